Context: an optimization exercise on an open-source flow, tuned for small area. The choices shown serve that exercise and are no tape-out recipe.
RTL that was checked went through simulation tests only; none was proved equivalent to the original.
Runs are listed by start time; runs that overlapped did not see each other's results, and the first one shown may already differ from the original design.
Not every run is shown, and edits may drop behaviour that the tests do not exercise.
Only the layout flow was run in runs 3 and 4; the RTL was not checked for function there.

==> flow/design.v <==
module p1load_sync (
    input  wire        clk,
    input  wire        rst,
    input  wire        cmd_valid,
    output wire        cmd_ready,
    input  wire [71:0] cmd_data,
    output wire        rsp_valid,
    output wire [2:0]  rsp_status,
    output reg  [31:0] rsp_data,
    output wire        trst_req,
    input  wire        trst_ack,
    output wire        tx_valid,
    input  wire        tx_ready,
    output wire [7:0]  tx_data,
    output wire        tx_last,
    output wire        rx_req,
    output wire [3:0]  rx_max,
    output wire [31:0] rx_timeout,
    input  wire        rx_valid,
    input  wire [7:0]  rx_data,
    input  wire        rx_last,
    input  wire        rx_empty,
    output wire        prog_valid,
    output wire [2:0]  prog_phase,
    output wire [31:0] prog_offset,
    output wire [31:0] prog_total,
    output wire [12:0] img_addr,
    input  wire [31:0] img_data,
    input  wire [31:0] img_len
);
    localparam [2:0] S_OK = 3'd0, S_TIMEOUT = 3'd1, S_ERROR = 3'd2,
                     S_PRECOND = 3'd3, S_ILLEGAL = 3'd4;
    localparam [1:0] SESS_READY = 2'd0, SESS_LINKED = 2'd1,
                     SESS_DONE = 2'd2, SESS_FAILED = 2'd3;
    localparam [7:0] OP_INIT = 8'h01, OP_READ_REG = 8'h02, OP_LFSR_SEED = 8'h03,
                     OP_LFSR_STEP = 8'h04, OP_APPEND_BYTE = 8'h05,
                     OP_APPEND_WORD = 8'h06, OP_FLUSH = 8'h07,
                     OP_RECEIVE_BIT = 8'h08, OP_HANDSHAKE = 8'h09,
                     OP_WAIT_FOR_ACK = 8'h0A, OP_LOAD_IMAGE = 8'h0B,
                     OP_SHUTDOWN = 8'h0C;
    localparam [2:0] O_NONE = 3'd0, O_RR = 3'd1, O_STEP = 3'd2, O_RB = 3'd3,
                     O_HS = 3'd4, O_WA = 3'd5, O_LI = 3'd6, O_SD = 3'd7;
    localparam [4:0]
        T_IDLE = 5'd0,
        T_RESP = 5'd1,
        T_AB   = 5'd2,    
        T_AW   = 5'd3,    
        T_AS1  = 5'd4,    
        T_AS2  = 5'd5,
        T_AS3  = 5'd6,
        T_FLC  = 5'd7,    
        T_SDF  = 5'd8,    
        T_RB   = 5'd9,    
        T_RXQ  = 5'd10,   
        T_RXA  = 5'd11,   
        T_WAW  = 5'd12,   
        T_WAP  = 5'd13,   
        T_WKW  = 5'd14,   
        T_WAK  = 5'd15,   
        T_WAA  = 5'd16,   
        T_WAF  = 5'd17,   
        T_WAR  = 5'd18,   
        T_HST  = 5'd19,   
        T_HSB  = 5'd20,   
        T_HSF  = 5'd21,   
        T_HSR  = 5'd22,   
        T_LKW  = 5'd23,   
        T_LKP  = 5'd24,   
        T_LT   = 5'd25,   
        T_LIW  = 5'd26,   
        T_LIP  = 5'd27,   
        T_LF   = 5'd28;   
    reg [7:0]  lfsr;
    reg [7:0]  version;
    reg [4:0]  txcur;
    reg [3:0]  rxcur;
    reg [3:0]  rxlen;
    reg [1:0]  hs;           
    reg [1:0]  sess;
    reg [2:0]  ls;           
    reg [7:0]  ring [0:15];
    reg [4:0]  tc;
    reg [3:0]  fl_idx;
    reg        tv;
    reg [7:0]  th;
    reg [1:0]  win [0:7];
    reg [4:0]  st;
    reg [2:0]  op;
    reg [2:0]  ph;           
    reg [31:0] A;
    reg [13:0] sz;           
    reg [13:0] li;           
    reg [3:0]  aw_i;
    reg        k1;
    reg        bw, nz;
    reg        dbit;
    reg        pv;
    wire [7:0]  opc = cmd_data[7:0];
    wire [31:0] a0  = cmd_data[39:8];
    wire [31:0] a1  = cmd_data[71:40];
    wire [7:0] lfsr_next = {lfsr[6:0], lfsr[7] ^ lfsr[5] ^ lfsr[4] ^ lfsr[1]};
    wire z1 = (a1 == 32'd0);
    wire zh = (a0[31:8] == 24'd0);
    wire zm = (a0[7:2] == 6'd0);
    wire zl = (a0[1:0] == 2'd0);
    reg  mbz_bad;
    reg  allowed;
    always @(*) begin
        case (opc)
            OP_INIT, OP_LFSR_STEP, OP_FLUSH, OP_HANDSHAKE, OP_SHUTDOWN:
                mbz_bad = !(zh & zm & zl & z1);
            OP_READ_REG, OP_LFSR_SEED, OP_APPEND_BYTE:
                mbz_bad = !(zh & z1);
            OP_APPEND_WORD, OP_RECEIVE_BIT, OP_WAIT_FOR_ACK:
                mbz_bad = !z1;
            OP_LOAD_IMAGE:
                mbz_bad = !(zh & zm);
            default:
                mbz_bad = 1'b0;
        endcase
        case (opc)
            OP_INIT, OP_READ_REG:       allowed = 1'b1;
            OP_HANDSHAKE:               allowed = (sess == SESS_READY);
            OP_LOAD_IMAGE, OP_SHUTDOWN: allowed = (sess == SESS_LINKED);
            default:                    allowed = (sess != SESS_FAILED);
        endcase
    end
    wire illegal = (opc == 8'd0) || (opc > OP_SHUTDOWN) || mbz_bad ||
                   (opc == OP_READ_REG && a0[7:0] > 8'd8);
    wire load_bad = (a1[1:0] != 2'd0) || (a1[31:16] != 16'd0) ||
                    (a1[15] && a1[14:2] != 13'd0) ||
                    ((img_len[31:16] == 16'd0) && (a1[15:2] > img_len[15:2]));
    wire full    = txcur[4];
    wire slot    = (tc[3:0] == txcur[3:0]);
    wire app_st  = (st == T_AB) || (st == T_AW) || (st == T_WAA) || (st == T_HSB);
    wire fl_st   = (st == T_FLC) || (st == T_SDF) || (st == T_WAF) ||
                   (st == T_HSF) || (st == T_LF);
    wire flushing = (fl_st && txcur != 5'd0) || (app_st && full);
    wire inj     = app_st && !full && slot;
    wire fl_done = tv && tx_ready && tx_last;
    wire last   = (aw_i == 4'd10);
    wire hs_pat = (li != 14'd0) && (li <= 14'd250);
    reg [7:0] ibyte;
    always @(*) begin
        case (st)
            T_AB:    ibyte = A[7:0];
            T_AW:    ibyte = {1'b1, last | A[2], last, 1'b1, A[1], 1'b0, 1'b1, A[0]};
            T_HSB:   ibyte = hs_pat ? {7'h7F, lfsr[0]} : 8'hF9;
            default: ibyte = 8'hF9;
        endcase
    end
    integer k;
    always @(posedge clk) begin
        ring[0] <= inj ? ibyte : ring[15];
        for (k = 1; k < 16; k = k + 1)
            ring[k] <= ring[k-1];
    end
    always @(posedge clk) begin
        if (rst) begin
            tv     <= 1'b0;
            fl_idx <= 4'd0;
        end else if (flushing) begin
            if (!tv) begin
                if (tc[3:0] == fl_idx) begin
                    th <= ring[15];
                    tv <= 1'b1;
                end
            end else if (tx_ready) begin
                tv     <= 1'b0;
                fl_idx <= tx_last ? 4'd0 : fl_idx + 4'd1;
            end
        end
    end
    assign tx_valid = tv;
    assign tx_data  = th;
    assign tx_last  = (fl_idx == txcur[3:0] - 4'd1);
    wire sh = (st == T_AS1) || (st == T_AS2) || (st == T_AS3) || (st == T_WAP) ||
              (st == T_WAK) || (st == T_LKP) || (st == T_LIP);
    reg kbit;
    always @(*) begin
        case (ph)
            3'd4:    kbit = (tc == 5'd4) || (tc == 5'd7) || (tc == 5'd8);   
            3'd5:    kbit = (tc == 5'd3) || (tc == 5'd6) || (tc == 5'd7);   
            default: kbit = (tc == 5'd4) || (tc == 5'd6);                   
        endcase
    end
    reg sin;
    always @(*) begin
        case (st)
            T_WAK:   sin = kbit;
            T_LKP:   sin = (tc < 5'd14) ? sz[tc[3:0]] : 1'b0;
            T_LIP:   sin = img_data[tc];
            default: sin = A[0] ^ bw;
        endcase
    end
    wire accept = (st == T_IDLE) && cmd_valid;
    always @(posedge clk) begin
        if (accept)
            A <= a0;
        else if (sh)
            A <= {sin, A[31:1]};
    end
    wire rb_take = (st == T_RB) && (rxcur != rxlen);
    wire rx_beat = (st == T_RXQ) && rx_valid && !rx_empty;
    wire wsh     = rb_take || rx_beat || ((st == T_RXA) && !rxcur[3]);
    always @(posedge clk) begin
        if (wsh) begin
            for (k = 0; k < 7; k = k + 1)
                win[k] <= win[k+1];
            win[7] <= {rx_data[7:1] == 7'h7F, rx_data[0]};
        end
    end
    assign cmd_ready  = (st == T_IDLE);
    assign rsp_valid  = (st == T_RESP);
    assign rsp_status = (op == O_RR) ? S_OK : ls;
    assign trst_req   = (st == T_HST);
    assign rx_req     = (st == T_RXQ) || (st == T_WAR);
    assign rx_max     = (st == T_WAR) ? 4'd1 : 4'd8;
    assign rx_timeout = (st == T_WAR) ? 32'd25 :
                        (op == O_HS)  ? ((ph == 3'd1) ? 32'd100 : 32'd50) : A;
    assign prog_valid  = pv;
    assign prog_phase  = ph;
    assign prog_offset = {16'd0, li, 2'd0};
    assign prog_total  = {16'd0, sz, 2'd0};
    assign img_addr    = li[12:0];
    always @(*) begin
        rsp_data = 32'd0;
        case (op)
            O_RR: begin
                case (A[3:0])
                    4'd0: rsp_data = {23'd0, hs[1], ~hs[1] & hs[0], ~hs[1] & hs[0], hs[0], ls, sess};
                    4'd1: rsp_data = {24'd0, lfsr};
                    4'd2: rsp_data = {24'd0, version};
                    4'd3: rsp_data = {27'd0, txcur};
                    4'd4: rsp_data = {28'd0, rxcur};
                    4'd5: rsp_data = {28'd0, rxlen};
                    4'd6: rsp_data = 32'd16;
                    4'd7: rsp_data = 32'd8;
                    default: rsp_data = 32'd32768;
                endcase
            end
            O_STEP: rsp_data = {31'd0, lfsr[1]};
            O_RB:   rsp_data = {31'd0, dbit};
            O_HS:   rsp_data = {24'd0, version};
            default: rsp_data = 32'd0;
        endcase
    end
    wire rb_hit   = rb_take && win[0][1];
    wire rb_tmo   = (st == T_RXQ) && rx_valid && rx_empty;
    wire rb_fin   = rb_hit || rb_tmo;
    wire rb_bit   = rb_hit && win[0][0];
    wire wa_tmo   = (st == T_WAP) && (tc == 5'd31) && !(nz | sin);
    wire wa_ans   = (st == T_WAR) && rx_valid && !rx_empty;
    wire wa_fin   = wa_tmo || wa_ans;
    wire [2:0] wa_st = wa_tmo ? S_TIMEOUT : (rx_data == 8'hFE) ? S_OK : S_ERROR;
    wire clr = rst || (accept && !illegal && opc == OP_INIT);
    always @(posedge clk) begin
        if (rst)
            tc <= 5'd0;
        else
            tc <= tc + 5'd1;
    end
    always @(posedge clk) begin
        if (clr) begin
            txcur   <= 5'd0;
            rxcur   <= 4'd0;
            rxlen   <= 4'd0;
            lfsr    <= 8'h00;
            version <= 8'h00;
            hs      <= 2'd0;
            sess    <= SESS_READY;
        end
        if (rst) begin
            st <= T_IDLE;
            ls <= S_OK;
            pv <= 1'b0;
        end else begin
            pv <= 1'b0;
            if (fl_done)
                txcur <= 5'd0;
            else if (inj)
                txcur <= txcur + 5'd1;
            case (st)
                T_IDLE: begin
                    if (cmd_valid) begin
                        sz   <= a1[15:2];
                        li   <= 14'd0;
                        aw_i <= 4'd0;
                        k1   <= a0[1];
                        bw   <= 1'b0;
                        op   <= O_NONE;
                        st   <= T_RESP;
                        if (illegal) begin
                            ls <= S_ILLEGAL;
                        end else if (!allowed || (opc == OP_LOAD_IMAGE && load_bad)) begin
                            ls <= S_PRECOND;
                        end else begin
                            if (opc != OP_READ_REG)
                                ls <= S_OK;
                            case (opc)
                                OP_READ_REG:     op <= O_RR;
                                OP_LFSR_SEED:    lfsr <= a0[7:0];
                                OP_LFSR_STEP: begin
                                    lfsr <= lfsr_next;
                                    op   <= O_STEP;
                                end
                                OP_APPEND_BYTE:  st <= T_AB;
                                OP_APPEND_WORD:  st <= T_AW;
                                OP_FLUSH:        st <= T_FLC;
                                OP_RECEIVE_BIT: begin
                                    op <= O_RB;
                                    st <= T_RB;
                                end
                                OP_HANDSHAKE: begin
                                    op <= O_HS;
                                    ph <= 3'd0;
                                    pv <= 1'b1;
                                    st <= T_HST;
                                end
                                OP_WAIT_FOR_ACK: begin
                                    op <= O_WA;
                                    st <= T_WAW;
                                end
                                OP_LOAD_IMAGE: begin
                                    op <= O_LI;
                                    ph <= 3'd0;
                                    st <= T_AW;
                                end
                                OP_SHUTDOWN: begin
                                    op <= O_SD;
                                    st <= T_AW;
                                end
                                default: ;   
                            endcase
                        end
                    end
                end
                T_RESP: begin
                    if (op == O_RR)
                        ls <= S_OK;
                    st <= T_IDLE;
                end
                T_AB: if (inj) st <= T_RESP;
                T_AW: begin
                    if (inj) begin
                        if (last) begin
                            aw_i <= 4'd0;
                            case (op)
                                O_SD: st <= T_SDF;
                                O_LI: begin
                                    if (ph == 3'd0) begin
                                        ph <= 3'd1;
                                        st <= T_LKW;
                                    end else if (ph == 3'd1) begin
                                        ph <= 3'd4;
                                        st <= T_LT;
                                    end else begin
                                        li <= li + 14'd1;
                                        st <= T_LT;
                                    end
                                end
                                default: st <= T_RESP;
                            endcase
                        end else begin
                            st <= T_AS1;
                        end
                    end
                end
                T_AS1: st <= T_AS2;
                T_AS2: st <= T_AS3;
                T_AS3: begin
                    aw_i <= aw_i + 4'd1;
                    st   <= T_AW;
                end
                T_FLC: if (txcur == 5'd0) st <= T_RESP;
                T_SDF: begin
                    if (txcur == 5'd0) begin
                        sess <= SESS_DONE;
                        st   <= T_RESP;
                    end
                end
                T_RB: begin
                    if (rxcur == rxlen) begin
                        rxcur <= 4'd0;
                        rxlen <= 4'd0;
                        st    <= T_RXQ;
                    end else begin
                        rxcur <= rxcur + 4'd1;
                    end
                end
                T_RXQ: begin
                    if (rx_beat) begin
                        rxcur <= rxcur + 4'd1;
                        rxlen <= rxlen + 4'd1;
                        if (rx_last)
                            st <= T_RXA;
                    end
                end
                T_RXA: begin
                    if (rxcur[3]) begin
                        rxcur <= 4'd0;
                        st    <= T_RB;
                    end else begin
                        rxcur <= rxcur + 4'd1;
                    end
                end
                T_WAW: begin
                    nz <= 1'b0;
                    if (tc == 5'd31)
                        st <= T_WAP;
                end
                T_WAP: begin
                    nz <= nz | sin;
                    bw <= bw & ~A[0];
                    if (tc == 5'd31 && (nz | sin))
                        st <= T_WAA;
                end
                T_WKW: if (tc == 5'd31) st <= T_WAK;
                T_WAK: if (tc == 5'd31) st <= T_WAA;
                T_WAA: if (inj) st <= T_WAF;
                T_WAF: if (txcur == 5'd0) st <= T_WAR;
                T_WAR: begin
                    if (rx_valid && rx_empty) begin
                        bw <= 1'b1;
                        st <= T_WAW;
                    end
                end
                T_HST: begin
                    if (trst_ack) begin
                        lfsr <= 8'h50;
                        st   <= T_HSB;
                    end
                end
                T_HSB: begin
                    if (inj) begin
                        if (hs_pat)
                            lfsr <= lfsr_next;
                        li <= li + 14'd1;
                        if (li == 14'd508)
                            st <= T_HSF;
                    end
                end
                T_HSF: begin
                    if (txcur == 5'd0) begin
                        ph <= 3'd1;
                        pv <= 1'b1;
                        li <= 14'd0;
                        st <= T_HSR;
                    end
                end
                T_HSR: begin
                    if (ph == 3'd1 && li == 14'd250) begin
                        ph <= 3'd2;
                        pv <= 1'b1;
                        li <= 14'd0;
                    end else if (ph == 3'd2 && li == 14'd8) begin
                        ph   <= 3'd3;
                        pv   <= 1'b1;
                        li   <= 14'd0;
                        hs   <= 2'd1;
                        sess <= SESS_LINKED;
                        st   <= T_RESP;
                    end else begin
                        st <= T_RB;
                    end
                end
                T_LKW: if (tc == 5'd31) st <= T_LKP;
                T_LKP: if (tc == 5'd31) st <= T_AW;
                T_LT: begin
                    if (li == sz) begin
                        li <= 14'd0;
                        st <= T_LF;
                    end else begin
                        if (li[7:0] == 8'd0)
                            pv <= 1'b1;
                        st <= T_LIW;
                    end
                end
                T_LIW: if (tc == 5'd31) st <= T_LIP;
                T_LIP: if (tc == 5'd31) st <= T_AW;
                T_LF:  if (txcur == 5'd0) st <= T_WKW;
                default: st <= T_IDLE;
            endcase
            if (rb_fin) begin
                if (op == O_RB) begin
                    dbit <= rb_bit;
                    if (rb_tmo) begin
                        ls   <= S_TIMEOUT;
                        sess <= SESS_FAILED;
                    end
                    st <= T_RESP;
                end else if (ph == 3'd1) begin
                    if (rb_tmo) begin
                        hs   <= 2'd3;
                        ls   <= S_TIMEOUT;
                        sess <= SESS_FAILED;
                        st   <= T_RESP;
                    end else begin
                        lfsr <= lfsr_next;
                        if (rb_bit != lfsr[0]) begin
                            hs   <= 2'd2;
                            ls   <= S_ERROR;
                            sess <= SESS_FAILED;
                            st   <= T_RESP;
                        end else begin
                            li <= li + 14'd1;
                            st <= T_HSR;
                        end
                    end
                end else begin
                    if (rb_tmo) begin
                        hs      <= 2'd3;
                        ls      <= S_TIMEOUT;
                        sess    <= SESS_FAILED;
                        version <= 8'h00;
                        st      <= T_RESP;
                    end else begin
                        version <= {rb_bit, version[7:1]};
                        li      <= li + 14'd1;
                        st      <= T_HSR;
                    end
                end
            end
            if (wa_fin) begin
                if (wa_st != S_OK) begin
                    ls   <= wa_st;
                    sess <= SESS_FAILED;
                    st   <= T_RESP;
                end else if (op == O_LI) begin
                    pv <= 1'b1;
                    if (ph == 3'd4 && k1) begin
                        ph <= 3'd5;
                        st <= T_WKW;
                    end else if (ph == 3'd5) begin
                        ph <= 3'd6;
                        st <= T_WKW;
                    end else begin
                        ph   <= 3'd7;
                        sess <= SESS_DONE;
                        st   <= T_RESP;
                    end
                end else begin
                    st <= T_RESP;
                end
            end
        end
    end
endmodule
==> flow/run.sh <==
#!/bin/bash
# synth_recipe.tcl (not shown) runs the flow's synth.tcl, then flattens the netlist and writes it again
# the make line also repeats each setting of config.mk as NAME=value (left out here)
make -C /OpenROAD-flow-scripts/flow DESIGN_CONFIG=/design/flow/config.mk WORK_HOME=/design/flow/orfs CLKGATE_MAP_FILE= SYNTH_SCRIPT=/design/flow/synth_recipe.tcl finish
==> flow/config.mk <==
export PLATFORM = sky130hd
export DESIGN_NAME = p1load_sync
export DESIGN_NICKNAME = p1load_sync
export VERILOG_FILES = /design/flow/design.v
export SDC_FILE = /design/flow/constraint.sdc
export NUM_CORES = 4
export LEC_CHECK = 0
export CAP_MARGIN = 20
export CORE_MARGIN = 2
export CORE_UTILIZATION = 65
export CTS_BUF_LIST = sky130_fd_sc_hd__clkbuf_4
export PLACE_DENSITY = 0.75
export SLEW_MARGIN = 20
==> flow/constraint.sdc <==
create_clock -name core_clock -period 8.0 [get_ports {clk}]
set_input_delay 1.6000 -clock core_clock [delete_from_list [all_inputs] [get_ports {clk}]]
set_output_delay 1.6000 -clock core_clock [all_outputs]
set_load 0.01 [all_outputs]
==> results.yml, run 1 <==
outcome:
  outcome: "complete, no violations"
timing:
  setup_violations: 0
  tightest_slew_ps: 1105
  hold_viol_final: 0
  slew_violations: 0
  rsz0062_at_grt: "false"
  fin_crit_ps: 4941
  fmax_mhz: 202.4
  clock_skew_ps: 45.40
  slew_headroom_pct: 25.80
  fin_crit_sh_pct: 61.76
  finalSetupTns_ps: 0
place:
  hpwl_mm: 31.60
  portBuffers: 255
  placed_area_um2: 16300
  gp_congestion: 1.024
global_routing:
  grt_pass1_vias: 12570
  grt_antenna_before_repair: 1
  grt_pass1_wl_mm: 68.92
  grt_usage_pct: 39.64
  grt_max_degree: 53
  grt-ovfl-total: 0
critical_path:
  r2r-end: "li[11]"
  critPathRequiredTime_ps: 8450
  critPathCaptureType: "flop"
  worst_path_max_delay_cell: "nor4_4"
  path_buf_inv: 1
  critPathMaxFanout: 19
  crit_type: "in2reg"
  critPathTopFamily: "simple AND/OR/NAND/NOR gates"
  critPathLaunchType: "input port"
  crit_chain: "clkdlybuf4s50_1 -> nand2b_1 -> or4_1 -> a21oi_1 -> o22ai_1 -> nor4_4 -> nand3_1 -> a2111oi_0 -> nor3_1"
  cp.arrival_ps: 5390
  ff2ff_setup_slack_ps: 3690
  reg2regPathDepth: 8
  slowest_delay_ps: 880
  critPathLaunch: "cmd_data[0]"
  r2r-start: "tc[0]"
floorplanning:
  dieWidth_um: 150.3
  start_util_pct: 66.18
  die_height_um: 150.3
  num_rows: 53
  dieArea_um2: 22590
  io_pins: 318
  core-area_um2: 21020
clocking:
  cts_tree: "built"
  clockBufferDepth: 3
  h-tree-depth: 3
  clock_latency_ps: 720
  root_buffer: "clkbuf_4"
  cts.sinks: 278
  clk_pin_slew_ps: 80
  cts_setup_buffers: 0
  cts_resized: 0
  cts_hold_buf: 0
  numCtsBuffers: 72
synth:
  ys_seq_elements: 278
  ys_async_sr_fraction_pct: 0
  ys_warn_count: 3
  ys_types: 85
  syn_area_per_cell_um2: 9.324
  ys_seq_area_share_pct: 47.05
  synth_edf_count: 98
  syn_area_um2: 13910
  synthFlopType: "dfxtp_1"
  synth_cells: 1492
drt:
  routedWlPerCell_um: 22.00
  firstDrtPassIters: 8
  routed_wl_mm: 45.63
  route.vias.total: 13170
  antenna_left: 0
  viasPerCell: 6.348
  drc: 0
  drt-initial-drc-count: 1658
cells_and_area:
  drive_above_1_share_pct: 10.24
  final_common_cell: "clkdlybuf4s50_1"
  layout_common_cells: "clkdlybuf4s50_1, nand2_1, dfxtp_1"
  postLayoutCellArea_um2: 17270
  area_growth_pct: 24.13
  fin_nets: 1925
min_path:
  min_to: "ring[11][0]"
  holdPathStages: 0
  hold_start: "ring[10][0]"
  worstHoldPathType: "reg2reg"
flow_run:
  max_cap_violations: 0
==> how the worst max path moves through the flow <==
stage	to	cells after the start
after detailed placement	ph[0]	9
after floorplan	ph[1]	8
after global routing	ph[0]	9
after CTS	rx_timeout[2]	6
after global placement	ph[0]	9
final	ph[0]	9
==> cell usage after synthesis (all sizes together), types with 6 or more instances <==
| cell type | number | area [um2] |
|---|---|---|
| nor2b | 17 | 106.4 |
| nand3b | 14 | 105.1 |
| a31oi | 12 | 75.07 |
| nor3 | 47 | 245.2 |
| ha | 31 | 387.9 |
| a311oi | 9 | 78.83 |
| xor2 | 27 | 236.5 |
| a211oi | 17 | 137.6 |
| a22oi | 19 | 142.6 |
| a21boi | 7 | 60.06 |
| or4 | 9 | 78.82 |
| nor4 | 38 | 252.7 |
| or2 | 8 | 50.05 |
| a221oi | 7 | 61.31 |
| dfxtp | 180 | 3603 |
| nand2 | 187 | 701.9 |
| a21o | 6 | 45.04 |
| a21oi | 71 | 355.3 |
| and3 | 49 | 306.5 |
| a22o | 7 | 61.31 |
| and2 | 12 | 75.07 |
| nand2b | 22 | 137.6 |
| mux4 | 12 | 270.3 |
| nor3b | 8 | 65.06 |
| or3 | 10 | 62.56 |
| edfxtp | 98 | 2943 |
| o22ai | 12 | 75.07 |
| o21ai | 51 | 255.2 |
| nor2 | 120 | 450.4 |
| clkbuf | 72 | 270.3 |
| buf | 86 | 614.3 |
| xnor2 | 24 | 210.2 |
| mux2i | 13 | 130.1 |
| nand3 | 39 | 195.2 |
| o211ai | 7 | 52.55 |
| inv | 43 | 161.4 |
| a41o | 6 | 60.06 |
| nand4 | 22 | 137.6 |
==> metrics by stage <==
step | cells | worst slack (ps) | hold slack (ps) | util, %
floorplan | 1551 | 3841 | 309.6 | -
global placement | 1943 | 2608 | 311.3 | 77.53
detailed placement | 1943 | 2433 | 312.1 | 77.53
CTS | 2072 | 2758 | 298.5 | 82.10
global route | 2074 | 2869 | 291.8 | 82.15
finish | 2074 | 3059 | 307.0 | 82.15
==> kinds of logic (layout without fill, tap and decap cells) <==
family | count (synthesis) | after routing | synth area share [%]
xor+xnor | 51 | 51 | 3.211
simple gates | 618 | 618 | 22.42
buf+inv | 202 | 448 | 7.546
flops | 278 | 278 | 47.05
compound gates | 284 | 284 | 13.91
other cells | 1 | 62 | 0.02695
mux | 27 | 27 | 3.040
fa+ha+maj | 31 | 31 | 2.788
==> sequential cells by signal, summed over array words and instances, names as in the netlist, 2 cells and up <==
register	count
ring	128
A	32
win	16
li	14
sz	14
lfsr	8
th	8
version	8
st	5
tc	5
txcur	5
aw_i	4
fl_idx	4
rxcur	4
rxlen	4
ls	3
op	3
ph	3
hs	2
sess	2
==> per-layer routing <==
layer | vias up | part of all wire [%] | global-route usage [%]
met3 | 209 | 11 | 9.364
met1 | 6135 | 36 | 49.06
met4 | 0 | 5.2 | 20.24
met5 | - | 0 | 0
met2 | 1000 | 48 | 64.77
li1 | 5822 | - | -
==> area by class of cell <==
class                      instances  area (um2)
antenna                            2       5.005
clock buffer                     110       825.8
clock inverter                    19       135.1
fill                            1232        3752
inverter                          44       165.2
multi-input combinational       1071        6550
sequential                       278        6546
tap                              275       344.1
timing repair buffer             275        2698
Power of run 1 is not shown: the default activity estimate is doubtful for this run.
==> run 2, diff against run 1 <==
--- a/flow/config.mk
+++ b/flow/config.mk
@@ -7,7 +7,5 @@
 export LEC_CHECK = 0
 export CAP_MARGIN = 20
 export CORE_MARGIN = 2
-export CORE_UTILIZATION = 65
-export CTS_BUF_LIST = sky130_fd_sc_hd__clkbuf_4
-export PLACE_DENSITY = 0.75
+export CORE_UTILIZATION = 40
 export SLEW_MARGIN = 20
==> results.yml, run 2 <==
outcome:
  outcome: "complete, no violations"
floorplanning:
  die_height_um: 190.5
  dieArea_um2: 36290
  io_pins: 318
  num_rows: 68
  core-area_um2: 34370
  dieWidth_um: 190.5
  start_util_pct: 40.47
critical_path:
  critPathMaxFanout: 11
  critPathLaunchType: "flop"
  cp.arrival_ps: 3490
  critPathCaptureType: "output port"
  critPathRequiredTime_ps: 6400
  crit_type: "reg2out"
drt:
  antenna_left: 0
  routedWlPerCell_um: 20.00
  drc: 0
  routed_wl_mm: 43.54
  firstDrtPassIters: 6
  drt-initial-drc-count: 968
  route.vias.total: 12090
  viasPerCell: 5.552
timing:
  fin_crit_ps: 5092
  fmax_mhz: 196.4
  slew_headroom_pct: 18.85
  finalSetupTns_ps: 0
  tightest_slew_ps: 1200
  hold_viol_final: 0
  rsz0062_at_grt: "false"
  setup_violations: 0
  fin_crit_sh_pct: 63.65
  slew_violations: 0
  clock_skew_ps: 13.46
clocking:
  h-tree-depth: 1
  numCtsBuffers: 30
  cts_tree: "built"
  clk_pin_slew_ps: 60
  clock_latency_ps: 570
  cts_hold_buf: 0
  root_buffer: "clkbuf_16"
  cts.sinks: 278
  clockBufferDepth: 3
  cts_resized: 0
  cts_setup_buffers: 0
global_routing:
  grt_antenna_before_repair: 0
  grt_pass1_wl_mm: 66.63
  grt_pass1_vias: 11600
  grt_usage_pct: 23.44
  grt_max_degree: 53
  grt-ovfl-total: 0
place:
  portBuffers: 255
  gp_congestion: 0.9547
  hpwl_mm: 32.15
synth:
  synth_edf_count: 98
  ys_warn_count: 3
  synth_area_leaders: "dfxtp_1, edfxtp_1, nand2_1"
  syn_area_um2: 13910
  ys_types: 85
  ys_seq_elements: 278
  synth_common_cells: "nand2_1, dfxtp_1, nor2_1"
  syn_area_per_cell_um2: 9.324
  synthFlopType: "dfxtp_1"
  yosysTopAreaCellShare_pct: 25.90
  yosysMostFrequentCell: "nand2_1"
  ys_seq_area_share_pct: 47.05
  ys_async_sr_fraction_pct: 0
  yosysTopAreaCell: "dfxtp_1"
  synth_cells: 1492
cells_and_area:
  top_register: "ring"
  final_common_cell: "clkdlybuf4s50_1"
  drive_above_1_share_pct: 6.620
  antennaDiodeCount: 0
  layout_common_cells: "clkdlybuf4s50_1, nand2_1, dfxtp_1"
  fin_nets: 1881
  area_growth_pct: 26.56
  largestRegisters: "ring: 128 flops, A: 32 flops, win: 16 flops"
  largest_register_ffs: 128
  fill_cells: 3240
min_path:
  worstHoldPathType: "reg2reg"
flow_run:
  max_cap_violations: 0
==> run 2: cell counts after synthesis <==
Identical to the previous run, type by type.
==> run 2: layer usage <==
layer  GRT usage (%)  wire length [um]  up-vias
met5               0                 0        -
met4           8.676              1649        0
met3           4.637              3374      105
met2           38.13             20070      554
met1           30.86             18440     5723
li1                -                 -     5704
==> run 2: layout make-up <==
class | instances | area (um2) | area share [%]
clock inverter | 15 | 172.7 | 0.9807
tap | 455 | 569.3 | 3.233
clock buffer | 41 | 893.4 | 5.074
inverter | 44 | 165.2 | 0.9380
sequential | 278 | 6546 | 37.18
timing repair buffer | 273 | 2703 | 15.35
multi-input combinational | 1071 | 6558 | 37.24
==> run 2: final timing paths <==
path / from / end / slack, ps / depth (start not counted)
worst min-delay path: ring[6][0] / ring[7][0] / 320 / 0
worst max register to register: tc[0] / li[13] / 3680 / 8
worst min register to register: ring[6][0] / ring[7][0] / 320 / 0
worst max-delay path: op[2] / rsp_data[7] / 2910 / 6
==> run 2: stage by stage <==
step | setup WS (ps) | cells | cell area, um2 | hold WS [ps] | util (%)
after floorplan | 3841 | 1551 | 14130 | 309.6 | -
after global placement | 3019 | 2120 | 16510 | 310.6 | 48.02
after detailed placement | 2997 | 2120 | 16510 | 312.1 | 48.02
after CTS | 2944 | 2176 | 17570 | 323.6 | 51.12
after global routing | 2693 | 2177 | 17610 | 328.7 | 51.22
final | 2908 | 2177 | 17610 | 323.1 | 51.22
==> run 2: critical path, stage by stage (launching register included) <==
cell             delay [ps]
edfxtp_1                570
nor3b_1                 870
nand2_1                 180
o21ai_0                 470
nand2_1                 100
o21ai_0                 150
clkdlybuf4s50_1         600
==> run 2: cells by family (layout without fill, tap and decap cells) <==
family | Yosys count | in the layout | synth area share, %
muxes | 27 | 27 | 3.040
xor gates and xnor gates | 51 | 51 | 3.211
AOI/OAI and AO/OA | 284 | 284 | 13.91
and+or+nand+nor | 618 | 618 | 22.42
DFF | 278 | 278 | 47.05
adders and majority gates | 31 | 31 | 2.788
other | 1 | 60 | 0.02695
buffers and inverters | 202 | 373 | 7.546
Power of run 2 is not shown: the default activity estimate is doubtful for this run.
==> run 3, diff against run 2 <==
--- a/flow/design.v
+++ b/flow/design.v
@@ -41,35 +41,35 @@
     localparam [2:0] O_NONE = 3'd0, O_RR = 3'd1, O_STEP = 3'd2, O_RB = 3'd3,
                      O_HS = 3'd4, O_WA = 3'd5, O_LI = 3'd6, O_SD = 3'd7;
     localparam [4:0]
-        T_IDLE = 5'd0,
-        T_RESP = 5'd1,
-        T_AB   = 5'd2,    
-        T_AW   = 5'd3,    
-        T_AS1  = 5'd4,    
-        T_AS2  = 5'd5,
-        T_AS3  = 5'd6,
-        T_FLC  = 5'd7,    
-        T_SDF  = 5'd8,    
-        T_RB   = 5'd9,    
-        T_RXQ  = 5'd10,   
-        T_RXA  = 5'd11,   
-        T_WAW  = 5'd12,   
-        T_WAP  = 5'd13,   
-        T_WKW  = 5'd14,   
-        T_WAK  = 5'd15,   
-        T_WAA  = 5'd16,   
-        T_WAF  = 5'd17,   
-        T_WAR  = 5'd18,   
-        T_HST  = 5'd19,   
-        T_HSB  = 5'd20,   
-        T_HSF  = 5'd21,   
-        T_HSR  = 5'd22,   
-        T_LKW  = 5'd23,   
-        T_LKP  = 5'd24,   
-        T_LT   = 5'd25,   
-        T_LIW  = 5'd26,   
-        T_LIP  = 5'd27,   
-        T_LF   = 5'd28;   
+        T_IDLE = 5'b00000,
+        T_RESP = 5'b00001,
+        T_HST  = 5'b00010,   
+        T_HSR  = 5'b00011,   
+        T_LT   = 5'b00100,   
+        T_WAR  = 5'b00101,   
+        T_RXA  = 5'b00110,   
+        T_RXQ  = 5'b00111,   
+        T_FLC  = 5'b01000,   
+        T_SDF  = 5'b01001,   
+        T_WAF  = 5'b01010,   
+        T_HSF  = 5'b01011,   
+        T_LF   = 5'b01100,   
+        T_RB   = 5'b01101,   
+        T_AB   = 5'b10000,   
+        T_AW   = 5'b10001,   
+        T_WAA  = 5'b10010,   
+        T_HSB  = 5'b10011,   
+        T_AS1  = 5'b10100,   
+        T_AS2  = 5'b10101,
+        T_AS3  = 5'b10110,
+        T_WAW  = 5'b11000,   
+        T_WKW  = 5'b11001,
+        T_LKW  = 5'b11010,
+        T_LIW  = 5'b11011,
+        T_WAP  = 5'b11100,   
+        T_WAK  = 5'b11101,   
+        T_LKP  = 5'b11110,   
+        T_LIP  = 5'b11111;   
     reg [7:0]  lfsr;
     reg [7:0]  version;
     reg [4:0]  txcur;
@@ -132,9 +132,8 @@
                     ((img_len[31:16] == 16'd0) && (a1[15:2] > img_len[15:2]));
     wire full    = txcur[4];
     wire slot    = (tc[3:0] == txcur[3:0]);
-    wire app_st  = (st == T_AB) || (st == T_AW) || (st == T_WAA) || (st == T_HSB);
-    wire fl_st   = (st == T_FLC) || (st == T_SDF) || (st == T_WAF) ||
-                   (st == T_HSF) || (st == T_LF);
+    wire app_st  = (st[4:2] == 3'b100);
+    wire fl_st   = (st[4:3] == 2'b01) && !(st[2] && st[0]);
     wire flushing = (fl_st && txcur != 5'd0) || (app_st && full);
     wire inj     = app_st && !full && slot;
     wire fl_done = tv && tx_ready && tx_last;
@@ -142,10 +141,10 @@
     wire hs_pat = (li != 14'd0) && (li <= 14'd250);
     reg [7:0] ibyte;
     always @(*) begin
-        case (st)
-            T_AB:    ibyte = A[7:0];
-            T_AW:    ibyte = {1'b1, last | A[2], last, 1'b1, A[1], 1'b0, 1'b1, A[0]};
-            T_HSB:   ibyte = hs_pat ? {7'h7F, lfsr[0]} : 8'hF9;
+        case (st[1:0])
+            2'd0:    ibyte = A[7:0];
+            2'd1:    ibyte = {1'b1, last | A[2], last, 1'b1, A[1], 1'b0, 1'b1, A[0]};
+            2'd3:    ibyte = hs_pat ? {7'h7F, lfsr[0]} : 8'hF9;
             default: ibyte = 8'hF9;
         endcase
     end
@@ -174,8 +173,7 @@
     assign tx_valid = tv;
     assign tx_data  = th;
     assign tx_last  = (fl_idx == txcur[3:0] - 4'd1);
-    wire sh = (st == T_AS1) || (st == T_AS2) || (st == T_AS3) || (st == T_WAP) ||
-              (st == T_WAK) || (st == T_LKP) || (st == T_LIP);
+    wire sh = st[4] && st[2];
     reg kbit;
     always @(*) begin
         case (ph)
@@ -186,10 +184,10 @@
     end
     reg sin;
     always @(*) begin
-        case (st)
-            T_WAK:   sin = kbit;
-            T_LKP:   sin = (tc < 5'd14) ? sz[tc[3:0]] : 1'b0;
-            T_LIP:   sin = img_data[tc];
+        case (st[1:0])
+            2'd1:    sin = kbit;
+            2'd2:    sin = (tc < 5'd14) ? sz[tc[3:0]] : 1'b0;
+            2'd3:    sin = img_data[tc];
             default: sin = A[0] ^ bw;
         endcase
     end
@@ -220,7 +218,7 @@
                         (op == O_HS)  ? ((ph == 3'd1) ? 32'd100 : 32'd50) : A;
     assign prog_valid  = pv;
     assign prog_phase  = ph;
-    assign prog_offset = {16'd0, li, 2'd0};
+    assign prog_offset = {17'd0, li[12:0], 2'd0};
     assign prog_total  = {16'd0, sz, 2'd0};
     assign img_addr    = li[12:0];
     always @(*) begin
@@ -404,10 +402,10 @@
                         rxcur <= rxcur + 4'd1;
                     end
                 end
-                T_WAW: begin
+                T_WAW, T_WKW, T_LKW, T_LIW: begin
                     nz <= 1'b0;
                     if (tc == 5'd31)
-                        st <= T_WAP;
+                        st <= {3'b111, st[1:0]};
                 end
                 T_WAP: begin
                     nz <= nz | sin;
@@ -415,7 +413,6 @@
                     if (tc == 5'd31 && (nz | sin))
                         st <= T_WAA;
                 end
-                T_WKW: if (tc == 5'd31) st <= T_WAK;
                 T_WAK: if (tc == 5'd31) st <= T_WAA;
                 T_WAA: if (inj) st <= T_WAF;
                 T_WAF: if (txcur == 5'd0) st <= T_WAR;
@@ -464,8 +461,7 @@
                         st <= T_RB;
                     end
                 end
-                T_LKW: if (tc == 5'd31) st <= T_LKP;
-                T_LKP: if (tc == 5'd31) st <= T_AW;
+                T_LKP, T_LIP: if (tc == 5'd31) st <= T_AW;
                 T_LT: begin
                     if (li == sz) begin
                         li <= 14'd0;
@@ -476,8 +472,6 @@
                         st <= T_LIW;
                     end
                 end
-                T_LIW: if (tc == 5'd31) st <= T_LIP;
-                T_LIP: if (tc == 5'd31) st <= T_AW;
                 T_LF:  if (txcur == 5'd0) st <= T_WKW;
                 default: st <= T_IDLE;
             endcase
==> flow/flow/run.sh (new file) <==
#!/bin/bash
# Layout flow: the standard ORFS flow (standard.sh), with small port
# buffers, a clock tree of small buffers without dummy loads.
set -euo pipefail
bash standard.sh synth > synth.log 2>&1
bash standard.sh finish \
  "BUFFER_PORTS_ARGS=-buffer_cell sky130_fd_sc_hd__buf_1" \
  "CTS_ARGS=-sink_clustering_enable -repair_clock_nets -dont_use_dummy_load -buf_list sky130_fd_sc_hd__clkbuf_4" \
  > finish.log 2>&1
==> flow/standard.sh (new file) <==
#!/bin/bash
# synth_recipe.tcl (not shown) runs the flow's synth.tcl, then flattens the netlist and writes it again
# the make line also repeats each setting of config.mk as NAME=value (left out here)
make -C /OpenROAD-flow-scripts/flow DESIGN_CONFIG=/design/flow/config.mk WORK_HOME=/design/flow/orfs CLKGATE_MAP_FILE= SYNTH_SCRIPT=/design/flow/synth_recipe.tcl "${@:-finish}"
--- a/flow/config.mk
+++ b/flow/config.mk
@@ -7,5 +7,5 @@
 export LEC_CHECK = 0
 export CAP_MARGIN = 20
 export CORE_MARGIN = 2
-export CORE_UTILIZATION = 40
+export CORE_UTILIZATION = 55
 export SLEW_MARGIN = 20
removed: flow/run.sh
==> results.yml, run 3 <==
outcome:
  outcome: "complete, no violations"
cells_and_area:
  multiInputGateArea_um2: 6227
  layout_common_cells: "buf_1, nand2_1, dfxtp_1"
  fin_nets: 1856
  seq_area_um2: 6546
  largestRegisters: "ring: 128 flops, A: 32 flops, win: 16 flops"
  area_growth_pct: 9.737
  largest_register_ffs: 128
  final_common_cell: "buf_1"
  fill_cells: 2146
  final_util_pct: 61.58
  top_register: "ring"
  drive_above_1_share_pct: 8.199
floorplanning:
  start_util_pct: 56.11
  core-area_um2: 24320
  dieArea_um2: 26090
  dieWidth_um: 161.5
  die_height_um: 161.5
  num_rows: 57
  io_pins: 318
synth:
  synth_cells: 1432
  ys_types: 89
  synth_edf_count: 98
  yosysTopAreaCellShare_pct: 26.41
  ys_seq_area_share_pct: 47.97
  yosysMostFrequentCell: "nand2_1"
  syn_area_um2: 13650
  syn_area_per_cell_um2: 9.530
  ys_seq_elements: 278
  yosysTopAreaCell: "dfxtp_1"
  synthFlopType: "dfxtp_1"
  synth_common_cells: "nand2_1, dfxtp_1, nor2_1"
  synth_area_leaders: "dfxtp_1, edfxtp_1, nand2_1"
  ys_warn_count: 3
  ys_async_sr_fraction_pct: 0
clocking:
  h-tree-depth: 3
  cts_setup_buffers: 0
  clockBufferDepth: 3
  clk_pin_slew_ps: 70
  numCtsBuffers: 73
  cts_hold_buf: 0
  cts.sinks: 278
  cts_resized: 0
  root_buffer: "clkbuf_4"
  cts_tree: "built"
  clock_latency_ps: 700
global_routing:
  grt_antenna_before_repair: 3
  grt_pass1_wl_mm: 59.71
  grt_usage_pct: 29.44
  grt-ovfl-total: 0
  grt_pass1_vias: 10820
  grt_max_degree: 48
drt:
  antenna_left: 0
  routedWlPerCell_um: 19.57
  firstDrtPassIters: 5
  route.vias.total: 11450
  drc: 0
  routed_wl_mm: 39.09
  viasPerCell: 5.735
  drt-initial-drc-count: 1042
critical_path:
  slowest_delay_ps: 770
  crit_type: "reg2out"
  cp.arrival_ps: 3710
  critPathRequiredTime_ps: 6400
  worst_path_max_delay_cell: "nor3b_1"
  critPathLaunchType: "flop"
  critPathCaptureType: "output port"
  crit_chain: "nor3b_1 -> nor2b_1 -> nand3_1 -> o21ai_0 -> a22o_1 -> buf_1"
  critPathMaxFanout: 9
place:
  hpwl_mm: 28.16
  gp_congestion: 0.9358
  portBuffers: 254
timing:
  rsz0062_at_grt: "false"
  setup_violations: 0
  hold_viol_final: 0
  fin_crit_sh_pct: 66.32
  tightest_slew_ps: 981.2
  fmax_mhz: 188.5
  slew_violations: 0
  fin_crit_ps: 5306
  slew_headroom_pct: 34.59
  finalSetupTns_ps: 0
  clock_skew_ps: 65.00
flow_run:
  max_cap_violations: 0
min_path:
  worstHoldPathType: "reg2reg"
[run 3: cell count changes in the layout (fill, tap and decap cells not counted), moves of 7 or more]
cell,previous run,this run
nor4_1,36,25
clkdlybuf4s50_1,254,0
nor2_1,120,106
nor3_1,45,23
o21ai_0,51,66
clkbuf_8,8,0
a21oi_1,71,50
clkbuf_4,0,73
buf_1,0,253
a31oi_1,12,23
o211ai_1,7,14
clkbuf_16,31,0
[run 3: final timing paths]
check | depth (start not counted) | start | to | slack (ps)
hold reg to reg | 0 | ring[2][3] | ring[3][3] | 280
setup reg to reg | 9 | st[0] | li[6] | 4270
hold / removal | 0 | ring[2][3] | ring[3][3] | 280
setup / recovery | 6 | op[1] | rsp_data[1] | 2690
[run 3: area by class of cell]
class                      count  area share, %
tap                          324          2.707
timing repair buffer         270          7.177
antenna                        2        0.03342
clock buffer                  73          3.659
inverter                      45          1.128
sequential                   278          43.71
multi-input combinational   1005          41.58
[run 3: per-stage QoR]
stage	setup slack, ps	hold WS (ps)	std cells	area (um2)
CTS	2717	265.7	1995	14960
finish	2694	282.2	1997	14980
floorplan	4157	309.6	1492	13870
global placement	3163	311.3	1922	14410
detailed placement	3131	312.1	1922	14410
global route	2377	274.7	1997	14980
[run 3: kinds of logic after synthesis]
family / count (synthesis) / synth area share [%]
multiplexers: 34 / 3.814
XOR/XNOR: 53 / 3.401
other: 1 / 0.02748
buffers and inverters: 209 / 8.270
adder cells (fa/ha/maj): 31 / 2.842
AND/OR/NAND/NOR: 552 / 20.24
flip-flops: 278 / 47.97
AO/OA/AOI/OAI: 274 / 13.44
[run 3: worst max-delay path: cells and delay by family (launching register included)]
| family | cells | cell delay (ps) |
|---|---|---|
| AOI/OAI and AO/OA | 2 | 840 |
| buffers and inverters | 1 | 150 |
| DFF | 1 | 570 |
| and+or+nand+nor | 3 | 1460 |
[run 3: routing by layer]
| metal | global-route usage (%) | part of all wire (%) | vias up |
|---|---|---|---|
| met5 | 0 | 0.036 | - |
| met4 | 10.55 | 3.2 | 2 |
| met3 | 7.319 | 7.9 | 89 |
| met2 | 47.13 | 47 | 527 |
| met1 | 38.94 | 42 | 5357 |
| li1 | - | - | 5477 |
Power of run 3 is not shown: the default activity estimate is doubtful for this run.
==> run 4, diff against run 3 <==
--- a/flow/design.v
+++ b/flow/design.v
@@ -38,8 +38,8 @@
                      OP_RECEIVE_BIT = 8'h08, OP_HANDSHAKE = 8'h09,
                      OP_WAIT_FOR_ACK = 8'h0A, OP_LOAD_IMAGE = 8'h0B,
                      OP_SHUTDOWN = 8'h0C;
-    localparam [2:0] O_NONE = 3'd0, O_RR = 3'd1, O_STEP = 3'd2, O_RB = 3'd3,
-                     O_HS = 3'd4, O_WA = 3'd5, O_LI = 3'd6, O_SD = 3'd7;
+    localparam [2:0] O_NONE = 3'd0, O_WA = 3'd1, O_RR = 3'd2, O_HS = 3'd3,
+                     O_STEP = 3'd4, O_RB = 3'd5, O_LI = 3'd6, O_SD = 3'd7;
     localparam [4:0]
         T_IDLE = 5'b00000,
         T_RESP = 5'b00001,
@@ -55,6 +55,8 @@
         T_HSF  = 5'b01011,   
         T_LF   = 5'b01100,   
         T_RB   = 5'b01101,   
+        T_LCW  = 5'b01110,   
+        T_LCP  = 5'b01111,   
         T_AB   = 5'b10000,   
         T_AW   = 5'b10001,   
         T_WAA  = 5'b10010,   
@@ -80,7 +82,7 @@
     reg [2:0]  ls;           
     reg [7:0]  ring [0:15];
     reg [4:0]  tc;
-    reg [3:0]  fl_idx;
+    reg        fl;           
     reg        tv;
     reg [7:0]  th;
     reg [1:0]  win [0:7];
@@ -128,17 +130,18 @@
     wire illegal = (opc == 8'd0) || (opc > OP_SHUTDOWN) || mbz_bad ||
                    (opc == OP_READ_REG && a0[7:0] > 8'd8);
     wire load_bad = (a1[1:0] != 2'd0) || (a1[31:16] != 16'd0) ||
-                    (a1[15] && a1[14:2] != 13'd0) ||
-                    ((img_len[31:16] == 16'd0) && (a1[15:2] > img_len[15:2]));
+                    (a1[15] && a1[14:2] != 13'd0);
+    wire len_hi   = (img_len[31:16] != 16'd0);
     wire full    = txcur[4];
     wire slot    = (tc[3:0] == txcur[3:0]);
     wire app_st  = (st[4:2] == 3'b100);
-    wire fl_st   = (st[4:3] == 2'b01) && !(st[2] && st[0]);
-    wire flushing = (fl_st && txcur != 5'd0) || (app_st && full);
-    wire inj     = app_st && !full && slot;
-    wire fl_done = tv && tx_ready && tx_last;
+    wire fl_st   = (st[4:3] == 2'b01) && (!st[2] || st[1:0] == 2'b00);
+    wire fl_need = (fl_st && txcur != 5'd0) || (app_st && full);
+    wire inj     = app_st && !fl && !full && slot;
+    wire tx_go   = tv && tx_ready;
+    wire cap     = fl && !tv && (tc[3:0] == 4'd0);
     wire last   = (aw_i == 4'd10);
-    wire hs_pat = (li != 14'd0) && (li <= 14'd250);
+    wire hs_pat = (li[8:0] != 9'd0) && !li[8] && (li[7:0] <= 8'd250);
     reg [7:0] ibyte;
     always @(*) begin
         case (st[1:0])
@@ -155,24 +158,25 @@
             ring[k] <= ring[k-1];
     end
     always @(posedge clk) begin
+        if (cap)
+            th <= ring[15];
         if (rst) begin
-            tv     <= 1'b0;
-            fl_idx <= 4'd0;
-        end else if (flushing) begin
-            if (!tv) begin
-                if (tc[3:0] == fl_idx) begin
-                    th <= ring[15];
-                    tv <= 1'b1;
-                end
-            end else if (tx_ready) begin
-                tv     <= 1'b0;
-                fl_idx <= tx_last ? 4'd0 : fl_idx + 4'd1;
-            end
+            tv <= 1'b0;
+            fl <= 1'b0;
+        end else begin
+            if (cap)
+                tv <= 1'b1;
+            else if (tx_ready)
+                tv <= 1'b0;
+            if (!fl)
+                fl <= fl_need;
+            else if (tx_go && tx_last)
+                fl <= 1'b0;
         end
     end
     assign tx_valid = tv;
     assign tx_data  = th;
-    assign tx_last  = (fl_idx == txcur[3:0] - 4'd1);
+    assign tx_last  = (txcur[4:1] == 4'd0);    
     wire sh = st[4] && st[2];
     reg kbit;
     always @(*) begin
@@ -186,7 +190,7 @@
     always @(*) begin
         case (st[1:0])
             2'd1:    sin = kbit;
-            2'd2:    sin = (tc < 5'd14) ? sz[tc[3:0]] : 1'b0;
+            2'd2:    sin = (tc < 5'd14) ? szb : 1'b0;
             2'd3:    sin = img_data[tc];
             default: sin = A[0] ^ bw;
         endcase
@@ -194,7 +198,7 @@
     wire accept = (st == T_IDLE) && cmd_valid;
     always @(posedge clk) begin
         if (accept)
-            A <= a0;
+            A <= {a0[31:2], a0[1] | (opc == OP_HANDSHAKE), a0[0]};   
         else if (sh)
             A <= {sin, A[31:1]};
     end
@@ -211,6 +215,8 @@
     assign cmd_ready  = (st == T_IDLE);
     assign rsp_valid  = (st == T_RESP);
     assign rsp_status = (op == O_RR) ? S_OK : ls;
+    wire   szb = sz[tc[3:0]];
+    wire   lnb = img_len[tc[3:0] + 5'd2];
     assign trst_req   = (st == T_HST);
     assign rx_req     = (st == T_RXQ) || (st == T_WAR);
     assign rx_max     = (st == T_WAR) ? 4'd1 : 4'd8;
@@ -223,25 +229,21 @@
     assign img_addr    = li[12:0];
     always @(*) begin
         rsp_data = 32'd0;
-        case (op)
-            O_RR: begin
-                case (A[3:0])
-                    4'd0: rsp_data = {23'd0, hs[1], ~hs[1] & hs[0], ~hs[1] & hs[0], hs[0], ls, sess};
-                    4'd1: rsp_data = {24'd0, lfsr};
-                    4'd2: rsp_data = {24'd0, version};
-                    4'd3: rsp_data = {27'd0, txcur};
-                    4'd4: rsp_data = {28'd0, rxcur};
-                    4'd5: rsp_data = {28'd0, rxlen};
-                    4'd6: rsp_data = 32'd16;
-                    4'd7: rsp_data = 32'd8;
-                    default: rsp_data = 32'd32768;
-                endcase
-            end
-            O_STEP: rsp_data = {31'd0, lfsr[1]};
-            O_RB:   rsp_data = {31'd0, dbit};
-            O_HS:   rsp_data = {24'd0, version};
-            default: rsp_data = 32'd0;
-        endcase
+        if (op[2:1] == 2'b01) begin
+            case (A[3:0])
+                4'd0: rsp_data = {23'd0, hs[1], ~hs[1] & hs[0], ~hs[1] & hs[0], hs[0], ls, sess};
+                4'd1: rsp_data = {24'd0, lfsr};
+                4'd2: rsp_data = {24'd0, version};
+                4'd3: rsp_data = {27'd0, txcur};
+                4'd4: rsp_data = {28'd0, rxcur};
+                4'd5: rsp_data = {28'd0, rxlen};
+                4'd6: rsp_data = 32'd16;
+                4'd7: rsp_data = 32'd8;
+                default: rsp_data = 32'd32768;
+            endcase
+        end else if (op[2:1] == 2'b10) begin
+            rsp_data = {31'd0, dbit};
+        end
     end
     wire rb_hit   = rb_take && win[0][1];
     wire rb_tmo   = (st == T_RXQ) && rx_valid && rx_empty;
@@ -256,7 +258,7 @@
         if (rst)
             tc <= 5'd0;
         else
-            tc <= tc + 5'd1;
+            tc <= tc + {4'd0, !cap};
     end
     always @(posedge clk) begin
         if (clr) begin
@@ -274,8 +276,8 @@
             pv <= 1'b0;
         end else begin
             pv <= 1'b0;
-            if (fl_done)
-                txcur <= 5'd0;
+            if (tx_go)
+                txcur <= txcur - 5'd1;
             else if (inj)
                 txcur <= txcur + 5'd1;
             case (st)
@@ -300,6 +302,7 @@
                                 OP_LFSR_SEED:    lfsr <= a0[7:0];
                                 OP_LFSR_STEP: begin
                                     lfsr <= lfsr_next;
+                                    dbit <= lfsr[0];
                                     op   <= O_STEP;
                                 end
                                 OP_APPEND_BYTE:  st <= T_AB;
@@ -322,7 +325,7 @@
                                 OP_LOAD_IMAGE: begin
                                     op <= O_LI;
                                     ph <= 3'd0;
-                                    st <= T_AW;
+                                    st <= T_LCW;
                                 end
                                 OP_SHUTDOWN: begin
                                     op <= O_SD;
@@ -433,7 +436,7 @@
                         if (hs_pat)
                             lfsr <= lfsr_next;
                         li <= li + 14'd1;
-                        if (li == 14'd508)
+                        if (li[8:2] == 7'h7F)    
                             st <= T_HSF;
                     end
                 end
@@ -446,11 +449,11 @@
                     end
                 end
                 T_HSR: begin
-                    if (ph == 3'd1 && li == 14'd250) begin
+                    if (ph == 3'd1 && li[7:3] == 5'h1F && li[1]) begin    
                         ph <= 3'd2;
                         pv <= 1'b1;
                         li <= 14'd0;
-                    end else if (ph == 3'd2 && li == 14'd8) begin
+                    end else if (ph == 3'd2 && li[3]) begin    
                         ph   <= 3'd3;
                         pv   <= 1'b1;
                         li   <= 14'd0;
@@ -462,6 +465,22 @@
                     end
                 end
                 T_LKP, T_LIP: if (tc == 5'd31) st <= T_AW;
+                T_LCW: begin
+                    nz <= 1'b0;
+                    if (tc == 5'd31)
+                        st <= T_LCP;
+                end
+                T_LCP: begin
+                    nz <= szb ? (!lnb || nz) : (!lnb && nz);
+                    if (tc[3:0] == 4'd14) begin
+                        if (nz && !len_hi) begin
+                            ls <= S_PRECOND;
+                            st <= T_RESP;
+                        end else begin
+                            st <= T_AW;
+                        end
+                    end
+                end
                 T_LT: begin
                     if (li == sz) begin
                         li <= 14'd0;
==> flow/flow/run.sh (replaced) <==
#!/bin/bash
# Layout flow: the standard ORFS flow (standard.sh) with
# - synthesis as standard.sh runs it, but with an area-oriented ABC script
#   (flow/abc_area.script) in place of ORFS's delay-oriented one; registers
#   are mapped exactly as in the standard synthesis;
# - small port buffers (buf_1);
# - a clock tree of small clock buffers in small clusters, without dummy loads.
# Each tool's output goes to a log file in this folder.
set -euo pipefail
here=$(pwd)
rm -rf scripts_area
cp -r "$FLOW_HOME/scripts" scripts_area
cp flow/abc_area.script scripts_area/abc_speed.script
bash standard.sh synth "SCRIPTS_DIR=$here/scripts_area" > synth.log 2>&1
bash standard.sh finish \
  "BUFFER_PORTS_ARGS=-buffer_cell sky130_fd_sc_hd__buf_1" \
  "CTS_ARGS=-sink_clustering_enable -repair_clock_nets -dont_use_dummy_load -buf_list sky130_fd_sc_hd__clkbuf_4 -sink_clustering_size 8 -sink_clustering_max_diameter 50" \
  > finish.log 2>&1
==> flow/flow/abc_area.script (new file) <==
strash
dch -f
map -a
mfs2
strash
dch -f
map -a
mfs2
strash
dch -f
map -a
topo
==> results.yml, run 4 <==
drt:
  viasPerCell: 5.722
  routed_wl_mm: 38.62
  firstDrtPassIters: 6
  route.vias.total: 11760
  routedWlPerCell_um: 18.79
  antenna_left: 0
  drt-initial-drc-count: 1044
  drc: 0
critical_path:
  ff2ff_setup_slack_ps: 2860
  worst_path_max_delay_cell: "nand2_1"
  critPathCaptureType: "output port"
  slowest_delay_ps: 720
  crit_type: "reg2out"
  crit_chain: "clkinv_1 -> nor2_1 -> clkinv_1 -> nor2_1 -> buf_4 -> clkinv_1 -> nand2_1 -> nor2_1 -> buf_1"
  critPathRequiredTime_ps: 6400
  critPathMaxFanout: 25
  critPathTopFamily: "buffers and inverters"
  reg2regPathDepth: 16
  critPathLaunchType: "flop"
  r2r-start: "tc[1]"
  path_buf_inv: 5
  cp.arrival_ps: 3840
  r2r-end: "ph[0]"
global_routing:
  grt_pass1_vias: 10940
  grt_max_degree: 64
  grt-ovfl-total: 0
  grt_pass1_wl_mm: 59.12
  grt_usage_pct: 31.38
  grt_antenna_before_repair: 1
cells_and_area:
  layout_common_cells: "buf_1, nor2_1, clkinv_1"
  largest_register_ffs: 128
  drive_above_1_share_pct: 3.955
  final_common_cell: "buf_1"
  area_growth_pct: 10.53
  top_register: "ring"
  largestRegisters: "ring: 128 flops, A: 32 flops, win: 16 flops"
  fin_nets: 1941
timing:
  rsz0062_at_grt: "false"
  slew_violations: 0
  tightest_slew_ps: 943.7
  finalSetupTns_ps: 0
  setup_violations: 0
  hold_viol_final: 0
  fmax_mhz: 184.0
  fin_crit_sh_pct: 67.94
  slew_headroom_pct: 35.46
  clock_skew_ps: 66.27
  fin_crit_ps: 5435
min_path:
  min_to: "ring[6][5]"
  worstHoldPathType: "reg2reg"
  holdPathStages: 0
  hold_start: "ring[5][5]"
synth:
  syn_area_per_cell_um2: 8.540
  yosysTopAreaCell: "dfxtp_1"
  ys_types: 40
  ys_seq_elements: 275
  ys_async_sr_fraction_pct: 0
  yosysTopAreaCellShare_pct: 27.94
  syn_area_um2: 12680
  synth_area_leaders: "dfxtp_1, edfxtp_1, nor2_1"
  synth_common_cells: "nor2_1, clkinv_1, dfxtp_1"
  synth_cells: 1485
  synth_edf_count: 98
  ys_warn_count: 3
  yosysMostFrequentCell: "nor2_1"
  synthFlopType: "dfxtp_1"
  ys_seq_area_share_pct: 51.14
place:
  portBuffers: 254
  gp_congestion: 0.9789
  hpwl_mm: 29.27
floorplanning:
  dieArea_um2: 24290
  dieWidth_um: 155.9
  io_pins: 318
  num_rows: 55
  die_height_um: 155.9
  start_util_pct: 56.02
  core-area_um2: 22640
clocking:
  root_buffer: "clkbuf_4"
  cts.sinks: 275
  clk_pin_slew_ps: 100
  clockBufferDepth: 3
  cts_hold_buf: 0
  h-tree-depth: 2
  cts_setup_buffers: 0
  cts_tree: "built"
  cts_resized: 0
  numCtsBuffers: 43
  clock_latency_ps: 700
flow_run:
  max_cap_violations: 0
outcome:
  outcome: "complete, no violations"
==> run 4: kinds of logic after synthesis <==
kind of cell    share of synthesized area (%)
xor+xnor                                1.865
compound gates                          16.33
flops                                   51.14
fa+ha+maj                               1.677
buf+inv                                 11.28
other cells                           0.02957
simple gates                            17.68
==> run 4: metrics by stage <==
step	setup WS (ps)	utilization [%]	cells	hold slack (ps)	instance area (um2)
3_5_place_dp	2392	60.48	2012	312.1	13690
3_3_place_gp	2400	60.48	2012	309.9	13690
2_1_floorplan	2564	-	1545	309.6	12910
4_1_cts	2619	61.90	2055	303.6	14010
6_report	2565	61.91	2056	294.8	14020
5_1_grt	2325	61.91	2056	289.1	14020
==> run 4: cell type report <==
| cell class | instances | area [um2] |
|---|---|---|
| diodes | 1 | 2.502 |
| clock buffers | 43 | 322.8 |
| fillers | 2084 | 8623 |
| inverters | 207 | 777.0 |
| multi-input cells | 976 | 5005 |
| flip-flops and latches | 275 | 6486 |
| well taps | 285 | 356.6 |
| repair buffers | 269 | 1067 |
==> run 4: how the worst max path moves through the flow <==
stage | startpoint | end | slack, ps | depth (start not counted)
2_1_floorplan | cmd_valid | lfsr[3] | 2560 | 11
3_3_place_gp | cmd_data[7] | version[7] | 2400 | 14
3_5_place_dp | cmd_data[18] | lfsr[1] | 2390 | 16
4_1_cts | st[0] | rx_timeout[30] | 2620 | 9
5_1_grt | tc[1] | ph[0] | 2320 | 16
6_report | st[0] | rx_timeout[14] | 2560 | 9
==> run 4: layer usage <==
metal  global-route usage, %  up-vias  share of wire, %
li1                        -     5589                 -
met1                   41.97     5508                42
met2                   51.05      579                46
met3                   6.222       88               8.8
met4                   11.10        0               2.9
met5                       0        -                 0
Power of run 4 is not shown: the default activity estimate is doubtful for this run.
==> run 5, diff against run 4 <==
--- a/flow/design.v
+++ b/flow/design.v
@@ -82,7 +82,7 @@
     reg [2:0]  ls;           
     reg [7:0]  ring [0:15];
     reg [4:0]  tc;
-    reg        fl;           
+    reg [3:0]  fl_idx;
     reg        tv;
     reg [7:0]  th;
     reg [1:0]  win [0:7];
@@ -136,10 +136,9 @@
     wire slot    = (tc[3:0] == txcur[3:0]);
     wire app_st  = (st[4:2] == 3'b100);
     wire fl_st   = (st[4:3] == 2'b01) && (!st[2] || st[1:0] == 2'b00);
-    wire fl_need = (fl_st && txcur != 5'd0) || (app_st && full);
-    wire inj     = app_st && !fl && !full && slot;
-    wire tx_go   = tv && tx_ready;
-    wire cap     = fl && !tv && (tc[3:0] == 4'd0);
+    wire flushing = (fl_st && txcur != 5'd0) || (app_st && full);
+    wire inj     = app_st && !full && slot;
+    wire fl_done = tv && tx_ready && tx_last;
     wire last   = (aw_i == 4'd10);
     wire hs_pat = (li[8:0] != 9'd0) && !li[8] && (li[7:0] <= 8'd250);
     reg [7:0] ibyte;
@@ -158,25 +157,24 @@
             ring[k] <= ring[k-1];
     end
     always @(posedge clk) begin
-        if (cap)
-            th <= ring[15];
         if (rst) begin
-            tv <= 1'b0;
-            fl <= 1'b0;
-        end else begin
-            if (cap)
-                tv <= 1'b1;
-            else if (tx_ready)
-                tv <= 1'b0;
-            if (!fl)
-                fl <= fl_need;
-            else if (tx_go && tx_last)
-                fl <= 1'b0;
+            tv     <= 1'b0;
+            fl_idx <= 4'd0;
+        end else if (flushing) begin
+            if (!tv) begin
+                if (tc[3:0] == fl_idx) begin
+                    th <= ring[15];
+                    tv <= 1'b1;
+                end
+            end else if (tx_ready) begin
+                tv     <= 1'b0;
+                fl_idx <= tx_last ? 4'd0 : fl_idx + 4'd1;
+            end
         end
     end
     assign tx_valid = tv;
     assign tx_data  = th;
-    assign tx_last  = (txcur[4:1] == 4'd0);    
+    assign tx_last  = (fl_idx == txcur[3:0] - 4'd1);
     wire sh = st[4] && st[2];
     reg kbit;
     always @(*) begin
@@ -258,7 +256,7 @@
         if (rst)
             tc <= 5'd0;
         else
-            tc <= tc + {4'd0, !cap};
+            tc <= tc + 5'd1;
     end
     always @(posedge clk) begin
         if (clr) begin
@@ -276,8 +274,8 @@
             pv <= 1'b0;
         end else begin
             pv <= 1'b0;
-            if (tx_go)
-                txcur <= txcur - 5'd1;
+            if (fl_done)
+                txcur <= 5'd0;
             else if (inj)
                 txcur <= txcur + 5'd1;
             case (st)
==> flow/flow/run.sh (replaced) <==
#!/bin/bash
# Layout flow: the standard ORFS flow (standard.sh) with
# - synthesis as standard.sh runs it, but with an area-oriented ABC script
#   (flow/abc_area.script) in place of ORFS's delay-oriented one; registers
#   are mapped exactly as in the standard synthesis;
# - small port buffers (buf_1);
# - a clock tree of small clock buffers without dummy loads.
# Each tool's output goes to a log file in this folder.
set -euo pipefail
here=$(pwd)
rm -rf scripts_area
cp -r "$FLOW_HOME/scripts" scripts_area
cp flow/abc_area.script scripts_area/abc_speed.script
bash standard.sh synth "SCRIPTS_DIR=$here/scripts_area" > synth.log 2>&1
bash standard.sh finish \
  "BUFFER_PORTS_ARGS=-buffer_cell sky130_fd_sc_hd__buf_1" \
  "CTS_ARGS=-sink_clustering_enable -repair_clock_nets -dont_use_dummy_load -buf_list sky130_fd_sc_hd__clkbuf_4" \
  > finish.log 2>&1
==> results.yml, run 5 <==
drt:
  firstDrtPassIters: 5
  drc: 0
  route.vias.total: 12180
  drt-initial-drc-count: 1042
  routed_wl_mm: 38.72
  antenna_left: 0
  viasPerCell: 5.628
  routedWlPerCell_um: 17.89
synth:
  yosysTopAreaCellShare_pct: 27.79
  synth_area_leaders: "dfxtp_1, edfxtp_1, nor2_1"
  synth_cells: 1536
  ys_types: 42
  ys_seq_area_share_pct: 50.48
  syn_area_per_cell_um2: 8.443
  yosysTopAreaCell: "dfxtp_1"
  synthFlopType: "dfxtp_1"
  synth_edf_count: 98
  ys_async_sr_fraction_pct: 0
  yosysMostFrequentCell: "nor2_1"
  syn_area_um2: 12970
  synth_common_cells: "nor2_1, clkinv_1, dfxtp_1"
  ys_seq_elements: 278
  ys_warn_count: 3
clocking:
  h-tree-depth: 3
  cts_tree: "built"
  root_buffer: "clkbuf_4"
  cts_setup_buffers: 0
  cts.sinks: 278
  clock_latency_ps: 690
  clockBufferDepth: 3
  numCtsBuffers: 72
  clk_pin_slew_ps: 60
  cts_resized: 0
  cts_hold_buf: 0
floorplanning:
  start_util_pct: 55.58
  dieArea_um2: 24820
  dieWidth_um: 157.6
  num_rows: 56
  core-area_um2: 23330
  io_pins: 318
  die_height_um: 157.6
global_routing:
  grt_pass1_vias: 11080
  grt_usage_pct: 30.44
  grt_max_degree: 64
  grt_antenna_before_repair: 1
  grt-ovfl-total: 0
  grt_pass1_wl_mm: 57.98
critical_path:
  cp.arrival_ps: 5740
  crit_top_cell: "a21oi_1"
  critPathRequiredTime_ps: 8470
  critPathCaptureType: "flop"
  critPathMaxFanout: 34
  crit_type: "reg2reg"
  worst_path_max_delay_cell: "clkinv_1"
  slowest_delay_ps: 690
  crit_chain: "clkinv_1 -> ha_1 -> a21oi_1 -> o21ai_0 -> a32oi_1 -> o21ai_0 -> a32oi_1 -> nand2_1 -> nor2_1 -> clkinv_1 -> nor3_1 -> a21oi_1 -> clkinv_1 -> nor2_1 -> o41ai_1 -> nand2_1 -> a21oi_1 -> nand2_1 -> a21oi_1 -> a211oi_1"
  critPathLaunchType: "flop"
flow_run:
  max_cap_violations: 0
cells_and_area:
  drive_above_1_share_pct: 5.477
  largest_register_ffs: 128
  area_growth_pct: 12.05
  fill_cells: 2227
  top_register: "ring"
  layout_common_cells: "buf_1, nor2_1, clkinv_1"
  final_common_cell: "buf_1"
  fin_nets: 2015
  largestRegisters: "ring: 128 flops, A: 32 flops, win: 16 flops"
timing:
  rsz0062_at_grt: "false"
  fin_crit_sh_pct: 65.88
  fin_crit_ps: 5271
  tightest_slew_ps: 1069
  slew_headroom_pct: 28.49
  finalSetupTns_ps: 0
  setup_violations: 0
  hold_viol_final: 0
  slew_violations: 0
  clock_skew_ps: 83.09
  fmax_mhz: 189.7
place:
  portBuffers: 254
  hpwl_mm: 29.24
  gp_congestion: 0.9818
min_path:
  worstHoldPathType: "reg2reg"
outcome:
  outcome: "complete, no violations"
## run 5: changes by cell type in the layout (fill, tap and decap cells not counted), moves of 9 or more
cell | previous run | this run
o22ai_1 | 28 | 16
a21oi_1 | 68 | 77
clkbuf_4 | 43 | 72
nand3_1 | 25 | 61
nand2_1 | 154 | 169
nand4_1 | 22 | 11
## run 5: logic make-up after synthesis
family | after synthesis | synth area share (%)
AO/OA/AOI/OAI | 348 | 16.21
XOR/XNOR | 29 | 1.958
adder cells (fa/ha/maj) | 17 | 1.640
buffers and inverters | 298 | 11.14
flip-flops | 278 | 50.48
other | 1 | 0.02892
AND/OR/NAND/NOR | 565 | 18.54
## run 5: critical path, delay by kind of cell (launching register included)
family | cells | cell delay, ps
AOI/OAI and AO/OA | 10 | 2060
adders and majority gates | 1 | 580
buffers and inverters | 3 | 950
DFF | 1 | 330
and+or+nand+nor | 6 | 1160
## run 5: layer usage
metal  up-vias  share of wire [%]  GRT usage [%]
li1       5814                  -              -
met1      5596                 43          40.46
met2       655                 44          48.31
met3       113                9.0          6.911
met4         0                3.6          12.12
met5         -                  0              0
## run 5: cell type report
cell class                      instances  area [um2]  area share, %
Clock buffer                           72       540.5          3.720
Inverter                              211       792.0          5.450
Antenna cell                            1       2.502        0.01722
Timing Repair Buffer                  263        1021          7.026
Sequential cell                       278        6546          45.05
Multi-Input combinational cell       1020        5230          35.99
Tap cell                              319       399.1          2.747
## run 5: worst paths after layout
path	startpoint	endpoint	slack (ps)	cells past startpoint
setup / recovery	tc[0]	st[4]	2730	20
hold / removal	ring[12][5]	ring[13][5]	280	0
setup reg to reg	tc[0]	st[4]	2730	20
hold reg to reg	ring[12][5]	ring[13][5]	280	0
## run 5: through the flow
| stage | hold WS (ps) | cells | instance area, um2 | worst slack [ps] | utilization (%) |
|---|---|---|---|---|---|
| after detailed placement | 312.1 | 2091 | 13990 | 2427 | 59.95 |
| after global placement | 310.0 | 2091 | 13990 | 2457 | 59.95 |
| after CTS | 283.9 | 2163 | 14530 | 2973 | 62.27 |
| final | 281.1 | 2164 | 14530 | 2729 | 62.28 |
| after floorplan | 309.6 | 1596 | 13190 | 2328 | - |
| after global routing | 292.9 | 2164 | 14530 | 2344 | 62.28 |
Power of run 5 is not shown: the default activity estimate is doubtful for this run.
==> run 6, diff against run 5 <==
==> flow/design.v (replaced) <==
module p1load_sync (
    input  wire        clk,
    input  wire        rst,
    input  wire        cmd_valid,
    output wire        cmd_ready,
    input  wire [71:0] cmd_data,
    output wire        rsp_valid,
    output wire [2:0]  rsp_status,
    output reg  [31:0] rsp_data,
    output wire        trst_req,
    input  wire        trst_ack,
    output wire        tx_valid,
    input  wire        tx_ready,
    output wire [7:0]  tx_data,
    output wire        tx_last,
    output wire        rx_req,
    output wire [3:0]  rx_max,
    output wire [31:0] rx_timeout,
    input  wire        rx_valid,
    input  wire [7:0]  rx_data,
    input  wire        rx_last,
    input  wire        rx_empty,
    output wire        prog_valid,
    output wire [2:0]  prog_phase,
    output wire [31:0] prog_offset,
    output wire [31:0] prog_total,
    output wire [12:0] img_addr,
    input  wire [31:0] img_data,
    input  wire [31:0] img_len
);
    localparam [2:0] S_OK = 3'd0, S_TIMEOUT = 3'd1, S_ERROR = 3'd2,
                     S_PRECOND = 3'd3, S_ILLEGAL = 3'd4;
    localparam [1:0] SESS_READY = 2'd0, SESS_LINKED = 2'd1,
                     SESS_DONE = 2'd2, SESS_FAILED = 2'd3;
    localparam [7:0] OP_INIT = 8'h01, OP_READ_REG = 8'h02, OP_LFSR_SEED = 8'h03,
                     OP_LFSR_STEP = 8'h04, OP_APPEND_BYTE = 8'h05,
                     OP_APPEND_WORD = 8'h06, OP_FLUSH = 8'h07,
                     OP_RECEIVE_BIT = 8'h08, OP_HANDSHAKE = 8'h09,
                     OP_WAIT_FOR_ACK = 8'h0A, OP_LOAD_IMAGE = 8'h0B,
                     OP_SHUTDOWN = 8'h0C;
    localparam [2:0] O_NONE = 3'd0, O_WA = 3'd1, O_RR = 3'd2, O_HS = 3'd3,
                     O_STEP = 3'd4, O_RB = 3'd5, O_LI = 3'd6, O_SD = 3'd7;
    localparam [4:0]
        T_IDLE = 5'b00000,
        T_RESP = 5'b00001,
        T_HST  = 5'b00010,   
        T_HSR  = 5'b00011,   
        T_LT   = 5'b00100,   
        T_WAR  = 5'b00101,   
        T_RXA  = 5'b00110,   
        T_RXQ  = 5'b00111,   
        T_FLC  = 5'b01000,   
        T_INIT = 5'b01100,   
        T_SEED = 5'b10111,   
        T_WAF  = 5'b01010,   
        T_HSF  = 5'b01011,   
        T_LF   = 5'b01001,   
        T_RB   = 5'b01101,   
        T_LCW  = 5'b01110,   
        T_LCP  = 5'b01111,   
        T_AB   = 5'b10000,   
        T_AW   = 5'b10001,   
        T_WAA  = 5'b10010,   
        T_HSB  = 5'b10011,   
        T_AS1  = 5'b10100,   
        T_AS2  = 5'b10101,
        T_AS3  = 5'b10110,
        T_WAW  = 5'b11000,   
        T_WKW  = 5'b11001,
        T_LKW  = 5'b11010,
        T_LIW  = 5'b11011,
        T_WAP  = 5'b11100,   
        T_WAK  = 5'b11101,   
        T_LKP  = 5'b11110,   
        T_LIP  = 5'b11111;   
    reg [7:0]  lfsr;
    reg [7:0]  version;
    reg [4:0]  txcur;
    reg [3:0]  rxcur;
    reg [3:0]  rxlen;
    reg [1:0]  hs;           
    reg [1:0]  sess;
    reg [2:0]  ls;           
    reg [7:0]  ring [0:15];
    reg [4:0]  tc;
    reg        fl;           
    reg        tv;
    reg [7:0]  th;
    reg [1:0]  win [0:7];
    reg [4:0]  st;
    reg [2:0]  op;
    reg [2:0]  ph;           
    reg [31:0] A;
    reg [13:0] sz;           
    reg [13:0] li;           
    reg [3:0]  aw_i;
    reg        k1;
    reg        bw, nz;
    reg        dbit;
    reg        pv;
    wire [7:0]  opc = cmd_data[7:0];
    wire [31:0] a0  = cmd_data[39:8];
    wire [31:0] a1  = cmd_data[71:40];
    wire [7:0] lfsr_next = {lfsr[6:0], lfsr[7] ^ lfsr[5] ^ lfsr[4] ^ lfsr[1]};
    wire z1 = (a1 == 32'd0);
    wire zh = (a0[31:8] == 24'd0);
    wire zm = (a0[7:2] == 6'd0);
    wire zl = (a0[1:0] == 2'd0);
    reg  mbz_bad;
    reg  allowed;
    always @(*) begin
        case (opc)
            OP_INIT, OP_LFSR_STEP, OP_FLUSH, OP_HANDSHAKE, OP_SHUTDOWN:
                mbz_bad = !(zh & zm & zl & z1);
            OP_READ_REG, OP_LFSR_SEED, OP_APPEND_BYTE:
                mbz_bad = !(zh & z1);
            OP_APPEND_WORD, OP_RECEIVE_BIT, OP_WAIT_FOR_ACK:
                mbz_bad = !z1;
            OP_LOAD_IMAGE:
                mbz_bad = !(zh & zm);
            default:
                mbz_bad = 1'b0;
        endcase
        case (opc)
            OP_INIT, OP_READ_REG:       allowed = 1'b1;
            OP_HANDSHAKE:               allowed = (sess == SESS_READY);
            OP_LOAD_IMAGE, OP_SHUTDOWN: allowed = (sess == SESS_LINKED);
            default:                    allowed = (sess != SESS_FAILED);
        endcase
    end
    wire illegal = (opc == 8'd0) || (opc > OP_SHUTDOWN) || mbz_bad ||
                   (opc == OP_READ_REG && a0[7:0] > 8'd8);
    wire load_bad = (a1[1:0] != 2'd0) || (a1[31:16] != 16'd0) ||
                    (a1[15] && a1[14:2] != 13'd0);
    wire len_hi   = (img_len[31:16] != 16'd0);
    wire full    = txcur[4];
    wire slot    = (tc[3:0] == txcur[3:0]);
    wire app_st  = (st[4:2] == 3'b100);
    wire fl_st   = (st[4:3] == 2'b01) && !st[2];
    wire fl_need = (fl_st && txcur != 5'd0) || (app_st && full);
    wire inj     = app_st && !fl && !full && slot;
    wire tx_go   = tv && tx_ready;
    wire cap     = fl && !tv && (tc[3:0] == 4'd0);
    wire last   = (aw_i == 4'd10);
    wire hs_pat = (li[8:0] != 9'd0) && !li[8] && (li[7:0] <= 8'd250);
    reg [7:0] ibyte;
    always @(*) begin
        case (st[1:0])
            2'd0:    ibyte = A[7:0];
            2'd1:    ibyte = {1'b1, last | A[2], last, 1'b1, A[1], 1'b0, 1'b1, A[0]};
            2'd3:    ibyte = hs_pat ? {7'h7F, lfsr[0]} : 8'hF9;
            default: ibyte = 8'hF9;
        endcase
    end
    integer k;
    always @(posedge clk) begin
        ring[0] <= inj ? ibyte : ring[15];
        for (k = 1; k < 16; k = k + 1)
            ring[k] <= ring[k-1];
    end
    always @(posedge clk) begin
        if (cap)
            th <= ring[15];
        if (rst) begin
            tv <= 1'b0;
            fl <= 1'b0;
        end else begin
            if (cap)
                tv <= 1'b1;
            else if (tx_ready)
                tv <= 1'b0;
            if (!fl)
                fl <= fl_need;
            else if (tx_go && tx_last)
                fl <= 1'b0;
        end
    end
    assign tx_valid = tv;
    assign tx_data  = th;
    assign tx_last  = (txcur[4:1] == 4'd0);    
    wire sh = st[4] && st[2];
    reg kbit;
    always @(*) begin
        case (ph)
            3'd4:    kbit = (tc == 5'd4) || (tc == 5'd7) || (tc == 5'd8);   
            3'd5:    kbit = (tc == 5'd3) || (tc == 5'd6) || (tc == 5'd7);   
            default: kbit = (tc == 5'd4) || (tc == 5'd6);                   
        endcase
    end
    reg sin;
    always @(*) begin
        case (st[1:0])
            2'd1:    sin = kbit;
            2'd2:    sin = (tc < 5'd14) ? szb : 1'b0;
            2'd3:    sin = img_data[tc];
            default: sin = A[0] ^ bw;
        endcase
    end
    wire accept = (st == T_IDLE) && cmd_valid;
    always @(posedge clk) begin
        if (accept)
            A <= {a0[31:2], a0[1] | (opc == OP_HANDSHAKE), a0[0]};   
        else if (sh)
            A <= {sin, A[31:1]};
    end
    wire rb_take = (st == T_RB) && (rxcur != rxlen);
    wire rx_beat = (st == T_RXQ) && rx_valid && !rx_empty;
    wire wsh     = rb_take || rx_beat || ((st == T_RXA) && !rxcur[3]);
    always @(posedge clk) begin
        if (wsh) begin
            for (k = 0; k < 7; k = k + 1)
                win[k] <= win[k+1];
            win[7] <= {rx_data[7:1] == 7'h7F, rx_data[0]};
        end
    end
    assign cmd_ready  = (st == T_IDLE);
    assign rsp_valid  = (st == T_RESP);
    assign rsp_status = (op == O_RR) ? S_OK : ls;
    wire   szb = sz[tc[3:0]];
    wire   lnb = img_len[tc[3:0] + 5'd2];
    assign trst_req   = (st == T_HST);
    assign rx_req     = (st == T_RXQ) || (st == T_WAR);
    assign rx_max     = (st == T_WAR) ? 4'd1 : 4'd8;
    assign rx_timeout = (st == T_WAR) ? 32'd25 :
                        (op == O_HS)  ? ((ph == 3'd1) ? 32'd100 : 32'd50) : A;
    assign prog_valid  = pv;
    assign prog_phase  = ph;
    assign prog_offset = {17'd0, li[12:0], 2'd0};
    assign prog_total  = {16'd0, sz, 2'd0};
    assign img_addr    = li[12:0];
    always @(*) begin
        rsp_data = 32'd0;
        if (op[2:1] == 2'b01) begin
            case (A[3:0])
                4'd0: rsp_data = {23'd0, hs[1], ~hs[1] & hs[0], ~hs[1] & hs[0], hs[0], ls, sess};
                4'd1: rsp_data = {24'd0, lfsr};
                4'd2: rsp_data = {24'd0, version};
                4'd3: rsp_data = {27'd0, txcur};
                4'd4: rsp_data = {28'd0, rxcur};
                4'd5: rsp_data = {28'd0, rxlen};
                4'd6: rsp_data = 32'd16;
                4'd7: rsp_data = 32'd8;
                default: rsp_data = 32'd32768;
            endcase
        end else if (op[2:1] == 2'b10) begin
            rsp_data = {31'd0, op[0] ? dbit : lfsr[0]};
        end
    end
    wire t31     = (tc == 5'd31);
    wire fl_end  = (txcur == 5'd0);             
    wire rb_hit  = rb_take && win[0][1];
    wire rb_tmo  = (st == T_RXQ) && rx_valid && rx_empty;
    wire rb_fin  = rb_hit || rb_tmo;
    wire rb_bit  = rb_hit && win[0][0];
    wire is_hs   = (op == O_HS);
    wire is_li   = (op == O_LI);
    wire hs_fin  = rb_fin && is_hs;
    wire hs_bad  = hs_fin && (rb_tmo || (ph[0] && rb_bit != lfsr[0]));
    wire hs_bit  = hs_fin && !hs_bad;
    wire hs_p1   = (st == T_HSR) && (ph == 3'd1) && li[7:3] == 5'h1F && li[1];   
    wire hs_done = (st == T_HSR) && (ph == 3'd2) && li[3];                      
    wire hsf_end = (st == T_HSF) && fl_end;
    wire wa_tmo  = (st == T_WAP) && t31 && !(nz | sin);
    wire wa_ans  = (st == T_WAR) && rx_valid && !rx_empty;
    wire wa_ok   = wa_ans && (rx_data == 8'hFE);
    wire wa_err  = wa_ans && !wa_ok;
    wire li_more = wa_ok && is_li && ((ph == 3'd4 && k1) || ph == 3'd5);
    wire li_done = wa_ok && is_li && !li_more;
    wire aw_end  = (st == T_AW) && inj && last;
    wire lt_end  = (st == T_LT) && (li == sz);
    wire tmo     = rb_tmo || wa_tmo;
    wire fail    = (rb_tmo && op == O_RB) || hs_bad || wa_tmo || wa_err;
    wire clr = rst || (st == T_INIT);
    always @(posedge clk) begin
        if (rst)
            tc <= 5'd0;
        else
            tc <= tc + {4'd0, !cap};
    end
    wire li_clr = accept || hsf_end || hs_p1 || hs_done || lt_end;
    wire li_inc = (aw_end && ph[2]) || ((st == T_HSB) && inj) || hs_bit;
    always @(posedge clk) begin
        if (li_clr)
            li <= 14'd0;
        else if (li_inc)
            li <= li + 14'd1;
    end
    wire ph_inc = (aw_end && is_li && !ph[2]) || hsf_end || hs_p1 || hs_done || li_more;
    always @(posedge clk) begin
        if (accept)
            ph <= {1'b0, opc == OP_LOAD_IMAGE, 1'b0};
        else if (li_done)
            ph <= 3'd7;
        else if (ph_inc)
            ph <= ph + 3'd1;
    end
    always @(posedge clk) begin
        if (rst)
            pv <= 1'b0;
        else
            pv <= ((st == T_HST) && trst_ack) || hsf_end || hs_p1 || hs_done ||
                  ((st == T_LT) && !lt_end && li[7:0] == 8'd0) || (wa_ok && is_li);
    end
    always @(posedge clk) begin
        if (clr)
            lfsr <= 8'h00;
        else if (st == T_SEED)
            lfsr <= A[7:0];
        else if ((st == T_HST) && trst_ack)
            lfsr <= 8'h50;
        else if (((st == T_RESP) && op == O_STEP) || ((st == T_HSB) && inj && hs_pat) ||
                 (hs_fin && ph[0] && !rb_tmo))
            lfsr <= lfsr_next;
    end
    always @(posedge clk) begin
        if (clr || (hs_fin && !ph[0] && rb_tmo))
            version <= 8'h00;
        else if (hs_fin && !ph[0])
            version <= {rb_bit, version[7:1]};
    end
    always @(posedge clk) begin
        if (clr)
            hs <= 2'd0;
        else if (hs_done)
            hs <= 2'd1;
        else if (hs_bad)
            hs <= {1'b1, rb_tmo};
    end
    always @(posedge clk) begin
        if (clr)
            sess <= SESS_READY;
        else if (fail)
            sess <= SESS_FAILED;
        else if (hs_done)
            sess <= SESS_LINKED;
        else if (li_done || ((st == T_FLC) && fl_end && op == O_SD))
            sess <= SESS_DONE;
    end
    always @(posedge clk) begin
        if (rst)
            ls <= S_OK;
        else if (accept) begin
            if (illegal)
                ls <= S_ILLEGAL;
            else if (!allowed || (opc == OP_LOAD_IMAGE && load_bad))
                ls <= S_PRECOND;
            else if (opc != OP_READ_REG)
                ls <= S_OK;
        end else if ((st == T_RESP) && op == O_RR)
            ls <= S_OK;
        else if (fail)
            ls <= tmo ? S_TIMEOUT : S_ERROR;
        else if ((st == T_LCP) && tc[3:0] == 4'd14 && nz && !len_hi)
            ls <= S_PRECOND;
    end
    always @(posedge clk) begin
        if (rb_fin && op == O_RB)
            dbit <= rb_bit;
        if (accept)
            bw <= 1'b0;
        else if (st == T_WAP)
            bw <= bw & ~A[0];
        else if ((st == T_WAR) && rx_valid && rx_empty)
            bw <= 1'b1;
        if (st == T_WAP)
            nz <= nz | sin;
        else if (st == T_LCP)    
            nz <= szb ? (!lnb || nz) : (!lnb && nz);
        else
            nz <= 1'b0;
        if (accept) begin
            sz <= a1[15:2];
            k1 <= a0[1];
        end
        if (accept || aw_end)
            aw_i <= 4'd0;
        else if (st == T_AS3)
            aw_i <= aw_i + 4'd1;
    end
    always @(posedge clk) begin
        if (clr) begin
            txcur <= 5'd0;
            rxcur <= 4'd0;
            rxlen <= 4'd0;
        end else begin
            if (tx_go)
                txcur <= txcur - 5'd1;
            else if (inj)
                txcur <= txcur + 5'd1;
            case (st)
                T_RB: begin
                    if (rxcur == rxlen) begin
                        rxcur <= 4'd0;
                        rxlen <= 4'd0;
                    end else begin
                        rxcur <= rxcur + 4'd1;
                    end
                end
                T_RXQ: begin
                    if (rx_beat) begin
                        rxcur <= rxcur + 4'd1;
                        rxlen <= rxlen + 4'd1;
                    end
                end
                T_RXA: rxcur <= rxcur[3] ? 4'd0 : rxcur + 4'd1;
                default: ;
            endcase
        end
    end
    always @(posedge clk) begin
        if (rst) begin
            st <= T_IDLE;
        end else if (fail || hs_done || li_done || (wa_ok && !is_li) || (rb_fin && op == O_RB)) begin
            st <= T_RESP;
        end else if (hs_bit || li_more) begin
            st <= hs_bit ? T_HSR : T_WKW;
        end else begin
            case (st)
                T_IDLE: begin
                    if (cmd_valid) begin
                        op <= O_NONE;
                        st <= T_RESP;
                        if (!illegal && allowed && !(opc == OP_LOAD_IMAGE && load_bad)) begin
                            case (opc)
                                OP_READ_REG:     op <= O_RR;
                                OP_INIT:         st <= T_INIT;
                                OP_LFSR_SEED:    st <= T_SEED;
                                OP_LFSR_STEP:    op <= O_STEP;
                                OP_APPEND_BYTE:  st <= T_AB;
                                OP_APPEND_WORD:  st <= T_AW;
                                OP_FLUSH:        st <= T_FLC;
                                OP_RECEIVE_BIT: begin
                                    op <= O_RB;
                                    st <= T_RB;
                                end
                                OP_HANDSHAKE: begin
                                    op <= O_HS;
                                    st <= T_HST;
                                end
                                OP_WAIT_FOR_ACK: begin
                                    op <= O_WA;
                                    st <= T_WAW;
                                end
                                OP_LOAD_IMAGE: begin
                                    op <= O_LI;
                                    st <= T_LCW;
                                end
                                OP_SHUTDOWN: begin
                                    op <= O_SD;
                                    st <= T_AW;
                                end
                                default: ;
                            endcase
                        end
                    end
                end
                T_RESP:  st <= T_IDLE;
                T_AB:    if (inj) st <= T_RESP;
                T_AW: begin
                    if (inj) begin
                        if (!last)
                            st <= T_AS1;
                        else if (op == O_SD)
                            st <= T_FLC;
                        else if (!is_li)
                            st <= T_RESP;
                        else if (ph == 3'd2)
                            st <= T_LKW;
                        else
                            st <= T_LT;
                    end
                end
                T_AS1:   st <= T_AS2;
                T_AS2:   st <= T_AS3;
                T_AS3:   st <= T_AW;
                T_FLC:   if (fl_end) st <= T_RESP;
                T_INIT:  st <= T_RESP;
                T_SEED:  st <= T_RESP;
                T_RB:    if (rxcur == rxlen) st <= T_RXQ;
                T_RXQ:   if (rx_beat && rx_last) st <= T_RXA;
                T_RXA:   if (rxcur[3]) st <= T_RB;
                T_WAW, T_WKW, T_LKW, T_LIW: if (t31) st <= {3'b111, st[1:0]};
                T_WAP:   if (t31) st <= T_WAA;
                T_WAK:   if (t31) st <= T_WAA;
                T_WAA:   if (inj) st <= T_WAF;
                T_WAF:   if (fl_end) st <= T_WAR;
                T_WAR:   if (rx_valid && rx_empty) st <= T_WAW;
                T_HST:   if (trst_ack) st <= T_HSB;
                T_HSB:   if (inj && li[8:2] == 7'h7F) st <= T_HSF;    
                T_HSF:   if (fl_end) st <= T_HSR;
                T_HSR:   if (!hs_p1) st <= T_RB;
                T_LKP, T_LIP: if (t31) st <= T_AW;
                T_LCW:   if (t31) st <= T_LCP;
                T_LCP: begin
                    if (tc[3:0] == 4'd14)
                        st <= (nz && !len_hi) ? T_RESP : T_AW;
                end
                T_LT:    st <= lt_end ? T_LF : T_LIW;
                T_LF:    if (fl_end) st <= T_WKW;
                default: st <= T_IDLE;
            endcase
        end
    end
endmodule
==> flow/flow/run.sh (replaced) <==
#!/bin/bash
# Layout flow: the standard ORFS flow (standard.sh) with
# - synthesis as standard.sh runs it, but with an area-oriented ABC script
#   (flow/abc_area.script) in place of ORFS's delay-oriented one; registers
#   are mapped exactly as in the standard synthesis;
# - small port buffers (buf_1);
# - a clock tree of small clock buffers in small clusters, without dummy loads.
# Each tool's output goes to a log file in this folder.
set -euo pipefail
here=$(pwd)
rm -rf scripts_area
cp -r "$FLOW_HOME/scripts" scripts_area
cp flow/abc_area.script scripts_area/abc_speed.script
bash standard.sh synth "SCRIPTS_DIR=$here/scripts_area" > synth.log 2>&1
bash standard.sh finish \
  "BUFFER_PORTS_ARGS=-buffer_cell sky130_fd_sc_hd__buf_1" \
  "CTS_ARGS=-sink_clustering_enable -repair_clock_nets -dont_use_dummy_load -buf_list sky130_fd_sc_hd__clkbuf_4 -sink_clustering_size 8 -sink_clustering_max_diameter 50" \
  > finish.log 2>&1
==> flow/flow/abc_area.script (replaced) <==
strash
dch -f
map -a
mfs2
strash
dch -f
map -a
mfs2
strash
dch -f
map -a
mfs2
strash
dch -f
map -a
topo
==> results.yml, run 6 <==
synth:
  synth_common_cells: "nor2_1, dfxtp_1, nand2_1"
  ys_warn_count: 3
  yosysMostFrequentCell: "nor2_1"
  ys_seq_area_share_pct: 51.85
  synth_cells: 1432
  syn_area_um2: 12090
  synth_edf_count: 76
  ys_types: 40
  synth_area_leaders: "dfxtp_1, edfxtp_1, nor2_1"
  syn_area_per_cell_um2: 8.439
  yosysTopAreaCell: "dfxtp_1"
  yosysTopAreaCellShare_pct: 32.96
  ys_seq_elements: 275
  synthFlopType: "dfxtp_1"
  ys_async_sr_fraction_pct: 0
cells_and_area:
  layout_common_cells: "buf_1, nor2_1, dfxtp_1"
  drive_above_1_share_pct: 3.689
  finalNonFillerCells: 1992
  largest_register_ffs: 128
  largestRegisters: "ring: 128 flops, A: 32 flops, win: 16 flops"
  area_growth_pct: 10.52
  postLayoutCellArea_um2: 13360
  final_common_cell: "buf_1"
  top_register: "ring"
  fin_nets: 1884
outcome:
  outcome: "complete, no violations"
timing:
  tightest_slew_ps: 919.9
  fin_crit_sh_pct: 65.35
  finalSetupTns_ps: 0
  fin_crit_ps: 5228
  setup_violations: 0
  hold_viol_final: 0
  slew_headroom_pct: 38.50
  slew_violations: 0
  rsz0062_at_grt: "false"
  fmax_mhz: 191.3
  fin_ws_ps: 2772
  clock_skew_ps: 58.22
floorplanning:
  num_rows: 54
  core-area_um2: 21690
  die_height_um: 152.2
  start_util_pct: 55.72
  io_pins: 318
  dieArea_um2: 23180
  dieWidth_um: 152.2
drt:
  route.vias.total: 10940
  viasPerCell: 5.492
  antenna_left: 0
  drt-initial-drc-count: 764
  drc: 0
  firstDrtPassIters: 5
  routed_wl_mm: 34.35
  routedWlPerCell_um: 17.24
critical_path:
  critPathCaptureType: "output port"
  critPathLaunchType: "flop"
  r2r-start: "st[1]"
  critPathRequiredTime_ps: 6400
  critPathMaxFanout: 21
  ff2ff_setup_slack_ps: 2960
  reg2regPathDepth: 15
  cp.arrival_ps: 3630
  critPathLaunch: "st[0]"
  r2r-end: "version[1]"
  crit_type: "reg2out"
  critPathCapture: "rx_timeout[30]"
global_routing:
  grt_pass1_wl_mm: 53.53
  grt_antenna_before_repair: 3
  grt_max_degree: 71
  grt_pass1_vias: 10020
  grt_usage_pct: 28.88
  grt-ovfl-total: 0
clocking:
  cts_setup_buffers: 0
  clk_pin_slew_ps: 80
  root_buffer: "clkbuf_4"
  cts_resized: 0
  h-tree-depth: 2
  clockBufferDepth: 3
  cts_hold_buf: 0
  numCtsBuffers: 42
  cts_tree: "built"
  clock_latency_ps: 660
  cts.sinks: 275
place:
  portBuffers: 254
  placed_cells: 1946
  hpwl_mm: 26.59
  placed_area_um2: 13030
  gp_congestion: 0.9978
  pre_cts_ws_ps: 3067
min_path:
  worstHoldPathType: "reg2reg"
flow_run:
  max_cap_violations: 0
run 6: layer usage:
| metal | track usage, % | vias to the layer above | wire length [um] |
|---|---|---|---|
| met1 | 39.47 | 5005 | 14630 |
| met2 | 46.16 | 525 | 15530 |
| met5 | 0 | - | 0 |
| li1 | - | 5326 | - |
| met4 | 10.46 | 0 | 1207 |
| met3 | 5.432 | 84 | 2978 |
run 6: area by class of cell:
type / instances / area [um2]
multi-input cells: 944 / 4711
clock buffers: 42 / 315.3
fillers: 1993 / 8332
well taps: 280 / 350.3
repair buffers: 261 / 1006
inverters: 186 / 698.2
diodes: 4 / 10.01
flip-flops and latches: 275 / 6266
run 6: cell families (layout without fill, tap and decap cells):
kind of cell / count (synthesis) / count (layout) / share of synthesized area [%]
AO/OA/AOI/OAI: 306 / 306 / 15.03
XOR/XNOR: 11 / 11 / 0.7972
adder cells (fa/ha/maj): 22 / 22 / 2.340
buffers and inverters: 273 / 489 / 11.18
flip-flops: 275 / 275 / 51.85
other: 1 / 65 / 0.03103
AND/OR/NAND/NOR: 544 / 544 / 18.77
run 6: worst min path at each step:
stage,from,to,slack [ps],depth (start not counted)
floorplan,ring[9][0],ring[10][0],310,0
global placement,ring[7][7],ring[8][7],310,0
detailed placement,ring[9][4],ring[10][4],310,0
CTS,ring[12][5],ring[13][5],320,0
global route,ring[14][0],ring[15][0],330,0
finish,ring[12][5],ring[13][5],300,0
run 6: critical path: stages (launching register included):
cell and delay, ps:
dfxtp_1 480, clkinv_1 190, nor2_1 120, clkinv_1 330, nor2_1 220, clkinv_1 120, nor2_1 100, buf_4 280
clkinv_1 380, nand2_1 510, nor2_1 100, buf_1 150
run 6: through the flow:
stage,utilization [%],hold slack [ps]
final,61.58,301.1
after global routing,61.57,333.8
after CTS,61.54,317.5
after detailed placement,60.08,312.1
after global placement,60.08,309.6
after floorplan,-,309.6
Power of run 6 is not shown: the default activity estimate is doubtful for this run.
==> run 7, diff against run 6 <==
--- a/flow/design.v
+++ b/flow/design.v
@@ -96,7 +96,6 @@
     reg [3:0]  aw_i;
     reg        k1;
     reg        bw, nz;
-    reg        dbit;
     reg        pv;
     wire [7:0]  opc = cmd_data[7:0];
     wire [31:0] a0  = cmd_data[39:8];
@@ -197,9 +196,10 @@
         endcase
     end
     wire accept = (st == T_IDLE) && cmd_valid;
+    wire hs_op  = (opc == OP_HANDSHAKE);
     always @(posedge clk) begin
         if (accept)
-            A <= {a0[31:2], a0[1] | (opc == OP_HANDSHAKE), a0[0]};   
+            A <= {a0[31:7], a0[6] | hs_op, a0[5], a0[4] | hs_op, a0[3:2], a0[1] | hs_op, a0[0]};
         else if (sh)
             A <= {sin, A[31:1]};
     end
@@ -243,7 +243,7 @@
                 default: rsp_data = 32'd32768;
             endcase
         end else if (op[2:1] == 2'b10) begin
-            rsp_data = {31'd0, op[0] ? dbit : lfsr[0]};
+            rsp_data = {31'd0, op[0] ? nz : lfsr[0]};
         end
     end
     wire t31     = (tc == 5'd31);
@@ -304,10 +304,8 @@
     always @(posedge clk) begin
         if (clr)
             lfsr <= 8'h00;
-        else if (st == T_SEED)
-            lfsr <= A[7:0];
-        else if ((st == T_HST) && trst_ack)
-            lfsr <= 8'h50;
+        else if ((st == T_SEED) || ((st == T_HST) && trst_ack))
+            lfsr <= {A[7:2], A[1] && (st == T_SEED), A[0]};
         else if (((st == T_RESP) && op == O_STEP) || ((st == T_HSB) && inj && hs_pat) ||
                  (hs_fin && ph[0] && !rb_tmo))
             lfsr <= lfsr_next;
@@ -354,8 +352,6 @@
             ls <= S_PRECOND;
     end
     always @(posedge clk) begin
-        if (rb_fin && op == O_RB)
-            dbit <= rb_bit;
         if (accept)
             bw <= 1'b0;
         else if (st == T_WAP)
@@ -366,6 +362,8 @@
             nz <= nz | sin;
         else if (st == T_LCP)    
             nz <= szb ? (!lnb || nz) : (!lnb && nz);
+        else if (rb_fin)         
+            nz <= rb_bit;
         else
             nz <= 1'b0;
         if (accept) begin
==> results.yml, run 7 <==
cells_and_area:
  largest_register_ffs: 128
  largestRegisters: "ring: 128 flops, A: 32 flops, win: 16 flops"
  postLayoutCellArea_um2: 13350
  fin_nets: 1887
  final_common_cell: "buf_1"
  drive_above_1_share_pct: 3.974
  finalNonFillerCells: 1992
  area_growth_pct: 10.62
  top_register: "ring"
  layout_common_cells: "buf_1, nor2_1, clkinv_1"
synth:
  ys_types: 42
  ys_async_sr_fraction_pct: 0
  synthFlopType: "dfxtp_1"
  ys_seq_area_share_pct: 51.66
  syn_area_um2: 12070
  synth_area_leaders: "dfxtp_1, edfxtp_1, nor2_1"
  yosysMostFrequentCell: "nor2_1"
  yosysTopAreaCellShare_pct: 33.00
  yosysTopAreaCell: "dfxtp_1"
  synth_cells: 1433
  syn_area_per_cell_um2: 8.424
  synth_edf_count: 75
  ys_seq_elements: 274
  ys_warn_count: 3
  synth_common_cells: "nor2_1, clkinv_1, dfxtp_1"
timing:
  clock_skew_ps: 88.65
  fmax_mhz: 187.6
  fin_crit_ps: 5329
  fin_crit_sh_pct: 66.62
  finalSetupTns_ps: 0
  rsz0062_at_grt: "false"
  hold_slack_ps: 300.7
  tightest_slew_ps: 888.9
  slew_headroom_pct: 40.11
  hold_viol_final: 0
  setup_violations: 0
  slew_violations: 0
critical_path:
  critPathRequiredTime_ps: 8490
  ff2ff_setup_slack_ps: 2670
  critPathMaxFanout: 10
  cp.arrival_ps: 5820
  critPathLaunchType: "flop"
  r2r-end: "version[4]"
  crit_type: "reg2reg"
  critPathCaptureType: "flop"
  reg2regPathDepth: 15
  r2r-start: "st[1]"
drt:
  drc: 0
  antenna_left: 0
  routedWlPerCell_um: 17.39
  viasPerCell: 5.433
  route.vias.total: 10820
  drt-initial-drc-count: 827
  firstDrtPassIters: 7
  routed_wl_mm: 34.65
floorplanning:
  dieArea_um2: 23150
  num_rows: 54
  io_pins: 318
  start_util_pct: 55.66
  dieWidth_um: 152.2
  core-area_um2: 21690
  die_height_um: 152.2
flow_run:
  max_cap_violations: 0
global_routing:
  grt_antenna_before_repair: 2
  grt_max_degree: 79
  grt_pass1_wl_mm: 53.68
  grt-ovfl-total: 0
  grt_usage_pct: 29.22
  grt_pass1_vias: 10130
min_path:
  worstHoldPathType: "reg2reg"
  hold_start: "ring[0][0]"
  holdPathStages: 0
  min_to: "ring[1][0]"
place:
  placed_area_um2: 13010
  portBuffers: 254
  gp_congestion: 1.064
  hpwl_mm: 27.00
  placed_cells: 1947
clocking:
  cts_setup_buffers: 0
  h-tree-depth: 2
  cts_hold_buf: 0
  cts.sinks: 274
  cts_tree: "built"
  cts_resized: 0
  clockBufferDepth: 3
  clock_latency_ps: 660
  root_buffer: "clkbuf_4"
  numCtsBuffers: 43
  clk_pin_slew_ps: 90
outcome:
  outcome: "complete, no violations"
==> run 7: cell types whose count changed after synthesis, sizes merged, moves of 4 or more <==
| cell | change |
|---|---|
| nand2 | -38 |
| nor4 | -5 |
| nor2 | +4 |
| a22oi | -6 |
| a21oi | +32 |
| nand4 | +4 |
| clkinv | +14 |
| a211oi | -4 |
| o22ai | -8 |
| nand3 | -8 |
| o21ai | +16 |
==> run 7: worst max-delay path by stage <==
stage / start / end / slack [ps]
after detailed placement: st[1] / version[4] / 2850
after CTS: st[0] / rx_timeout[7] / 2270
final: st[1] / version[4] / 2670
after global placement: st[1] / version[1] / 2930
after floorplan: cmd_valid / A[0] / 970
after global routing: st[1] / version[3] / 2340
==> run 7: logic make-up after synthesis <==
kind of cell / synth area share (%)
AO/OA/AOI/OAI: 15.79
XOR/XNOR: 0.9432
adder cells (fa/ha/maj): 2.425
buffers and inverters: 11.63
flip-flops: 51.66
other: 0.03106
AND/OR/NAND/NOR: 17.53
==> run 7: stage by stage <==
| stage | utilization [%] | setup slack [ps] |
|---|---|---|
| 2_1_floorplan | - | 965.3 |
| 3_3_place_gp | 60.00 | 2934 |
| 3_5_place_dp | 60.00 | 2854 |
| 4_1_cts | 61.49 | 2275 |
| 5_1_grt | 61.57 | 2335 |
| 6_report | 61.57 | 2671 |
==> run 7: critical path, stage by stage, from the launching register on <==
cell      delay, ps
dfxtp_1         570
clkinv_1        180
nor2_1          420
clkinv_1        220
nor2_1          230
clkinv_1        140
nor2_1          340
clkinv_1        280
nor2_1          290
nor2_1          110
nor2_1          240
clkinv_1        190
nor2_1          610
clkinv_1        420
o21ai_0         810
a211oi_1        100
==> run 7: layout make-up <==
type / instances / area, um2
tap: 280 / 350.3
fill: 2023 / 8334
inverter: 200 / 750.7
antenna: 1 / 2.502
clock buffer: 43 / 322.8
sequential: 274 / 6236
timing repair buffer: 262 / 1021
multi-input combinational: 932 / 4671
==> run 7: per-layer routing <==
layer	routed length [um]	global-route usage, %	vias to the layer above
met5	0	0	-
met4	1324	11.84	0
met3	2876	6.712	83
met2	16080	47.94	475
met1	14370	37.57	4969
li1	-	-	5295
Power of run 7 is not shown: the default activity estimate is doubtful for this run.
==> run 8, diff against run 7 <==
--- a/flow/flow/run.sh
+++ b/flow/flow/run.sh
@@ -4,7 +4,8 @@
 #   (flow/abc_area.script) in place of ORFS's delay-oriented one; registers
 #   are mapped exactly as in the standard synthesis;
 # - small port buffers (buf_1);
-# - a clock tree of small clock buffers in small clusters, without dummy loads.
+# - a clock tree of small clock buffers in small clusters, without dummy loads;
+# - one tie cell for all constant outputs (no tie fanout repair).
 # Each tool's output goes to a log file in this folder.
 set -euo pipefail
 here=$(pwd)
@@ -14,5 +15,6 @@
 bash standard.sh synth "SCRIPTS_DIR=$here/scripts_area" > synth.log 2>&1
 bash standard.sh finish \
   "BUFFER_PORTS_ARGS=-buffer_cell sky130_fd_sc_hd__buf_1" \
+  "SKIP_REPAIR_TIE_FANOUT=1" \
   "CTS_ARGS=-sink_clustering_enable -repair_clock_nets -dont_use_dummy_load -buf_list sky130_fd_sc_hd__clkbuf_4 -sink_clustering_size 8 -sink_clustering_max_diameter 50" \
   > finish.log 2>&1
==> results.yml, run 8 <==
outcome:
  outcome: "complete, no violations"
cells_and_area:
  final_util_pct: 60.44
  top_register: "ring"
  drive_above_1_share_pct: 4.002
  largest_register_ffs: 128
  layout_common_cells: "buf_1, nor2_1, clkinv_1"
  largestRegisters: "ring: 128 flops, A: 32 flops, win: 16 flops"
  fill_cells: 2049
  fin_nets: 1825
  area_growth_pct: 8.592
  final_common_cell: "buf_1"
  postLayoutCellArea_um2: 13110
clocking:
  cts_hold_buf: 0
  cts_tree: "built"
  clk_pin_slew_ps: 90
  h-tree-depth: 2
  numCtsBuffers: 41
  cts_setup_buffers: 0
  clock_latency_ps: 650
  root_buffer: "clkbuf_4"
  cts_resized: 0
  cts.sinks: 274
  clockBufferDepth: 3
flow_run:
  max_cap_violations: 0
drt:
  drt-initial-drc-count: 870
  antenna_left: 0
  route.vias.total: 10730
  routedWlPerCell_um: 18.58
  firstDrtPassIters: 5
  drc: 0
  viasPerCell: 5.556
  routed_wl_mm: 35.87
critical_path:
  reg2regPathDepth: 15
  cp.arrival_ps: 5780
  critPathMaxFanout: 10
  slowest_delay_ps: 790
  critPathCaptureType: "flop"
  crit_chain: "clkinv_1 -> nor2_1 -> clkinv_1 -> nor2_1 -> clkinv_1 -> nor2_1 -> clkinv_1 -> nor2_1 -> nor2_1 -> nor2_1 -> clkinv_1 -> nor2_1 -> clkinv_1 -> o21ai_0 -> a211oi_1"
  critPathTopFamily: "simple AND/OR/NAND/NOR gates"
  critPathLaunchType: "flop"
  critPathRequiredTime_ps: 8460
  crit_top_cell: "nor2_1"
  path_buf_inv: 6
  cp.depth: 15
  crit_type: "reg2reg"
  worst_path_max_delay_cell: "o21ai_0"
place:
  portBuffers: 254
  placed_area_um2: 12800
  gp_congestion: 1.016
  hpwl_mm: 28.16
global_routing:
  grt_max_degree: 79
  grt_usage_pct: 30.56
  grt-ovfl-total: 0
  grt_pass1_vias: 10170
  grt_pass1_wl_mm: 55.81
  grt_antenna_before_repair: 2
synth:
  yosysMostFrequentCell: "nor2_1"
  ys_async_sr_fraction_pct: 0
  yosysTopAreaCellShare_pct: 33.00
  synth_cells: 1433
  syn_area_per_cell_um2: 8.424
  synth_common_cells: "nor2_1, clkinv_1, dfxtp_1"
  ys_warn_count: 3
  yosysTopAreaCell: "dfxtp_1"
  ys_seq_area_share_pct: 51.66
  synthFlopType: "dfxtp_1"
  synth_edf_count: 75
  syn_area_um2: 12070
  synth_area_leaders: "dfxtp_1, edfxtp_1, nor2_1"
  ys_seq_elements: 274
  ys_types: 42
timing:
  slew_headroom_pct: 40.08
  tightest_slew_ps: 891.9
  hold_viol_final: 0
  setup_violations: 0
  slew_violations: 0
  finalSetupTns_ps: 0
  clock_skew_ps: 39.22
  rsz0062_at_grt: "false"
  fmax_mhz: 188.1
  fin_crit_sh_pct: 66.45
  fin_crit_ps: 5316
floorplanning:
  die_height_um: 152.2
  start_util_pct: 55.66
  io_pins: 318
  dieArea_um2: 23150
  num_rows: 54
  dieWidth_um: 152.2
  core-area_um2: 21690
min_path:
  worstHoldPathType: "reg2reg"
  holdPathStages: 0
[run 8: metal layers]
metal / up-vias / GRT usage [%] / wire length [um]
met2: 461 / 52.12 / 17170
met3: 86 / 5.489 / 2595
met5: - / 0 / 0
met1: 4951 / 38.33 / 14590
met4: 0 / 13.00 / 1513
li1: 5230 / - / -
[run 8: logic make-up after synthesis]
kind of cell | share of synthesized area [%]
fa+ha+maj | 2.425
other cells | 0.03106
simple gates | 17.53
flops | 51.66
compound gates | 15.79
buf+inv | 11.63
xor+xnor | 0.9432
[run 8: layout make-up]
type	instances	area, um2	share of cell area [%]
multi-input combinational	872	4446	33.91
inverter	200	750.7	5.727
timing repair buffer	262	1013	7.731
sequential	274	6236	47.57
clock buffer	41	307.8	2.348
antenna	2	5.005	0.03818
tap	280	350.3	2.673
[run 8: worst paths after layout]
kind / from / end / slack (ps)
hold / removal: ring[1][0] / ring[2][0] / 320
hold reg to reg: ring[1][0] / ring[2][0] / 320
setup / recovery: st[1] / version[5] / 2680
setup reg to reg: st[1] / version[5] / 2680
[run 8: through the flow]
step	hold WS, ps	instances	worst slack (ps)
after floorplan	309.6	1433	965.3
after global placement	311.2	1888	2928
after detailed placement	312.1	1888	2816
after CTS	321.3	1929	2709
after global routing	315.2	1931	2266
final	320.2	1931	2684
Power of run 8 is not shown: the default activity estimate is doubtful for this run.
==> run 9, diff against run 8 <==
--- a/flow/design.v
+++ b/flow/design.v
@@ -221,31 +221,39 @@
     assign trst_req   = (st == T_HST);
     assign rx_req     = (st == T_RXQ) || (st == T_WAR);
     assign rx_max     = (st == T_WAR) ? 4'd1 : 4'd8;
-    assign rx_timeout = (st == T_WAR) ? 32'd25 :
-                        (op == O_HS)  ? ((ph == 3'd1) ? 32'd100 : 32'd50) : A;
+    wire   war = (st == T_WAR);
+    wire   tho = (op == O_HS) && !war;
+    wire   t1h = tho && ph[0];     
+    assign rx_timeout = ({32{!(war || (op == O_HS))}} & A) |
+                        {25'd0, t1h, tho, (tho && !t1h) || war, war, t1h, tho && !t1h, war};
     assign prog_valid  = pv;
     assign prog_phase  = ph;
     assign prog_offset = {17'd0, li[12:0], 2'd0};
     assign prog_total  = {16'd0, sz, 2'd0};
     assign img_addr    = li[12:0];
-    always @(*) begin
-        rsp_data = 32'd0;
-        if (op[2:1] == 2'b01) begin
-            case (A[3:0])
-                4'd0: rsp_data = {23'd0, hs[1], ~hs[1] & hs[0], ~hs[1] & hs[0], hs[0], ls, sess};
-                4'd1: rsp_data = {24'd0, lfsr};
-                4'd2: rsp_data = {24'd0, version};
-                4'd3: rsp_data = {27'd0, txcur};
-                4'd4: rsp_data = {28'd0, rxcur};
-                4'd5: rsp_data = {28'd0, rxlen};
-                4'd6: rsp_data = 32'd16;
-                4'd7: rsp_data = 32'd8;
-                default: rsp_data = 32'd32768;
-            endcase
-        end else if (op[2:1] == 2'b10) begin
-            rsp_data = {31'd0, op[0] ? nz : lfsr[0]};
-        end
-    end
+    wire       rr_m = (op[2:1] == 2'b01);
+    wire [8:0] rs;
+    assign rs[0] = rr_m && A[3:0] == 4'd0;
+    assign rs[1] = rr_m && A[2:0] == 3'd1;
+    assign rs[2] = rr_m && A[2:0] == 3'd2;
+    assign rs[3] = rr_m && A[2:0] == 3'd3;
+    assign rs[4] = rr_m && A[2:0] == 3'd4;
+    assign rs[5] = rr_m && A[2:0] == 3'd5;
+    assign rs[6] = rr_m && A[2:0] == 3'd6;
+    assign rs[7] = rr_m && A[2:0] == 3'd7;
+    assign rs[8] = rr_m && A[3];
+    wire       rb1  = (op[2:1] == 2'b10) && (op[0] ? nz : lfsr[0]);    
+    wire       h7   = ~hs[1] & hs[0];
+    wire [8:0] rv = ({9{rs[0]}} & {hs[1], h7, h7, hs[0], ls, sess}) |
+                    ({9{rs[1]}} & {1'b0, lfsr}) |
+                    ({9{rs[2]}} & {1'b0, version}) |
+                    ({9{rs[3]}} & {4'd0, txcur}) |
+                    ({9{rs[4]}} & {5'd0, rxcur}) |
+                    ({9{rs[5]}} & {5'd0, rxlen}) |
+                    ({9{rs[6]}} & 9'd16) |
+                    ({9{rs[7]}} & 9'd8) |
+                    {8'd0, rb1};
+    always @(*) rsp_data = {16'd0, rs[8], 6'd0, rv};
     wire t31     = (tc == 5'd31);
     wire fl_end  = (txcur == 5'd0);             
     wire rb_hit  = rb_take && win[0][1];
==> results.yml, run 9 <==
timing:
  finalSetupTns_ps: 0
  slew_violations: 0
  fin_crit_sh_pct: 64.68
  fin_ws_ps: 2826
  fin_crit_ps: 5174
  slew_headroom_pct: 38.19
  setup_violations: 0
  fmax_mhz: 193.3
  clock_skew_ps: 36.00
  rsz0062_at_grt: "false"
  tightest_slew_ps: 917.5
  hold_viol_final: 0
synth:
  yosysTopAreaCellShare_pct: 33.67
  yosysTopAreaCell: "dfxtp_1"
  ys_seq_elements: 274
  synth_xor_xnor_area_share_pct: 0.6662
  syn_area_um2: 11830
  yosysMostFrequentCell: "dfxtp_1"
  ys_types: 45
  synth-compound-area-share_pct: 16.07
  ys_warn_count: 3
  synthAdderAreaFrac_pct: 2.390
  synth_cells: 1376
  yosys.area_share.simple_pct: 16.40
  synth_comb_area_leader: "simple AND/OR/NAND/NOR gates"
  synth_common_cells: "dfxtp_1, nor2_1, clkinv_1"
  syn_area_per_cell_um2: 8.599
  ys_async_sr_fraction_pct: 0
  synth_area_leaders: "dfxtp_1, edfxtp_1, nor2_1"
  synthMuxAreaShare_pct: 0
  ys_seq_area_share_pct: 52.70
  synthFlopType: "dfxtp_1"
  synth_edf_count: 75
cells_and_area:
  top_register: "ring"
  largestRegisters: "ring: 128 flops, A: 32 flops, win: 16 flops"
  drive_above_1_share_pct: 4.015
  largest_register_ffs: 128
  final_common_cell: "buf_1"
  finalNonFillerCells: 1871
  area_growth_pct: 8.840
  fill_cells: 2003
  fin_nets: 1770
  layout_common_cells: "buf_1, dfxtp_1, nor2_1"
clocking:
  cts_tree: "built"
  cts_hold_buf: 0
  clockBufferDepth: 3
  clock_latency_ps: 670
  root_buffer: "clkbuf_4"
  cts_setup_buffers: 0
  cts.sinks: 274
  clk_pin_slew_ps: 90
  h-tree-depth: 2
  numCtsBuffers: 41
  cts_resized: 0
critical_path:
  slowest_delay_ps: 690
  critPathCaptureType: "output port"
  path_buf_inv: 5
  critPathRequiredTime_ps: 6400
  critPathMaxFanout: 6
  crit_top_cell: "clkinv_1"
  critPathTopFamily: "simple AND/OR/NAND/NOR gates"
  crit_chain: "clkinv_1 -> nor2_1 -> clkinv_1 -> nor2_1 -> clkinv_1 -> nor4_1 -> clkinv_1 -> o21ai_0 -> a221oi_1 -> o221ai_1 -> buf_1"
  worst_path_max_delay_cell: "nor4_1"
  critPathLaunchType: "flop"
  cp.arrival_ps: 3570
  ff2ff_setup_slack_ps: 3100
  crit_type: "reg2out"
drt:
  met1Wirelength_mm: 13.91
  routedWlPerCell_um: 17.77
  routed_wl_mm: 33.26
  drc: 0
  highest_layer: "met4"
  viasPerCell: 5.513
  firstDrtPassIters: 6
  antenna_left: 0
  drt-initial-drc-count: 846
  wl_met3_mm: 2.755
  route.vias.total: 10310
  route.met2.wl_mm: 15.24
global_routing:
  grt_max_degree: 86
  grt-ovfl-total: 0
  grt_pass1_vias: 9431
  grt_pass1_wl_mm: 50.55
  grt_usage_pct: 29.00
  grt_antenna_before_repair: 2
place:
  hpwl_mm: 25.71
  gp_congestion: 1.003
  portBuffers: 254
  placed_cells: 1828
  pre_cts_ws_ps: 3277
floorplanning:
  io_pins: 318
  dieWidth_um: 150.7
  core-area_um2: 21090
  num_rows: 53
  dieArea_um2: 22700
  die_height_um: 150.7
  start_util_pct: 56.11
outcome:
  outcome: "complete, no violations"
flow_run:
  max_cap_violations: 0
min_path:
  worstHoldPathType: "reg2reg"
[run 9: layout make-up]
| type | count | area, um2 | area share (%) |
|---|---|---|---|
| clock buffers | 41 | 307.8 | 2.390 |
| repair buffers | 265 | 1036 | 8.044 |
| diodes | 2 | 5.005 | 0.03886 |
| inverters | 194 | 728.2 | 5.654 |
| well taps | 275 | 344.1 | 2.672 |
| flip-flops and latches | 274 | 6236 | 48.42 |
| multi-input cells | 820 | 4222 | 32.78 |
[run 9: through the flow]
stage / hold slack, ps / instance area [um2] / util (%)
floorplan: 309.6 / 11830 / -
global placement: 310.9 / 12560 / 59.56
detailed placement: 312.1 / 12570 / 59.59
CTS: 312.5 / 12870 / 61.05
global route: 302.6 / 12880 / 61.07
finish: 312.3 / 12880 / 61.07
[run 9: cell families (layout without fill, tap and decap cells)]
group | count (synthesis) | in the layout
flip-flops | 274 | 274
buffers and inverters | 282 | 500
adder cells (fa/ha/maj) | 22 | 22
AND/OR/NAND/NOR | 463 | 463
other | 1 | 3
XOR/XNOR | 9 | 9
AO/OA/AOI/OAI | 325 | 325
[run 9: per-layer routing]
metal	track usage [%]	vias up
met1	38.35	4715
met5	0	-
met3	5.939	95
met4	12.20	0
li1	-	5059
met2	46.41	445
[run 9: worst paths after layout]
kind	from	endpoint	depth (start not counted)
setup / recovery	op[1]	rsp_data[3]	11
hold / removal	ring[7][1]	ring[8][1]	0
setup reg to reg	st[1]	version[5]	15
hold reg to reg	ring[7][1]	ring[8][1]	0
[run 9: worst reg2reg max path, delay by kind of cell, from the launching register on]
kind	cells	cell delay, ps
AOI/OAI and AO/OA	2	900
DFF	1	480
buffers and inverters	6	1320
and+or+nand+nor	7	2050
Power of run 9 is not shown: the default activity estimate is doubtful for this run.
==> run 10, diff against run 9 <==
--- a/flow/flow/run.sh
+++ b/flow/flow/run.sh
@@ -1,7 +1,8 @@
 #!/bin/bash
 # Layout flow: the standard ORFS flow (standard.sh) with
 # - synthesis as standard.sh runs it, but with an area-oriented ABC script
-#   (flow/abc_area.script) in place of ORFS's delay-oriented one; registers
+#   (flow/abc_area.script: deep AIG resynthesis, then repeated area mapping)
+#   in place of ORFS's delay-oriented one; registers
 #   are mapped exactly as in the standard synthesis;
 # - small port buffers (buf_1);
 # - a clock tree of small clock buffers in small clusters, without dummy loads;
==> flow/flow/abc_area.script (replaced) <==
strash
&get -n
&deepsyn -J 100 -T 300
&put
dch -f
map -a
mfs2
strash
dch -f
map -a
mfs2
strash
dch -f
map -a
topo
==> results.yml, run 10 <==
outcome:
  outcome: "complete, no violations"
timing:
  slew_headroom_pct: 34.59
  tightest_slew_ps: 975.1
  slew_violations: 0
  hold_viol_final: 0
  finalSetupTns_ps: 0
  fin_crit_sh_pct: 70.85
  setup_violations: 0
  fmax_mhz: 176.4
  rsz0062_at_grt: "false"
  clock_skew_ps: 44.79
  fin_crit_ps: 5668
floorplanning:
  start_util_pct: 55.53
  dieArea_um2: 22270
  num_rows: 53
  die_height_um: 149.2
  core-area_um2: 20890
  dieWidth_um: 149.2
  io_pins: 318
synth:
  ys_seq_elements: 274
  yosysMostFrequentCell: "nor2_1"
  yosysTopAreaCell: "dfxtp_1"
  syn_area_um2: 11600
  synth_edf_count: 75
  ys_warn_count: 3
  ys_types: 34
  ys_async_sr_fraction_pct: 0
  synth_area_leaders: "dfxtp_1, edfxtp_1, nor2_1"
  syn_area_per_cell_um2: 8.793
  yosysTopAreaCellShare_pct: 34.35
  synth_cells: 1319
  ys_seq_area_share_pct: 53.76
  synthFlopType: "dfxtp_1"
  synth_common_cells: "nor2_1, dfxtp_1, clkinv_1"
cells_and_area:
  drive_above_1_share_pct: 3.396
  largest_register_ffs: 128
  fin_nets: 1707
  largestRegisters: "ring: 128 flops, A: 32 flops, win: 16 flops"
  final_common_cell: "buf_1"
  layout_common_cells: "buf_1, nor2_1, dfxtp_1"
  area_growth_pct: 8.533
  top_register: "ring"
clocking:
  numCtsBuffers: 42
  cts_tree: "built"
  h-tree-depth: 2
  cts_hold_buf: 0
  root_buffer: "clkbuf_4"
  cts_setup_buffers: 0
  clock_latency_ps: 640
  clk_pin_slew_ps: 80
  cts.sinks: 274
  clockBufferDepth: 3
  cts_resized: 0
global_routing:
  grt_antenna_before_repair: 2
  grt_max_degree: 71
  grt-ovfl-total: 0
  grt_pass1_vias: 9373
  grt_usage_pct: 30.22
  grt_pass1_wl_mm: 51.39
drt:
  route.vias.total: 9993
  viasPerCell: 5.527
  firstDrtPassIters: 5
  drc: 0
  routedWlPerCell_um: 18.70
  antenna_left: 0
  met1Wirelength_mm: 14.63
  routed_wl_mm: 33.82
  wl_met3_mm: 2.582
  drt-initial-drc-count: 879
  highest_layer: "met4"
  route.met2.wl_mm: 15.69
critical_path:
  critPathRequiredTime_ps: 6400
  cp.arrival_ps: 4070
  critPathCaptureType: "output port"
  crit_type: "reg2out"
  critPathLaunchType: "flop"
  critPathMaxFanout: 28
place:
  hpwl_mm: 26.42
  portBuffers: 254
  gp_congestion: 0.9846
min_path:
  worstHoldPathType: "reg2reg"
flow_run:
  max_cap_violations: 0
run 10: cell count changes in the layout (fill, tap and decap cells not counted), sizes merged, moves of 4 or more:
cell and change:
buf -7, o22ai +12, o21ai -59, a22oi +23, a221oi -4, a211oi -4
nand3 +6, nor2 +12, nor3 +10, nand2 -45
run 10: path summary, 6_finish.rpt:
check	startpoint	end	slack, ps	depth (start not counted)
worst max-delay path	st[0]	rx_timeout[1]	2330	8
worst min-delay path	ring[0][2]	ring[1][2]	310	0
worst min register to register	ring[0][2]	ring[1][2]	310	0
worst max register to register	st[0]	li[13]	3490	17
run 10: logic make-up after synthesis:
family / count (synthesis) / share of synthesized area, %
XOR/XNOR: 14 / 1.057
adder cells (fa/ha/maj): 22 / 2.438
AND/OR/NAND/NOR: 446 / 16.34
other: 1 / 0.03233
buffers and inverters: 285 / 12.07
flip-flops: 274 / 53.76
AO/OA/AOI/OAI: 277 / 14.29
run 10: final cells by class:
type,count,area (um2)
clock buffers,42,315.3
multi-input cells,760,3965
diodes,2,5.005
fillers,1945,8300
well taps,275,344.1
flip-flops and latches,274,6236
repair buffers,258,983.4
inverters,197,739.5
run 10: through the flow:
step	area (um2)	utilization, %	setup slack [ps]	hold slack [ps]	std cells
floorplan	11600	-	3585	309.6	1319
global placement	12270	58.73	3178	310.3	1764
detailed placement	12270	58.73	3125	312.1	1764
CTS	12580	60.24	2476	301.9	1806
global route	12590	60.26	2062	307.5	1808
finish	12590	60.26	2332	305.4	1808
run 10: worst max-delay path, cell delays in order (launching register included):
cell and delay, ps:
dfxtp_1 540, clkinv_1 280, nor2_1 670, clkinv_1 390, nor2_1 550, nor2_1 130, clkinv_1 470, o22ai_1 250
buf_1 180
run 10: metal layers:
layer | global-route usage, % | vias up
met5 | 0 | -
met2 | 48.50 | 441
met3 | 5.810 | 67
met4 | 10.05 | 0
li1 | - | 4850
met1 | 41.29 | 4635
Power of run 10 is not shown: the default activity estimate is doubtful for this run.

-- what the ideal ports hide --
How much do the figures lean on ideal ports? The routed layouts below were timed once more, with nothing changed but the port constraints. Step 1: set_driving_cell puts a clkbuf_16 on clk and a buf_2 on each other input, an assumption about the parent block. Step 2 also shifts input and output timing later by t, the mid clock arrival at the registers, as if the neighbouring blocks saw the same clock. Slacks: no drivers / after step 1 / after step 2; pairs: no drivers / after step 1.
run	t (ns)	setup WS [ns]	cell pins on the clock port's net
run 1	0.746	3.059 / 3.025 / 2.308	1
run 2	0.615	2.908 / 2.852 / 2.927	1
run 3	0.715	2.694 / 2.648 / 3.032	1
run 4	0.709	2.565 / 2.521 / 2.160	1
run 5	0.691	2.729 / 2.729 / 2.305	1
run 6	0.674	2.772 / 2.729 / 2.960	1
run 7	0.663	2.671 / 2.671 / 2.671	1
run 8	0.668	2.684 / 2.668 / 2.684	1
run 9	0.694	2.826 / 2.782 / 3.104	1
run 10	0.661	2.332 / 2.288 / 2.950	1
After both steps every run listed still meets setup and hold. The setup slack of run 1, which loses most, moves by -0.034 ns with the drivers and by -0.751 ns with both steps.
